This is an optimization exercise on Yosys and OpenROAD, whose aim is small area, a short achievable clock period and few clock cycles per item, not a production implementation.
At most, simulation tests tie the RTL to the original design; equivalence was not proved.
The runs stand in the order in which they began. Some may have run side by side, so a run need not build on the results above it, and the first need not be the original design.
Some runs may be left out. An edit can pass the tests and still lose a function that they never use.
No functional check of the RTL was part of runs 2 and 3.

[flow/design.v]
module xq_pinctl (
    input  wire        clk,
    input  wire        rst,            
    input  wire        req_valid,
    output wire        req_ready,
    input  wire [31:0] req_desc,
    input  wire [2:0]  req_dev,
    input  wire [31:0] req_data,
    output reg         resp_valid,
    output reg  [1:0]  resp_status,
    output reg  [31:0] resp_rdata,
    output reg         ledb_valid,
    output reg         ledb_level,
    output reg         ledg_valid,
    output reg         ledg_level,
    output wire [15:0] gpioa_wire,
    output wire [15:0] gpiob_wire,
    output wire        btn_wire
);
    localparam [1:0] ST_DONE    = 2'd0;
    localparam [1:0] ST_FAULT   = 2'd1;
    localparam [1:0] ST_REFUSED = 2'd2;
    localparam [2:0] DEV_GPIOA = 3'd0;
    localparam [2:0] DEV_GPIOB = 3'd1;
    localparam [2:0] DEV_RCC   = 3'd2;
    localparam [2:0] DEV_BTN   = 3'd3;
    localparam [2:0] DEV_LEDB  = 3'd4;
    localparam [2:0] DEV_LEDG  = 3'd5;
    localparam [1:0] CL_GPIO = 2'd0;
    localparam [1:0] CL_CSR  = 2'd1;
    localparam [1:0] CL_BTN  = 2'd2;
    localparam [1:0] CL_LED  = 2'd3;
    localparam [3:0] K_READ    = 4'h0;
    localparam [3:0] K_WRITE   = 4'h1;
    localparam [3:0] K_RESET   = 4'h2;
    localparam [3:0] K_PIN_IN  = 4'h3;
    localparam [3:0] K_CONNECT = 4'h4;
    localparam [3:0] K_BYTE_IN = 4'h5;
    localparam [3:0] R_MODE   = 4'd0;
    localparam [3:0] R_OTYPE  = 4'd1;
    localparam [3:0] R_OSPEED = 4'd2;
    localparam [3:0] R_PUPD   = 4'd3;
    localparam [3:0] R_IDR    = 4'd4;
    localparam [3:0] R_ODR    = 4'd5;
    localparam [3:0] R_BSRR   = 4'd6;
    localparam [3:0] R_LCK    = 4'd7;
    localparam [3:0] R_AFRL   = 4'd8;
    localparam [3:0] R_AFRH   = 4'd9;
    localparam [31:0] A_MODE_RST   = 32'hA800_0000;
    localparam [31:0] A_PUPD_RST   = 32'h6400_0000;
    localparam [31:0] A_OSPEED_RST = 32'h0C00_0000;
    localparam [31:0] B_MODE_RST   = 32'h0000_0280;
    localparam [31:0] B_PUPD_RST   = 32'h0000_0100;
    localparam [31:0] B_OSPEED_RST = 32'h0000_00C0;
    localparam NSUB = 16;
    localparam [7:0] SRC_BTN = 8'h80;
    function [31:0] rcc_reset_value;
        input [3:0] n;
        begin
            case (n)
                4'd0:    rcc_reset_value = 32'h0000_0300;
                4'd1:    rcc_reset_value = 32'h0000_B000;
                4'd7:    rcc_reset_value = 32'h0000_8000;
                4'd10:   rcc_reset_value = 32'h0101_903F;
                4'd11:   rcc_reset_value = 32'h0000_5A1D;
                4'd12:   rcc_reset_value = 32'hB0E6_4A37;
                4'd13:   rcc_reset_value = 32'h0C00_0000;
                default: rcc_reset_value = 32'h0000_0000;
            endcase
        end
    endfunction
    reg [31:0] g_mode   [0:1];
    reg [31:0] g_otype  [0:1];
    reg [31:0] g_ospeed [0:1];
    reg [31:0] g_pupd   [0:1];
    reg [15:0] g_idr    [0:1];
    reg [31:0] g_odr    [0:1];
    reg [31:0] g_odr_old[0:1];
    reg [31:0] g_lck    [0:1];
    reg [31:0] g_afrl   [0:1];
    reg [31:0] g_afrh   [0:1];
    reg [31:0] rcc [0:13];
    reg [15:0] wa_level, wb_level, wa_exists, wb_exists;
    reg        wbtn_level, wbtn_exists;
    reg [NSUB-1:0] sub_valid;
    reg [7:0]      sub_src  [0:NSUB-1];
    reg [5:0]      sub_sink [0:NSUB-1];
    reg [4:0]      sub_count;
    localparam [1:0] S_IDLE = 2'd0;
    localparam [1:0] S_PIN  = 2'd1;
    localparam [1:0] S_SUB  = 2'd2;
    reg [1:0]  state;
    reg        p_gpio;       
    reg        p_btn;        
    reg [15:0] p_changed;    
    reg [3:0]  p_pin;
    reg [3:0]  p_ent;
    reg        p_level;
    assign req_ready  = (state == S_IDLE);
    assign gpioa_wire = wa_level;
    assign gpiob_wire = wb_level;
    assign btn_wire   = wbtn_level;
    wire [3:0]  d_k  = req_desc[31:28];
    wire [1:0]  d_wc = req_desc[27:26];
    wire [1:0]  d_c  = req_desc[25:24];
    wire [7:0]  d_z  = req_desc[23:16];
    wire [15:0] d_a  = req_desc[15:0];
    reg [1:0] dev_class;
    reg       dev_ok;
    always @(*) begin
        dev_ok = 1'b1;
        case (req_dev)
            DEV_GPIOA, DEV_GPIOB: dev_class = CL_GPIO;
            DEV_RCC:              dev_class = CL_CSR;
            DEV_BTN:              dev_class = CL_BTN;
            DEV_LEDB, DEV_LEDG:   dev_class = CL_LED;
            default: begin
                dev_class = CL_GPIO;
                dev_ok    = 1'b0;
            end
        endcase
    end
    wire       is_bus   = (d_k == K_READ) || (d_k == K_WRITE);
    wire       gsel     = req_dev[0];               
    wire [3:0] reg_idx  = d_a[5:2];
    wire gpio_off_ok = (d_a[15:6] == 10'd0) && (d_a[1:0] == 2'b00) && (d_a[5:2] <= 4'd9);
    wire rcc_off_ok  = (d_a[15:6] == 10'd0) && (d_a[1:0] == 2'b00) && (d_a[5:2] <= 4'd13);
    reg [31:0] wmask;
    always @(*) begin
        case (d_wc)
            2'b00:   wmask = 32'h0000_00FF;
            2'b01:   wmask = 32'h0000_FFFF;
            default: wmask = 32'hFFFF_FFFF;
        endcase
    end
    wire [31:0] eff = req_data & wmask;
    wire [2:0]  c_sink_dev = req_data[18:16];
    wire [15:0] c_sink_pin = req_data[15:0];
    reg         c_sink_ok;
    reg  [5:0]  c_sink;
    always @(*) begin
        c_sink_ok = 1'b0;
        c_sink    = 6'd0;
        case (c_sink_dev)
            DEV_GPIOA: begin c_sink_ok = (c_sink_pin <= 16'd15); c_sink = {2'd0, c_sink_pin[3:0]}; end
            DEV_GPIOB: begin c_sink_ok = (c_sink_pin <= 16'd15); c_sink = {2'd1, c_sink_pin[3:0]}; end
            DEV_LEDB:  begin c_sink_ok = (c_sink_pin == 16'd0);  c_sink = {2'd2, 4'd0}; end
            DEV_LEDG:  begin c_sink_ok = (c_sink_pin == 16'd0);  c_sink = {2'd3, 4'd0}; end
            default:   begin c_sink_ok = 1'b0; c_sink = 6'd0; end
        endcase
    end
    reg [1:0] outcome;
    always @(*) begin
        if (d_k[3] || (d_z != 8'd0) || !dev_ok || (dev_class != d_c))
            outcome = ST_REFUSED;
        else if (is_bus) begin
            if (d_c == CL_BTN || d_c == CL_LED)
                outcome = ST_FAULT;
            else if (d_wc == 2'b11)
                outcome = ST_FAULT;
            else if (d_c == CL_GPIO && gpio_off_ok)
                outcome = ST_DONE;
            else if (d_c == CL_CSR && rcc_off_ok)
                outcome = ST_DONE;
            else
                outcome = ST_FAULT;
        end else if (d_wc != 2'b00)
            outcome = ST_REFUSED;
        else begin
            case (d_k)
                K_RESET:   outcome = (d_a == 16'd0) ? ST_DONE : ST_REFUSED;
                K_PIN_IN:  outcome = ((d_c == CL_GPIO && d_a <= 16'd15) ||
                                      (d_c == CL_LED  && d_a == 16'd0)) ? ST_DONE : ST_REFUSED;
                K_CONNECT: outcome = (((d_c == CL_GPIO && d_a <= 16'd63) ||
                                       (d_c == CL_BTN  && d_a == 16'd0)) &&
                                      c_sink_ok && (sub_count < NSUB)) ? ST_DONE : ST_REFUSED;
                K_BYTE_IN: outcome = (d_c == CL_BTN && d_a == 16'd0) ? ST_DONE : ST_REFUSED;
                default:   outcome = ST_REFUSED;
            endcase
        end
    end
    reg [31:0] rd_val;
    always @(*) begin
        rd_val = 32'd0;
        if (d_c == CL_CSR) begin
            if (reg_idx <= 4'd13)
                rd_val = rcc[reg_idx];
        end else begin
            case (reg_idx)
                R_MODE:   rd_val = g_mode[gsel];
                R_OTYPE:  rd_val = g_otype[gsel];
                R_OSPEED: rd_val = g_ospeed[gsel];
                R_PUPD:   rd_val = g_pupd[gsel];
                R_IDR:    rd_val = {16'd0, g_idr[gsel]};
                R_ODR:    rd_val = g_odr[gsel];
                R_BSRR:   rd_val = 32'd0;
                R_LCK:    rd_val = g_lck[gsel];
                R_AFRL:   rd_val = g_afrl[gsel];
                R_AFRH:   rd_val = g_afrh[gsel];
                default:  rd_val = 32'd0;
            endcase
        end
    end
    reg [31:0] odr_new;
    always @(*) begin
        if (reg_idx == R_BSRR)
            odr_new = {g_odr[gsel][31:16],
                       (g_odr[gsel][15:0] | eff[15:0]) & ~eff[31:16]};
        else
            odr_new = eff;
    end
    reg [15:0] out_en;
    integer i;
    always @(*) begin
        for (i = 0; i < 16; i = i + 1)
            out_en[i] = (g_mode[gsel][2*i +: 2] != 2'b00);
    end
    function in_enabled;
        input [31:0] mode;
        input [31:0] pupd;
        input [3:0]  q;
        begin
            in_enabled = (pupd[2*q +: 2] != 2'b00) && (mode[2*q +: 2] == 2'b00);
        end
    endfunction
    wire [7:0] p_src      = p_btn ? SRC_BTN : {1'b0, p_gpio, 2'b00, p_pin};
    wire       p_pin_lvl  = g_odr[p_gpio][{1'b0, p_pin}];
    wire       p_pin_exst = p_gpio ? wb_exists[p_pin] : wa_exists[p_pin];
    wire       p_pin_wlvl = p_gpio ? wb_level[p_pin]  : wa_level[p_pin];
    wire       p_pin_emit = p_changed[p_pin] && p_pin_exst && (p_pin_wlvl != p_pin_lvl);
    wire       btn_b      = (req_data[7:0] != 8'd0);
    integer n, g;
    always @(posedge clk) begin
        resp_valid <= 1'b0;
        ledb_valid <= 1'b0;
        ledg_valid <= 1'b0;
        if (rst) begin
            for (g = 0; g < 2; g = g + 1) begin
                g_otype[g]   <= 32'd0;
                g_idr[g]     <= 16'd0;
                g_odr[g]     <= 32'd0;
                g_odr_old[g] <= 32'd0;
                g_lck[g]     <= 32'd0;
                g_afrl[g]    <= 32'd0;
                g_afrh[g]    <= 32'd0;
            end
            g_mode[0]   <= A_MODE_RST;
            g_pupd[0]   <= A_PUPD_RST;
            g_ospeed[0] <= A_OSPEED_RST;
            g_mode[1]   <= B_MODE_RST;
            g_pupd[1]   <= B_PUPD_RST;
            g_ospeed[1] <= B_OSPEED_RST;
            for (n = 0; n < 14; n = n + 1)
                rcc[n] <= rcc_reset_value(n[3:0]);
            wa_level    <= 16'd0;
            wb_level    <= 16'd0;
            wbtn_level  <= 1'b0;
            wa_exists   <= 16'd0;
            wb_exists   <= 16'h00C0;
            wbtn_exists <= 1'b1;
            sub_valid   <= {{(NSUB-3){1'b0}}, 3'b111};
            sub_src[0]  <= SRC_BTN;
            sub_sink[0] <= {2'd0, 4'd1};
            sub_src[1]  <= {2'd1, 6'd6};
            sub_sink[1] <= {2'd2, 4'd0};
            sub_src[2]  <= {2'd1, 6'd7};
            sub_sink[2] <= {2'd3, 4'd0};
            sub_count   <= 5'd3;
            state       <= S_IDLE;
        end else begin
            case (state)
            S_IDLE: if (req_valid) begin
                resp_valid  <= 1'b1;
                resp_status <= outcome;
                resp_rdata  <= 32'd0;
                if (outcome == ST_DONE) begin
                    case (d_k)
                    K_READ:
                        resp_rdata <= rd_val & wmask;
                    K_WRITE:
                        if (d_c == CL_CSR)
                            rcc[reg_idx] <= eff;
                        else begin
                            case (reg_idx)
                                R_MODE:   g_mode[gsel]   <= eff;
                                R_OTYPE:  g_otype[gsel]  <= eff;
                                R_OSPEED: g_ospeed[gsel] <= eff;
                                R_PUPD:   g_pupd[gsel]   <= eff;
                                R_LCK:    g_lck[gsel]    <= eff;
                                R_AFRL:   g_afrl[gsel]   <= eff;
                                R_AFRH:   g_afrh[gsel]   <= eff;
                                R_ODR, R_BSRR: begin
                                    g_odr[gsel]     <= odr_new;
                                    g_odr_old[gsel] <= odr_new;
                                    p_gpio          <= gsel;
                                    p_btn           <= 1'b0;
                                    p_changed       <= (g_odr_old[gsel][15:0] ^ odr_new[15:0]) & out_en;
                                    p_pin           <= 4'd0;
                                    resp_valid      <= 1'b0;
                                    state           <= S_PIN;
                                end
                                default: ;   
                            endcase
                        end
                    K_RESET:
                        case (req_dev)
                            DEV_GPIOA, DEV_GPIOB: begin
                                g_mode[gsel]    <= gsel ? B_MODE_RST   : A_MODE_RST;
                                g_pupd[gsel]    <= gsel ? B_PUPD_RST   : A_PUPD_RST;
                                g_ospeed[gsel]  <= gsel ? B_OSPEED_RST : A_OSPEED_RST;
                                g_otype[gsel]   <= 32'd0;
                                g_idr[gsel]     <= 16'd0;
                                g_odr[gsel]     <= 32'd0;
                                g_odr_old[gsel] <= 32'd0;
                                g_lck[gsel]     <= 32'd0;
                                g_afrl[gsel]    <= 32'd0;
                                g_afrh[gsel]    <= 32'd0;
                            end
                            DEV_RCC:
                                for (n = 0; n < 14; n = n + 1)
                                    rcc[n] <= rcc_reset_value(n[3:0]);
                            default: ;   
                        endcase
                    K_PIN_IN:
                        if (d_c == CL_GPIO) begin
                            if (in_enabled(g_mode[gsel], g_pupd[gsel], d_a[3:0]))
                                g_idr[gsel][d_a[3:0]] <= (req_data != 32'd0);
                        end else if (req_dev == DEV_LEDB) begin
                            ledb_valid <= 1'b1;
                            ledb_level <= (req_data != 32'd0);
                        end else begin
                            ledg_valid <= 1'b1;
                            ledg_level <= (req_data != 32'd0);
                        end
                    K_CONNECT: begin
                        sub_valid[sub_count[3:0]] <= 1'b1;
                        sub_sink[sub_count[3:0]]  <= c_sink;
                        sub_count                 <= sub_count + 5'd1;
                        if (d_c == CL_BTN) begin
                            sub_src[sub_count[3:0]] <= SRC_BTN;
                            wbtn_exists             <= 1'b1;
                        end else begin
                            sub_src[sub_count[3:0]] <= {1'b0, gsel, d_a[5:0]};
                            if (d_a[5:4] == 2'b00) begin
                                if (gsel) wb_exists[d_a[3:0]] <= 1'b1;
                                else      wa_exists[d_a[3:0]] <= 1'b1;
                            end
                        end
                    end
                    K_BYTE_IN:
                        if (wbtn_exists && (btn_b != wbtn_level)) begin
                            wbtn_level <= btn_b;
                            p_btn      <= 1'b1;
                            p_level    <= btn_b;
                            p_ent      <= 4'd0;
                            resp_valid <= 1'b0;
                            state      <= S_SUB;
                        end
                    default: ;
                    endcase
                end
            end
            S_PIN: begin
                if (p_pin_emit) begin
                    if (p_gpio) wb_level[p_pin] <= p_pin_lvl;
                    else        wa_level[p_pin] <= p_pin_lvl;
                    p_level <= p_pin_lvl;
                    p_ent   <= 4'd0;
                    state   <= S_SUB;
                end else if (p_pin == 4'd15) begin
                    resp_valid <= 1'b1;
                    state      <= S_IDLE;
                end else
                    p_pin <= p_pin + 4'd1;
            end
            S_SUB: begin
                if (sub_valid[p_ent] && sub_src[p_ent] == p_src) begin
                    case (sub_sink[p_ent][5:4])
                        2'd0, 2'd1: begin
                            if (in_enabled(g_mode[sub_sink[p_ent][4]], g_pupd[sub_sink[p_ent][4]],
                                           sub_sink[p_ent][3:0]))
                                g_idr[sub_sink[p_ent][4]][sub_sink[p_ent][3:0]] <= p_level;
                        end
                        2'd2: begin
                            ledb_valid <= 1'b1;
                            ledb_level <= p_level;
                        end
                        default: begin
                            ledg_valid <= 1'b1;
                            ledg_level <= p_level;
                        end
                    endcase
                end
                if (p_ent == 4'd15) begin
                    if (p_btn || p_pin == 4'd15) begin
                        p_btn      <= 1'b0;
                        resp_valid <= 1'b1;
                        state      <= S_IDLE;
                    end else begin
                        p_pin <= p_pin + 4'd1;
                        state <= S_PIN;
                    end
                end else
                    p_ent <= p_ent + 4'd1;
            end
            default: state <= S_IDLE;
            endcase
        end
    end
endmodule
[flow/run.sh]
#!/bin/bash
# synth_recipe.tcl (not shown) runs the flow's synth.tcl, then flattens the netlist and writes it again
# the make line also repeats each setting of config.mk as NAME=value (left out here)
make -C /OpenROAD-flow-scripts/flow DESIGN_CONFIG=/design/flow/config.mk WORK_HOME=/design/flow/orfs CLKGATE_MAP_FILE= SYNTH_SCRIPT=/design/flow/synth_recipe.tcl finish
[flow/config.mk]
export PLATFORM = sky130hd
export DESIGN_NAME = xq_pinctl
export DESIGN_NICKNAME = xq_pinctl
export VERILOG_FILES = /design/flow/design.v
export SDC_FILE = /design/flow/constraint.sdc
export NUM_CORES = 4
export LEC_CHECK = 0
export CAP_MARGIN = 20
export CORE_MARGIN = 2
export CORE_UTILIZATION = 40
export SLEW_MARGIN = 20
[flow/constraint.sdc]
create_clock -name core_clock -period 10.0 [get_ports {clk}]
set_input_delay 2.0000 -clock core_clock [delete_from_list [all_inputs] [get_ports {clk}]]
set_output_delay 2.0000 -clock core_clock [all_outputs]
set_load 0.01 [all_outputs]
==> impl_metrics.ini, run 1 <==
[yosys]
avgSynthCellArea_um2 = 12.79
synth_seq_cells = 1439
yosysSeqAreaShare_pct = 64.10
netlist_area_um2 = 65630
ys_types = 86
synth_ff_type = edfxtp_1
async_flop_share_pct = 0
synth_warnings = 2
syn_inst = 5130
synth_edf_count = 1325

[route]
drtIter0Drc = 6450
ant_nets = 0
vias = 45030
viasPerCell = 6.006
drcViolationCount = 0
drtPass1Iterations = 6
wl_um = 217800
wire_per_inst_um = 29.05

[final_layout]
area_delta_synth_final_pct = 13.90
fin_nets = 5288
largest_reg_flops = 512
final_common_cell = edfxtp_1
top_regs = rcc: 512 flops, sub_src: 128 flops, sub_sink: 96 flops
final_cells = 7497
layout_common_cells = edfxtp_1 (1325), nor2_1 (1138), nand2_1 (283)
regMostFlops = rcc
drive_above_1_share_pct = 13.25
final_util_pct = 45.92
fillers = 14320

[floorplanning]
coreArea_um2 = 162800
dieHeight_um = 409.1
die_area_um2 = 167300
num_rows = 148
io_pins = 143
initial_core_util_pct = 40.32
die_w_um = 409.1

[critical_path]
crit-reg2reg-launch = p_ent[0]
cp_slowest_cell = nor4_1
start_kind = primary input
cp.required_ns = 10.41
cp_cell_sequence = clkdlybuf4s50_1, nor4_1, nor2b_1, o31ai_1, nand3_1, nor3_2, o21ai_2, or2_1, nor4_4, buf_4, nand2_1, nand2_2
cp_top_family = simple AND/OR/NAND/NOR gates
cp-startpoint = req_data[0]
critPathMaxStageDelay_ns = 1.18
crit_type = primary input to flip-flop
cp-end-kind = flip-flop
path_buf_inv = 2
arrival_ns = 8.60
path_max_fanout = 32

[sta]
finalWorstSetupSlack_ns = 1.815
fin_skew_ns = 0.05374
setup_viol = 0
rsz0062_at_grt = no
worstMarginPinSlew_ns = 1.203
max_clock_freq_mhz = 122.2
final-hold-violation-count = 0
min_period_over_period_pct = 81.85
period_needed_ns = 8.185
fin_tns_setup_ns = 0
finalMaxSlewViolations = 0
relSlewSlack_pct = 19.06

[cts]
clk_pin_slew_worst_paths_ns = 0.06
cts_buffers = 155
insertion_delay_ns = 0.83
htree_levels = 4
cts_sinks = 1439
root_buffer = clkbuf_16
cts_tree = built
cts_resized = 0
cts.path.max_buffers = 3
cts_setup_buffers = 0
hold_buffers = 0

[place]
pre_cts_ws_ns = 1.258
portBuffers = 142
place.gp.congestion = 0.9434
post-place-cells = 7207
dp_hpwl_um = 143400

[global_route]
grt-ovfl-total = 0
grt_usage_pct = 25.59
grt_max_degree = 117
grt_pass1_wl_um = 311300
grt_pass1_vias = 43150
antenna_found_initial = 15

[min_path]
hold_path_class = flip-flop to flip-flop
hp-start = sub_valid[1]

[flow_run]
drv_cap = 0

[outcome]
status = finished clean
==> per-stage QoR <==
stage,hold slack (ns),cell area (um^2)
2_1_floorplan,0.4080,65860
3_3_place_gp,0.4138,69460
3_5_place_dp,0.4265,69460
4_1_cts,0.4403,74690
5_1_grt,0.4583,74730
6_report,0.4363,74750
==> synthesized netlist by cell type, types with 45 or more instances <==
| library cell | count | area [um^2] |
|---|---|---|
| nand3_1 | 56 | 280.3 |
| buf_1 | 58 | 217.7 |
| inv_1 | 72 | 270.3 |
| a21oi_1 | 145 | 725.7 |
| and2_1 | 66 | 412.9 |
| o21ai_0 | 86 | 430.4 |
| nand2_1 | 298 | 1119 |
| dfxtp_1 | 114 | 2282 |
| and3_1 | 80 | 500.5 |
| mux4_2 | 220 | 4955 |
| buf_2 | 45 | 225.2 |
| mux2i_1 | 259 | 2592 |
| edfxtp_1 | 1325 | 39790 |
| a22oi_1 | 70 | 525.5 |
| o22ai_1 | 110 | 688.2 |
| nor3_1 | 74 | 370.4 |
| clkbuf_1 | 318 | 1194 |
| nor2_1 | 1143 | 4290 |
==> worst paths after layout <==
path	end	slack, ns	cells after the start
worst max register to register	g_idr[1][7]	2.93	12
worst min-delay path	sub_valid[1]	0.44	1
worst min register to register	sub_valid[1]	0.44	1
worst max-delay path	rcc[5][0]	1.81	12
==> layer usage <==
layer	global-route usage (%)	part of all wire [%]
met2	38.59	45
met1	35.26	40
met5	0	0.043
met4	10.61	4.3
met3	6.415	11
==> cells by family after synthesis <==
kind of cell	synth area share, %
xor+xnor	0.4271
simple gates	12.86
compound gates	7.041
fa+ha+maj	0.5148
mux	11.98
buf+inv	3.060
other cells	0.005714
flops	64.10
==> cell type report <==
cell class,count,area [um^2],area share (%)
multi-input cells,3248,21970,29.40
well taps,2175,2721,3.641
inverters,74,277.8,0.3716
clock buffers,192,4143,5.542
clock inverters,89,1085,1.451
flip-flops and latches,1439,42070,56.28
diodes,7,17.52,0.02343
repair buffers,273,2460,3.291
Testbench counts, summed over its fixed seeds: cycles 113,264, items 8,000.
Power of run 1 is not shown: the default activity estimate is doubtful for this run.
==> inputs of run 2 (changes only) <==
==> flow/design.v (replaced) <==
module xq_pinctl (
    input  wire        clk,
    input  wire        rst,            
    input  wire        req_valid,
    output wire        req_ready,
    input  wire [31:0] req_desc,
    input  wire [2:0]  req_dev,
    input  wire [31:0] req_data,
    output reg         resp_valid,
    output reg  [1:0]  resp_status,
    output reg  [31:0] resp_rdata,
    output reg         ledb_valid,
    output reg         ledb_level,
    output reg         ledg_valid,
    output reg         ledg_level,
    output wire [15:0] gpioa_wire,
    output wire [15:0] gpiob_wire,
    output wire        btn_wire
);
    localparam [1:0] ST_DONE    = 2'd0;
    localparam [1:0] ST_FAULT   = 2'd1;
    localparam [1:0] ST_REFUSED = 2'd2;
    localparam [2:0] DEV_GPIOA = 3'd0;
    localparam [2:0] DEV_GPIOB = 3'd1;
    localparam [2:0] DEV_RCC   = 3'd2;
    localparam [2:0] DEV_BTN   = 3'd3;
    localparam [2:0] DEV_LEDB  = 3'd4;
    localparam [2:0] DEV_LEDG  = 3'd5;
    localparam [1:0] CL_GPIO = 2'd0;
    localparam [1:0] CL_CSR  = 2'd1;
    localparam [1:0] CL_BTN  = 2'd2;
    localparam [1:0] CL_LED  = 2'd3;
    localparam [3:0] K_READ    = 4'h0;
    localparam [3:0] K_WRITE   = 4'h1;
    localparam [3:0] K_RESET   = 4'h2;
    localparam [3:0] K_PIN_IN  = 4'h3;
    localparam [3:0] K_CONNECT = 4'h4;
    localparam [3:0] K_BYTE_IN = 4'h5;
    localparam [3:0] R_MODE   = 4'd0;
    localparam [3:0] R_OTYPE  = 4'd1;
    localparam [3:0] R_OSPEED = 4'd2;
    localparam [3:0] R_PUPD   = 4'd3;
    localparam [3:0] R_IDR    = 4'd4;
    localparam [3:0] R_ODR    = 4'd5;
    localparam [3:0] R_BSRR   = 4'd6;
    localparam [3:0] R_LCK    = 4'd7;
    localparam [3:0] R_AFRL   = 4'd8;
    localparam [3:0] R_AFRH   = 4'd9;
    localparam [31:0] A_MODE_RST   = 32'hA800_0000;
    localparam [31:0] A_PUPD_RST   = 32'h6400_0000;
    localparam [31:0] A_OSPEED_RST = 32'h0C00_0000;
    localparam [31:0] B_MODE_RST   = 32'h0000_0280;
    localparam [31:0] B_PUPD_RST   = 32'h0000_0100;
    localparam [31:0] B_OSPEED_RST = 32'h0000_00C0;
    localparam [1:0] SRC_NONE = 2'd0;
    localparam [1:0] SRC_A    = 2'd1;
    localparam [1:0] SRC_B    = 2'd2;
    localparam [1:0] SRC_BTN  = 2'd3;
    localparam [5:0] SINK_LEDB = 6'h20;
    localparam [5:0] SINK_LEDG = 6'h30;
    localparam [1:0] M_NORMAL = 2'd0;
    localparam [1:0] M_WALK   = 2'd1;
    localparam [1:0] M_EMIT   = 2'd2;
    function [31:0] rcc_reset_value;
        input [3:0] n;
        begin
            case (n)
                4'd0:    rcc_reset_value = 32'h0000_0300;
                4'd1:    rcc_reset_value = 32'h0000_B000;
                4'd7:    rcc_reset_value = 32'h0000_8000;
                4'd10:   rcc_reset_value = 32'h0101_903F;
                4'd11:   rcc_reset_value = 32'h0000_5A1D;
                4'd12:   rcc_reset_value = 32'hB0E6_4A37;
                4'd13:   rcc_reset_value = 32'h0C00_0000;
                default: rcc_reset_value = 32'h0000_0000;
            endcase
        end
    endfunction
    reg [31:0] g_mode   [0:1];
    reg [31:0] g_otype  [0:1];
    reg [31:0] g_ospeed [0:1];
    reg [31:0] g_pupd   [0:1];
    reg [15:0] g_idr    [0:1];
    reg [31:0] g_odr    [0:1];
    reg [15:0] g_sh     [0:1];    
    reg [31:0] g_lck    [0:1];
    reg [31:0] g_afrl   [0:1];
    reg [31:0] g_afrh   [0:1];
    reg [31:0] rcc [0:13];
    reg [15:0] wa_level, wb_level;
    reg        wbtn_level;
    reg [15:0] wa_ex, wb_ex_r;
    wire [15:0] wb_ex = {wb_ex_r[15:8], 2'b11, wb_ex_r[5:0]};
    reg [1:0] t_src  [3:15];
    reg [3:0] t_pin  [3:15];
    reg [5:0] t_sink [3:15];
    reg [4:0] sub_count;
    assign gpioa_wire = wa_level;
    assign gpiob_wire = wb_level;
    assign btn_wire   = wbtn_level;
    reg        r_v;
    reg [31:0] r_desc;
    reg [2:0]  r_dev;
    reg [31:0] r_data;
    reg [1:0]  mode;
    wire       busy = (mode != M_NORMAL);
    wire       go   = r_v & ~busy;
    assign req_ready = ~r_v | ~busy;
    always @(posedge clk) begin
        if (rst)
            r_v <= 1'b0;
        else if (req_ready)
            r_v <= req_valid;
        if (req_ready) begin
            r_desc <= req_desc;
            r_dev  <= req_dev;
            r_data <= req_data;
        end
    end
    wire [3:0]  d_k  = r_desc[31:28];
    wire [1:0]  d_wc = r_desc[27:26];
    wire [1:0]  d_c  = r_desc[25:24];
    wire [7:0]  d_z  = r_desc[23:16];
    wire [15:0] d_a  = r_desc[15:0];
    reg [1:0] dev_class;
    reg       dev_ok;
    always @(*) begin
        dev_ok = 1'b1;
        case (r_dev)
            DEV_GPIOA, DEV_GPIOB: dev_class = CL_GPIO;
            DEV_RCC:              dev_class = CL_CSR;
            DEV_BTN:              dev_class = CL_BTN;
            DEV_LEDB, DEV_LEDG:   dev_class = CL_LED;
            default: begin
                dev_class = CL_GPIO;
                dev_ok    = 1'b0;
            end
        endcase
    end
    wire       is_bus  = (d_k == K_READ) || (d_k == K_WRITE);
    wire       gsel    = r_dev[0];
    wire [3:0] reg_idx = d_a[5:2];
    wire gpio_off_ok = (d_a[15:6] == 10'd0) && (d_a[1:0] == 2'b00) && (d_a[5:2] <= 4'd9);
    wire rcc_off_ok  = (d_a[15:6] == 10'd0) && (d_a[1:0] == 2'b00) && (d_a[5:2] <= 4'd13);
    reg [31:0] wmask;
    always @(*) begin
        case (d_wc)
            2'b00:   wmask = 32'h0000_00FF;
            2'b01:   wmask = 32'h0000_FFFF;
            default: wmask = 32'hFFFF_FFFF;
        endcase
    end
    wire [31:0] eff = r_data & wmask;
    wire [2:0]  c_sink_dev = r_data[18:16];
    wire [15:0] c_sink_pin = r_data[15:0];
    reg         c_sink_ok;
    reg  [5:0]  c_sink;
    always @(*) begin
        case (c_sink_dev)
            DEV_GPIOA: begin c_sink_ok = (c_sink_pin <= 16'd15); c_sink = {2'd0, c_sink_pin[3:0]}; end
            DEV_GPIOB: begin c_sink_ok = (c_sink_pin <= 16'd15); c_sink = {2'd1, c_sink_pin[3:0]}; end
            DEV_LEDB:  begin c_sink_ok = (c_sink_pin == 16'd0);  c_sink = SINK_LEDB; end
            DEV_LEDG:  begin c_sink_ok = (c_sink_pin == 16'd0);  c_sink = SINK_LEDG; end
            default:   begin c_sink_ok = 1'b0; c_sink = 6'd0; end
        endcase
    end
    reg [1:0] outcome;
    always @(*) begin
        if (d_k[3] || (d_z != 8'd0) || !dev_ok || (dev_class != d_c))
            outcome = ST_REFUSED;
        else if (is_bus) begin
            if (d_c == CL_BTN || d_c == CL_LED)
                outcome = ST_FAULT;
            else if (d_wc == 2'b11)
                outcome = ST_FAULT;
            else if (d_c == CL_GPIO && gpio_off_ok)
                outcome = ST_DONE;
            else if (d_c == CL_CSR && rcc_off_ok)
                outcome = ST_DONE;
            else
                outcome = ST_FAULT;
        end else if (d_wc != 2'b00)
            outcome = ST_REFUSED;
        else begin
            case (d_k)
                K_RESET:   outcome = (d_a == 16'd0) ? ST_DONE : ST_REFUSED;
                K_PIN_IN:  outcome = ((d_c == CL_GPIO && d_a <= 16'd15) ||
                                      (d_c == CL_LED  && d_a == 16'd0)) ? ST_DONE : ST_REFUSED;
                K_CONNECT: outcome = (((d_c == CL_GPIO && d_a <= 16'd63) ||
                                       (d_c == CL_BTN  && d_a == 16'd0)) &&
                                      c_sink_ok && !sub_count[4]) ? ST_DONE : ST_REFUSED;
                K_BYTE_IN: outcome = (d_c == CL_BTN && d_a == 16'd0) ? ST_DONE : ST_REFUSED;
                default:   outcome = ST_REFUSED;
            endcase
        end
    end
    wire x      = go && (outcome == ST_DONE);
    wire x_rd   = x && (d_k == K_READ);
    wire x_wr   = x && (d_k == K_WRITE);
    wire x_rst  = x && (d_k == K_RESET);
    wire x_pin  = x && (d_k == K_PIN_IN);
    wire x_con  = x && (d_k == K_CONNECT);
    wire x_byte = x && (d_k == K_BYTE_IN);
    wire x_odr  = x_wr && (d_c == CL_GPIO) && ((reg_idx == R_ODR) || (reg_idx == R_BSRR));
    wire [31:0] odr_cur = g_odr[gsel];
    wire [31:0] odr_new = (reg_idx == R_BSRR) ?
                          {odr_cur[31:16], (odr_cur[15:0] | eff[15:0]) & ~eff[31:16]} : eff;
    reg [15:0] out_en;
    integer i;
    always @(*) begin
        for (i = 0; i < 16; i = i + 1)
            out_en[i] = (g_mode[gsel][2*i +: 2] != 2'b00);
    end
    reg  [1:0]  s2_src;
    reg  [15:0] s2_f1, s2_f0;
    wire [15:0] s2_tog  = s2_f1 | s2_f0;
    wire [15:0] wl_cur  = gsel ? (wb_level ^ ((s2_src == SRC_B) ? s2_tog : 16'd0))
                               : (wa_level ^ ((s2_src == SRC_A) ? s2_tog : 16'd0));
    wire [15:0] ex_cur  = gsel ? wb_ex : wa_ex;
    wire [15:0] fire    = (g_sh[gsel] ^ odr_new[15:0]) & out_en & ex_cur & (wl_cur ^ odr_new[15:0]);
    wire btn_b   = (r_data[7:0] != 8'd0);
    wire btn_cur = wbtn_level ^ ((s2_src == SRC_BTN) & s2_tog[0]);
    wire btn_f   = btn_b ^ btn_cur;
    integer g, n;
    reg rst_g [0:1];
    always @(*) begin
        for (g = 0; g < 2; g = g + 1)
            rst_g[g] = rst || (x_rst && (d_c == CL_GPIO) && (gsel == g[0]));
    end
    wire rst_rcc  = rst || (x_rst && (d_c == CL_CSR));
    wire wr_gpio  = x_wr && (d_c == CL_GPIO);
    wire wr_rcc   = x_wr && (d_c == CL_CSR);
    always @(posedge clk) begin
        for (g = 0; g < 2; g = g + 1) begin
            if (rst_g[g] || (wr_gpio && gsel == g[0] && reg_idx == R_MODE))
                g_mode[g] <= rst_g[g] ? (g[0] ? B_MODE_RST : A_MODE_RST) : eff;
            if (rst_g[g] || (wr_gpio && gsel == g[0] && reg_idx == R_PUPD))
                g_pupd[g] <= rst_g[g] ? (g[0] ? B_PUPD_RST : A_PUPD_RST) : eff;
            if (rst_g[g] || (wr_gpio && gsel == g[0] && reg_idx == R_OSPEED))
                g_ospeed[g] <= rst_g[g] ? (g[0] ? B_OSPEED_RST : A_OSPEED_RST) : eff;
            if (rst_g[g] || (wr_gpio && gsel == g[0] && reg_idx == R_OTYPE))
                g_otype[g] <= rst_g[g] ? 32'd0 : eff;
            if (rst_g[g] || (wr_gpio && gsel == g[0] && reg_idx == R_LCK))
                g_lck[g] <= rst_g[g] ? 32'd0 : eff;
            if (rst_g[g] || (wr_gpio && gsel == g[0] && reg_idx == R_AFRL))
                g_afrl[g] <= rst_g[g] ? 32'd0 : eff;
            if (rst_g[g] || (wr_gpio && gsel == g[0] && reg_idx == R_AFRH))
                g_afrh[g] <= rst_g[g] ? 32'd0 : eff;
            if (rst_g[g] || (wr_gpio && gsel == g[0] && (reg_idx == R_ODR || reg_idx == R_BSRR))) begin
                g_odr[g] <= rst_g[g] ? 32'd0 : odr_new;
                g_sh[g]  <= rst_g[g] ? 16'd0 : odr_new[15:0];
            end
        end
        for (n = 0; n < 14; n = n + 1)
            if (rst_rcc || (wr_rcc && reg_idx == n[3:0]))
                rcc[n] <= rst_rcc ? rcc_reset_value(n[3:0]) : eff;
    end
    always @(posedge clk) begin
        if (rst) begin
            wa_ex     <= 16'd0;
            wb_ex_r   <= 16'd0;
            sub_count <= 5'd3;
        end else if (x_con) begin
            sub_count <= sub_count + 5'd1;
            if (d_c == CL_GPIO && d_a[5:4] == 2'b00) begin
                if (gsel) wb_ex_r[d_a[3:0]] <= 1'b1;
                else      wa_ex[d_a[3:0]]   <= 1'b1;
            end
        end
        for (n = 3; n < 16; n = n + 1)
            if (x_con && sub_count[3:0] == n[3:0]) begin
                t_sink[n] <= c_sink;
                if (d_c == CL_BTN) begin
                    t_src[n] <= SRC_BTN;
                    t_pin[n] <= 4'd0;
                end else begin
                    t_src[n] <= (d_a[5:4] != 2'b00) ? SRC_NONE : (gsel ? SRC_B : SRC_A);
                    t_pin[n] <= d_a[3:0];
                end
            end
    end
    reg       s2_v;
    reg [1:0] s2_stat;
    reg       s2_rd, s2_rrcc, s2_rg;
    reg [3:0] s2_ridx;
    reg [1:0] s2_rwc;
    reg       s2_pv, s2_plvl;
    reg [5:0] s2_psink;
    reg [1:0] s2_ridr;
    always @(posedge clk) begin
        if (rst) begin
            s2_v    <= 1'b0;
            s2_src  <= SRC_NONE;
            s2_pv   <= 1'b0;
            s2_ridr <= 2'b00;
            s2_rd   <= 1'b0;
        end else if (!busy) begin
            s2_v    <= go;
            s2_src  <= x_odr ? (gsel ? SRC_B : SRC_A) : (x_byte ? SRC_BTN : SRC_NONE);
            s2_pv   <= x_pin;
            s2_ridr <= {x_rst && d_c == CL_GPIO && gsel, x_rst && d_c == CL_GPIO && !gsel};
            s2_rd   <= x_rd;
        end
        if (!busy) begin
            s2_stat  <= outcome;
            s2_rrcc  <= (d_c == CL_CSR);
            s2_rg    <= gsel;
            s2_ridx  <= reg_idx;
            s2_rwc   <= d_wc;
            s2_f1    <= ({16{x_odr}} & fire & odr_new[15:0])  | {15'd0, x_byte & btn_f & btn_b};
            s2_f0    <= ({16{x_odr}} & fire & ~odr_new[15:0]) | {15'd0, x_byte & btn_f & ~btn_b};
            s2_plvl  <= (r_data != 32'd0);
            s2_psink <= (d_c == CL_GPIO) ? {1'b0, gsel, d_a[3:0]} : (r_dev[0] ? SINK_LEDG : SINK_LEDB);
        end
    end
    reg [1:0]  w_src;
    reg [15:0] w_f1, w_f0;
    reg [4:0]  w_cnt;
    reg [31:0] w_cs;          
    reg        w_walk;
    reg [15:0] e_b, e_g;      
    reg        e_blvl, e_glvl;
    wire normal = (mode == M_NORMAL);
    wire walk   = (mode == M_WALK);
    wire [15:0] w_rem = w_f1 | w_f0;
    wire [15:0] w_low = w_rem & (~w_rem + 16'd1);
    wire [1:0]  d_src = walk ? w_src : s2_src;
    wire [15:0] d_f1  = walk ? (w_f1 & w_low) : (normal ? s2_f1 : 16'd0);
    wire [15:0] d_f0  = walk ? (w_f0 & w_low) : (normal ? s2_f0 : 16'd0);
    wire [4:0]  d_cnt = walk ? w_cnt : sub_count;
    wire        d_pv  = normal & s2_pv;
    wire        d_srcok = (d_src != SRC_NONE);
    reg [1:0]  e_src  [0:15];
    reg [3:0]  e_pin  [0:15];
    reg [5:0]  e_sink [0:15];
    reg [15:0] h1, h0;
    reg [15:0] xa1, xa0, xb1, xb0;
    reg [15:0] mb1, mb0, mg1, mg0;
    reg [15:0] sk_oh [0:15];    
    integer ea;
    always @(*) begin
        e_src[0] = SRC_BTN; e_pin[0] = 4'd0; e_sink[0] = {2'd0, 4'd1};
        e_src[1] = SRC_B;   e_pin[1] = 4'd6; e_sink[1] = SINK_LEDB;
        e_src[2] = SRC_B;   e_pin[2] = 4'd7; e_sink[2] = SINK_LEDG;
        for (ea = 3; ea < 16; ea = ea + 1) begin
            e_src[ea]  = t_src[ea];
            e_pin[ea]  = t_pin[ea];
            e_sink[ea] = t_sink[ea];
        end
        for (ea = 0; ea < 16; ea = ea + 1) begin
            h1[ea]    = d_srcok && (e_src[ea] == d_src) && (ea < d_cnt) && d_f1[e_pin[ea]];
            h0[ea]    = d_srcok && (e_src[ea] == d_src) && (ea < d_cnt) && d_f0[e_pin[ea]];
            sk_oh[ea] = 16'd1 << e_sink[ea][3:0];
            xa1[ea]   = h1[ea] && (e_sink[ea][5:4] == 2'd0);
            xa0[ea]   = h0[ea] && (e_sink[ea][5:4] == 2'd0);
            xb1[ea]   = h1[ea] && (e_sink[ea][5:4] == 2'd1);
            xb0[ea]   = h0[ea] && (e_sink[ea][5:4] == 2'd1);
            mb1[ea]   = h1[ea] && (e_sink[ea][5:4] == 2'd2);
            mb0[ea]   = h0[ea] && (e_sink[ea][5:4] == 2'd2);
            mg1[ea]   = h1[ea] && (e_sink[ea][5:4] == 2'd3);
            mg0[ea]   = h0[ea] && (e_sink[ea][5:4] == 2'd3);
        end
        mb1[0] = d_pv && s2_plvl  && (s2_psink == SINK_LEDB);
        mb0[0] = d_pv && !s2_plvl && (s2_psink == SINK_LEDB);
        mg1[0] = d_pv && s2_plvl  && (s2_psink == SINK_LEDG);
        mg0[0] = d_pv && !s2_plvl && (s2_psink == SINK_LEDG);
    end
    wire [15:0] p_oh = 16'd1 << s2_psink[3:0];
    wire        p_a  = d_pv && (s2_psink[5:4] == 2'd0);
    wire        p_b  = d_pv && (s2_psink[5:4] == 2'd1);
    reg [31:0] v1, v0;
    integer qa, eb2;
    always @(*) begin
        for (qa = 0; qa < 16; qa = qa + 1) begin
            v1[qa]      = p_a && s2_plvl  && p_oh[qa];
            v0[qa]      = p_a && !s2_plvl && p_oh[qa];
            v1[16 + qa] = p_b && s2_plvl  && p_oh[qa];
            v0[16 + qa] = p_b && !s2_plvl && p_oh[qa];
            for (eb2 = 0; eb2 < 16; eb2 = eb2 + 1) begin
                v1[qa]      = v1[qa]      | (xa1[eb2] & sk_oh[eb2][qa]);
                v0[qa]      = v0[qa]      | (xa0[eb2] & sk_oh[eb2][qa]);
                v1[16 + qa] = v1[16 + qa] | (xb1[eb2] & sk_oh[eb2][qa]);
                v0[16 + qa] = v0[16 + qa] | (xb0[eb2] & sk_oh[eb2][qa]);
            end
        end
    end
    reg [31:0] gate;
    always @(*) begin
        for (i = 0; i < 16; i = i + 1) begin
            gate[i]      = (g_mode[0][2*i +: 2] == 2'b00) && (g_pupd[0][2*i +: 2] != 2'b00);
            gate[16 + i] = (g_mode[1][2*i +: 2] == 2'b00) && (g_pupd[1][2*i +: 2] != 2'b00);
        end
    end
    wire [15:0] mb = mb1 | mb0;
    wire [15:0] mg = mg1 | mg0;
    wire [15:0] rb = mb & (mb - 16'd1);
    wire [15:0] rg = mg & (mg - 16'd1);
    wire        conflict = normal && (((v1 & v0 & gate) != 32'd0) ||
                                      ((mb1 != 16'd0) && (mb0 != 16'd0)) ||
                                      ((mg1 != 16'd0) && (mg0 != 16'd0)));
    wire [31:0] idr_en = walk ? (w_cs & (v1 | v0)) : ((v1 ^ v0) & gate);
    wire [15:0] eb_nx = e_b & (e_b - 16'd1);
    wire [15:0] eg_nx = e_g & (e_g - 16'd1);
    reg [31:0] rd_val;
    always @(*) begin
        rd_val = 32'd0;
        if (s2_rrcc) begin
            rd_val = rcc[s2_ridx];
        end else begin
            case (s2_ridx)
                R_MODE:   rd_val = g_mode[s2_rg];
                R_OTYPE:  rd_val = g_otype[s2_rg];
                R_OSPEED: rd_val = g_ospeed[s2_rg];
                R_PUPD:   rd_val = g_pupd[s2_rg];
                R_IDR:    rd_val = {16'd0, g_idr[s2_rg]};
                R_ODR:    rd_val = g_odr[s2_rg];
                R_LCK:    rd_val = g_lck[s2_rg];
                R_AFRL:   rd_val = g_afrl[s2_rg];
                R_AFRH:   rd_val = g_afrh[s2_rg];
                default:  rd_val = 32'd0;
            endcase
        end
    end
    reg [31:0] rmask;
    always @(*) begin
        case (s2_rwc)
            2'b00:   rmask = 32'h0000_00FF;
            2'b01:   rmask = 32'h0000_FFFF;
            default: rmask = 32'hFFFF_FFFF;
        endcase
    end
    always @(posedge clk) begin
        for (g = 0; g < 2; g = g + 1) begin
            if (rst || (normal && s2_ridr[g]))
                g_idr[g] <= 16'd0;
            else
                for (i = 0; i < 16; i = i + 1)
                    if (idr_en[16*g + i])
                        g_idr[g][i] <= v1[16*g + i];
        end
        if (rst) begin
            wa_level   <= 16'd0;
            wb_level   <= 16'd0;
            wbtn_level <= 1'b0;
        end else if (normal) begin
            if (s2_src == SRC_A)   wa_level   <= wa_level ^ s2_tog;
            if (s2_src == SRC_B)   wb_level   <= wb_level ^ s2_tog;
            if (s2_src == SRC_BTN) wbtn_level <= wbtn_level ^ s2_tog[0];
        end
    end
    always @(posedge clk) begin
        resp_valid  <= 1'b0;
        ledb_valid  <= 1'b0;
        ledg_valid  <= 1'b0;
        resp_status <= normal ? s2_stat : ST_DONE;
        resp_rdata  <= (normal && s2_rd) ? (rd_val & rmask) : 32'd0;
        if (rst) begin
            mode <= M_NORMAL;
        end else begin
            case (mode)
            M_NORMAL: begin
                w_src  <= s2_src;
                w_f1   <= s2_f1;
                w_f0   <= s2_f0;
                w_cnt  <= sub_count;
                w_cs   <= v1 & v0 & gate;
                w_walk <= 1'b1;
                if (conflict)
                    mode <= M_WALK;
                else begin
                    ledb_valid <= (mb != 16'd0);
                    ledb_level <= (mb1 != 16'd0);
                    ledg_valid <= (mg != 16'd0);
                    ledg_level <= (mg1 != 16'd0);
                    e_b    <= rb;
                    e_g    <= rg;
                    e_blvl <= (mb1 != 16'd0);
                    e_glvl <= (mg1 != 16'd0);
                    w_walk <= 1'b0;
                    if ((rb != 16'd0) || (rg != 16'd0))
                        mode <= M_EMIT;
                    else
                        resp_valid <= s2_v;
                end
            end
            M_WALK: begin
                w_f1 <= w_f1 & ~w_low;
                w_f0 <= w_f0 & ~w_low;
                ledb_valid <= (mb != 16'd0);
                ledb_level <= (mb1 != 16'd0);
                ledg_valid <= (mg != 16'd0);
                ledg_level <= (mg1 != 16'd0);
                e_b    <= rb;
                e_g    <= rg;
                e_blvl <= (mb1 != 16'd0);
                e_glvl <= (mg1 != 16'd0);
                if ((rb != 16'd0) || (rg != 16'd0))
                    mode <= M_EMIT;
                else if ((w_rem & ~w_low) == 16'd0) begin
                    mode       <= M_NORMAL;
                    resp_valid <= 1'b1;
                end
            end
            default: begin   
                ledb_valid <= (e_b != 16'd0);
                ledb_level <= e_blvl;
                ledg_valid <= (e_g != 16'd0);
                ledg_level <= e_glvl;
                e_b <= eb_nx;
                e_g <= eg_nx;
                if ((eb_nx == 16'd0) && (eg_nx == 16'd0)) begin
                    if (w_walk && (w_rem != 16'd0))
                        mode <= M_WALK;
                    else begin
                        mode       <= M_NORMAL;
                        resp_valid <= 1'b1;
                    end
                end
            end
            endcase
        end
    end
endmodule
--- a/flow/config.mk
+++ b/flow/config.mk
@@ -8,4 +8,5 @@
 export CAP_MARGIN = 20
 export CORE_MARGIN = 2
 export CORE_UTILIZATION = 40
+export SETUP_SLACK_MARGIN = 5
 export SLEW_MARGIN = 20
==> impl_metrics.ini, run 2 <==
[global_route]
grt-ovfl-total = 0
grt_max_degree = 152
grt_pass1_wl_um = 489200
grt_usage_pct = 35.89
antenna_found_initial = 15
grt_pass1_vias = 63120

[yosys]
async_flop_share_pct = 0
synth_commonest_cells = edfxtp_1 (1336), nor2_1 (695), nand2_1 (548)
synth_ff_type = edfxtp_1
ys_types = 108
synthTopCellsByArea = edfxtp_1 (54%), dfxtp_1 (3.9%), nor2_1 (3.5%)
yosys.area_share.adder_pct = 1.318
synth_edf_count = 1336
synth_compound_area_share_pct = 17.58
synth_warnings = 20
synth-simple-area-share_pct = 17.00
avgSynthCellArea_um2 = 10.94
synth.most_common_cell = edfxtp_1
synth_xor_area_share_pct = 0.1873
synth_comb_area_leader = compound AO/OA/AOI/OAI gates
synth.largest_area_cell = edfxtp_1
synth_seq_cells = 1483
yosysSeqAreaShare_pct = 57.56
syn_inst = 6839
synth_top_area_share_pct = 53.63
synth.area.mux_share_pct = 3.360
netlist_area_um2 = 74810

[critical_path]
cp-startpoint = w_f0[1]
critPathMaxStageDelay_ns = 0.58
arrival_ns = 7.70
start_kind = flip-flop
path_max_fanout = 8
cp_slowest_cell = or4_1
reg2reg_depth = 29
cp.required_ns = 10.73
crit-reg2reg-launch = w_f0[1]
crit_type = flip-flop to flip-flop
r2r_setup_slack_ns = 3.03
path_common_cell = buf_4
worstReg2RegEnd = resp_valid
cp-endpoint = resp_valid
cp-end-kind = flip-flop

[route]
wl_um = 354500
vias = 67180
drcViolationCount = 0
drtIter0Drc = 10230
drtPass1Iterations = 9
viasPerCell = 6.771
ant_nets = 0
wire_per_inst_um = 35.73

[flow_run]
drv_cap = 0

[sta]
worstMarginPinSlew_ns = 1.331
final-hold-violation-count = 0
period_needed_ns = 6.971
finalMaxSlewViolations = 0
rsz0062_at_grt = yes
relSlewSlack_pct = 10.54
min_period_over_period_pct = 69.71
fin_skew_ns = 0.07221
fin_tns_setup_ns = 0
setup_viol = 0
max_clock_freq_mhz = 143.4

[final_layout]
fillers = 16520
layout_common_cells = edfxtp_1 (1336), nor2_1 (664), nand2_1 (518)
top_regs = rcc: 448 flops, t_sink: 78 flops
area_delta_synth_final_pct = 22.27
largest_reg_flops = 448
multiInputGateArea_um2 = 32520
regMostFlops = rcc
seqCellArea_um2 = 43070
drive_above_1_share_pct = 19.02
fin_nets = 7441
final_common_cell = edfxtp_1

[floorplanning]
dieHeight_um = 436.5
initial_core_util_pct = 40.30
coreArea_um2 = 185600
die_w_um = 436.5
io_pins = 143
num_rows = 158
die_area_um2 = 190500

[cts]
root_buffer = clkbuf_16
clk_pin_slew_worst_paths_ns = 0.06
cts_buffers = 159
cts_tree = built
cts_sinks = 1483
htree_levels = 4
insertion_delay_ns = 0.85
cts.path.max_buffers = 3

[min_path]
hold_path_class = flip-flop to flip-flop
hold_depth = 1

[place]
portBuffers = 142
dp_hpwl_um = 238000
place.gp.congestion = 1.080

[outcome]
status = finished clean
-- run 2: cell types whose count changed in the layout (fill, tap and decap cells not counted), sizes merged, moves of 112 or more --
| cell | before | now |
|---|---|---|
| a21oi | 145 | 257 |
| o21ai | 102 | 302 |
| nand2 | 298 | 550 |
| a22oi | 70 | 200 |
| o22ai | 110 | 310 |
| nor2 | 1143 | 696 |
| nand3 | 56 | 235 |
| buf | 137 | 594 |
| mux4 | 220 | 7 |
| nor3 | 77 | 202 |
-- run 2: per-stage QoR --
| stage | utilization [%] | instances | cell area (um^2) | hold slack [ns] | setup slack (ns) |
|---|---|---|---|---|---|
| 3_3_place_gp | 43.06 | 9210 | 79940 | 0.4454 | 1.398 |
| 4_1_cts | 48.57 | 9845 | 90160 | 0.4575 | 3.308 |
| 3_5_place_dp | 43.08 | 9214 | 79980 | 0.4445 | 1.401 |
| 5_1_grt | 49.27 | 9913 | 91450 | 0.4946 | 2.976 |
| 6_report | 49.28 | 9921 | 91470 | 0.4542 | 3.029 |
| 2_1_floorplan | - | 6839 | 75140 | 0.4064 | 3.731 |
-- run 2: area by class of cell --
type,instances,area share [%]
Sequential cell,1483,47.09
Multi-Input combinational cell,4787,35.56
Timing Repair Buffer,742,7.620
Clock buffer,207,4.737
Tap cell,2480,3.392
Clock inverter,87,1.040
Inverter,124,0.5376
Antenna cell,11,0.03009
-- run 2: how the worst min path moves through the flow --
stage / from / endpoint / slack, ns
final: s2_stat[0] / resp_status[0] / 0.45
after global routing: s2_stat[0] / resp_status[0] / 0.49
after CTS: s2_stat[0] / resp_status[0] / 0.46
after detailed placement: s2_stat[0] / resp_status[0] / 0.44
after global placement: s2_stat[1] / resp_status[1] / 0.45
after floorplan: sub_count[2] / w_cnt[2] / 0.41
-- run 2: metal layers --
layer / track usage (%) / routed length (um) / up-vias
li1: - / - / 27680
met1: 45.72 / 132000 / 33460
met2: 54.25 / 154500 / 4830
met3: 9.300 / 40060 / 1204
met4: 22.87 / 27830 / 6
met5: 0 / 34 / -
-- run 2: kinds of logic (layout without fill, tap and decap cells) --
| logic type | after synthesis | count (layout) |
|---|---|---|
| flops | 1483 | 1483 |
| xor+xnor | 16 | 16 |
| fa+ha+maj | 80 | 80 |
| compound gates | 1885 | 1887 |
| buf+inv | 576 | 1160 |
| other cells | 0 | 11 |
| simple gates | 2560 | 2565 |
| mux | 239 | 239 |
-- run 2: critical path: cells and delay by family, from the launching register on --
family,cells,cell delay [ns]
AOI/OAI and AO/OA,11,2.05
adders and majority gates,1,0.20
buffers and inverters,7,1.21
DFF,1,0.44
and+or+nand+nor,10,2.92
-- run 2: repair_timing --
action	CTS	global route
setup endpoints to repair	1967	1285
setup buffers	321	59
hold buffers	0	0
gates cloned	16	4
endpoints found under the hold margin	0	0
pin swaps	133	71
resized for setup	436	136
Power of run 2 is not shown: the default activity estimate is doubtful for this run.
==> inputs of run 3 (changes only) <==
--- a/flow/design.v
+++ b/flow/design.v
@@ -61,6 +61,26 @@
     localparam [1:0] M_NORMAL = 2'd0;
     localparam [1:0] M_WALK   = 2'd1;
     localparam [1:0] M_EMIT   = 2'd2;
+    function [15:0] above_low;
+        input [15:0] m;
+        reg   [15:0] p;
+        integer k;
+        begin
+            p[0] = 1'b0;
+            for (k = 1; k < 16; k = k + 1)
+                p[k] = p[k-1] | m[k-1];
+            above_low = m & p;
+        end
+    endfunction
+    function [3:0] low_index;
+        input [15:0] m;
+        integer k;
+        begin
+            low_index = 4'd0;
+            for (k = 15; k >= 0; k = k - 1)
+                if (m[k]) low_index = k[3:0];
+        end
+    endfunction
     function [31:0] rcc_reset_value;
         input [3:0] n;
         begin
@@ -105,12 +125,18 @@
     reg [1:0]  mode;
     wire       busy = (mode != M_NORMAL);
     wire       go   = r_v & ~busy;
-    assign req_ready = ~r_v | ~busy;
+    reg  ready_q;         
+    reg  [1:0] mode_nx;
+    assign req_ready = ready_q;
     always @(posedge clk) begin
-        if (rst)
-            r_v <= 1'b0;
-        else if (req_ready)
-            r_v <= req_valid;
+        if (rst) begin
+            r_v     <= 1'b0;
+            ready_q <= 1'b1;
+        end else begin
+            if (req_ready)
+                r_v <= req_valid;
+            ready_q <= ~(req_ready ? req_valid : r_v) | (mode_nx == M_NORMAL);
+        end
         if (req_ready) begin
             r_desc <= req_desc;
             r_dev  <= req_dev;
@@ -212,8 +238,8 @@
             out_en[i] = (g_mode[gsel][2*i +: 2] != 2'b00);
     end
     reg  [1:0]  s2_src;
-    reg  [15:0] s2_f1, s2_f0;
-    wire [15:0] s2_tog  = s2_f1 | s2_f0;
+    reg  [15:0] s2_tog;       
+    reg  [15:0] s2_h1, s2_h0;  
     wire [15:0] wl_cur  = gsel ? (wb_level ^ ((s2_src == SRC_B) ? s2_tog : 16'd0))
                                : (wa_level ^ ((s2_src == SRC_A) ? s2_tog : 16'd0));
     wire [15:0] ex_cur  = gsel ? wb_ex : wa_ex;
@@ -221,6 +247,31 @@
     wire btn_b   = (r_data[7:0] != 8'd0);
     wire btn_cur = wbtn_level ^ ((s2_src == SRC_BTN) & s2_tog[0]);
     wire btn_f   = btn_b ^ btn_cur;
+    reg [1:0]  e_src  [0:15];
+    reg [3:0]  e_pin  [0:15];
+    reg [5:0]  e_sink [0:15];
+    integer ea;
+    always @(*) begin
+        e_src[0] = SRC_BTN; e_pin[0] = 4'd0; e_sink[0] = {2'd0, 4'd1};
+        e_src[1] = SRC_B;   e_pin[1] = 4'd6; e_sink[1] = SINK_LEDB;
+        e_src[2] = SRC_B;   e_pin[2] = 4'd7; e_sink[2] = SINK_LEDG;
+        for (ea = 3; ea < 16; ea = ea + 1) begin
+            e_src[ea]  = t_src[ea];
+            e_pin[ea]  = t_pin[ea];
+            e_sink[ea] = t_sink[ea];
+        end
+    end
+    wire [15:0] xf1  = ({16{x_odr}} & fire & odr_new[15:0])  | {15'd0, x_byte & btn_f & btn_b};
+    wire [15:0] xf0  = ({16{x_odr}} & fire & ~odr_new[15:0]) | {15'd0, x_byte & btn_f & ~btn_b};
+    wire [1:0]  xsrc = (d_k == K_BYTE_IN) ? SRC_BTN : (gsel ? SRC_B : SRC_A);
+    reg  [15:0] xh1, xh0;
+    integer eh;
+    always @(*) begin
+        for (eh = 0; eh < 16; eh = eh + 1) begin
+            xh1[eh] = (e_src[eh] == xsrc) && (eh < sub_count) && xf1[e_pin[eh]];
+            xh0[eh] = (e_src[eh] == xsrc) && (eh < sub_count) && xf0[e_pin[eh]];
+        end
+    end
     integer g, n;
     reg rst_g [0:1];
     always @(*) begin
@@ -291,12 +342,14 @@
         if (rst) begin
             s2_v    <= 1'b0;
             s2_src  <= SRC_NONE;
+            s2_tog  <= 16'd0;
             s2_pv   <= 1'b0;
             s2_ridr <= 2'b00;
             s2_rd   <= 1'b0;
         end else if (!busy) begin
             s2_v    <= go;
             s2_src  <= x_odr ? (gsel ? SRC_B : SRC_A) : (x_byte ? SRC_BTN : SRC_NONE);
+            s2_tog  <= xf1 | xf0;
             s2_pv   <= x_pin;
             s2_ridr <= {x_rst && d_c == CL_GPIO && gsel, x_rst && d_c == CL_GPIO && !gsel};
             s2_rd   <= x_rd;
@@ -307,49 +360,36 @@
             s2_rg    <= gsel;
             s2_ridx  <= reg_idx;
             s2_rwc   <= d_wc;
-            s2_f1    <= ({16{x_odr}} & fire & odr_new[15:0])  | {15'd0, x_byte & btn_f & btn_b};
-            s2_f0    <= ({16{x_odr}} & fire & ~odr_new[15:0]) | {15'd0, x_byte & btn_f & ~btn_b};
+            s2_h1    <= xh1;
+            s2_h0    <= xh0;
             s2_plvl  <= (r_data != 32'd0);
             s2_psink <= (d_c == CL_GPIO) ? {1'b0, gsel, d_a[3:0]} : (r_dev[0] ? SINK_LEDG : SINK_LEDB);
         end
     end
-    reg [1:0]  w_src;
-    reg [15:0] w_f1, w_f0;
-    reg [4:0]  w_cnt;
+    reg [15:0] w_h1, w_h0;    
+    reg [15:0] w_pins;        
+    reg [3:0]  w_cur;         
     reg [31:0] w_cs;          
     reg        w_walk;
     reg [15:0] e_b, e_g;      
     reg        e_blvl, e_glvl;
     wire normal = (mode == M_NORMAL);
     wire walk   = (mode == M_WALK);
-    wire [15:0] w_rem = w_f1 | w_f0;
-    wire [15:0] w_low = w_rem & (~w_rem + 16'd1);
-    wire [1:0]  d_src = walk ? w_src : s2_src;
-    wire [15:0] d_f1  = walk ? (w_f1 & w_low) : (normal ? s2_f1 : 16'd0);
-    wire [15:0] d_f0  = walk ? (w_f0 & w_low) : (normal ? s2_f0 : 16'd0);
-    wire [4:0]  d_cnt = walk ? w_cnt : sub_count;
-    wire        d_pv  = normal & s2_pv;
-    wire        d_srcok = (d_src != SRC_NONE);
-    reg [1:0]  e_src  [0:15];
-    reg [3:0]  e_pin  [0:15];
-    reg [5:0]  e_sink [0:15];
-    reg [15:0] h1, h0;
+    wire [15:0] w_pins_nx = w_pins & ~(16'd1 << w_cur);
+    reg  [15:0] w_sel;
+    integer ew;
+    always @(*) begin
+        for (ew = 0; ew < 16; ew = ew + 1)
+            w_sel[ew] = (e_pin[ew] == w_cur);
+    end
+    wire [15:0] h1   = ({16{normal}} & s2_h1) | ({16{walk}} & w_h1 & w_sel);
+    wire [15:0] h0   = ({16{normal}} & s2_h0) | ({16{walk}} & w_h0 & w_sel);
+    wire        d_pv = normal & s2_pv;
     reg [15:0] xa1, xa0, xb1, xb0;
     reg [15:0] mb1, mb0, mg1, mg0;
     reg [15:0] sk_oh [0:15];    
-    integer ea;
     always @(*) begin
-        e_src[0] = SRC_BTN; e_pin[0] = 4'd0; e_sink[0] = {2'd0, 4'd1};
-        e_src[1] = SRC_B;   e_pin[1] = 4'd6; e_sink[1] = SINK_LEDB;
-        e_src[2] = SRC_B;   e_pin[2] = 4'd7; e_sink[2] = SINK_LEDG;
-        for (ea = 3; ea < 16; ea = ea + 1) begin
-            e_src[ea]  = t_src[ea];
-            e_pin[ea]  = t_pin[ea];
-            e_sink[ea] = t_sink[ea];
-        end
         for (ea = 0; ea < 16; ea = ea + 1) begin
-            h1[ea]    = d_srcok && (e_src[ea] == d_src) && (ea < d_cnt) && d_f1[e_pin[ea]];
-            h0[ea]    = d_srcok && (e_src[ea] == d_src) && (ea < d_cnt) && d_f0[e_pin[ea]];
             sk_oh[ea] = 16'd1 << e_sink[ea][3:0];
             xa1[ea]   = h1[ea] && (e_sink[ea][5:4] == 2'd0);
             xa0[ea]   = h0[ea] && (e_sink[ea][5:4] == 2'd0);
@@ -393,14 +433,14 @@
     end
     wire [15:0] mb = mb1 | mb0;
     wire [15:0] mg = mg1 | mg0;
-    wire [15:0] rb = mb & (mb - 16'd1);
-    wire [15:0] rg = mg & (mg - 16'd1);
+    wire [15:0] rb = above_low(mb);
+    wire [15:0] rg = above_low(mg);
     wire        conflict = normal && (((v1 & v0 & gate) != 32'd0) ||
                                       ((mb1 != 16'd0) && (mb0 != 16'd0)) ||
                                       ((mg1 != 16'd0) && (mg0 != 16'd0)));
     wire [31:0] idr_en = walk ? (w_cs & (v1 | v0)) : ((v1 ^ v0) & gate);
-    wire [15:0] eb_nx = e_b & (e_b - 16'd1);
-    wire [15:0] eg_nx = e_g & (e_g - 16'd1);
+    wire [15:0] eb_nx = above_low(e_b);
+    wire [15:0] eg_nx = above_low(e_g);
     reg [31:0] rd_val;
     always @(*) begin
         rd_val = 32'd0;
@@ -448,76 +488,69 @@
             if (s2_src == SRC_BTN) wbtn_level <= wbtn_level ^ s2_tog[0];
         end
     end
+    wire any_b  = (mb != 16'd0);
+    wire any_g  = (mg != 16'd0);
+    wire more   = (rb != 16'd0) || (rg != 16'd0);    
+    wire w_last = (w_pins_nx == 16'd0);
+    wire e_last = (eb_nx == 16'd0) && (eg_nx == 16'd0);
+    always @(*) begin
+        case (mode)
+            M_NORMAL: mode_nx = conflict ? M_WALK : (more ? M_EMIT : M_NORMAL);
+            M_WALK:   mode_nx = more ? M_EMIT : (w_last ? M_NORMAL : M_WALK);
+            default:  mode_nx = !e_last ? M_EMIT : ((w_walk && (w_pins != 16'd0)) ? M_WALK : M_NORMAL);
+        endcase
+    end
     always @(posedge clk) begin
-        resp_valid  <= 1'b0;
-        ledb_valid  <= 1'b0;
-        ledg_valid  <= 1'b0;
         resp_status <= normal ? s2_stat : ST_DONE;
         resp_rdata  <= (normal && s2_rd) ? (rd_val & rmask) : 32'd0;
         if (rst) begin
-            mode <= M_NORMAL;
+            mode       <= M_NORMAL;
+            resp_valid <= 1'b0;
+            ledb_valid <= 1'b0;
+            ledg_valid <= 1'b0;
         end else begin
+            mode <= mode_nx;
             case (mode)
             M_NORMAL: begin
-                w_src  <= s2_src;
-                w_f1   <= s2_f1;
-                w_f0   <= s2_f0;
-                w_cnt  <= sub_count;
-                w_cs   <= v1 & v0 & gate;
-                w_walk <= 1'b1;
-                if (conflict)
-                    mode <= M_WALK;
-                else begin
-                    ledb_valid <= (mb != 16'd0);
-                    ledb_level <= (mb1 != 16'd0);
-                    ledg_valid <= (mg != 16'd0);
-                    ledg_level <= (mg1 != 16'd0);
-                    e_b    <= rb;
-                    e_g    <= rg;
-                    e_blvl <= (mb1 != 16'd0);
-                    e_glvl <= (mg1 != 16'd0);
-                    w_walk <= 1'b0;
-                    if ((rb != 16'd0) || (rg != 16'd0))
-                        mode <= M_EMIT;
-                    else
-                        resp_valid <= s2_v;
-                end
+                resp_valid <= s2_v && !conflict && !more;
+                ledb_valid <= !conflict && any_b;
+                ledg_valid <= !conflict && any_g;
             end
             M_WALK: begin
-                w_f1 <= w_f1 & ~w_low;
-                w_f0 <= w_f0 & ~w_low;
-                ledb_valid <= (mb != 16'd0);
-                ledb_level <= (mb1 != 16'd0);
-                ledg_valid <= (mg != 16'd0);
-                ledg_level <= (mg1 != 16'd0);
-                e_b    <= rb;
-                e_g    <= rg;
-                e_blvl <= (mb1 != 16'd0);
-                e_glvl <= (mg1 != 16'd0);
-                if ((rb != 16'd0) || (rg != 16'd0))
-                    mode <= M_EMIT;
-                else if ((w_rem & ~w_low) == 16'd0) begin
-                    mode       <= M_NORMAL;
-                    resp_valid <= 1'b1;
-                end
+                resp_valid <= !more && w_last;
+                ledb_valid <= any_b;
+                ledg_valid <= any_g;
             end
-            default: begin   
+            default: begin
+                resp_valid <= e_last && !(w_walk && (w_pins != 16'd0));
                 ledb_valid <= (e_b != 16'd0);
-                ledb_level <= e_blvl;
                 ledg_valid <= (e_g != 16'd0);
-                ledg_level <= e_glvl;
-                e_b <= eb_nx;
-                e_g <= eg_nx;
-                if ((eb_nx == 16'd0) && (eg_nx == 16'd0)) begin
-                    if (w_walk && (w_rem != 16'd0))
-                        mode <= M_WALK;
-                    else begin
-                        mode       <= M_NORMAL;
-                        resp_valid <= 1'b1;
-                    end
-                end
             end
             endcase
         end
+        if (normal) begin
+            w_h1   <= s2_h1;
+            w_h0   <= s2_h0;
+            w_pins <= s2_tog;
+            w_cur  <= low_index(s2_tog);
+            w_cs   <= v1 & v0 & gate;
+            w_walk <= conflict;
+        end else if (walk) begin
+            w_pins <= w_pins_nx;
+            w_cur  <= low_index(w_pins_nx);
+        end
+        if (normal || walk) begin
+            ledb_level <= (mb1 != 16'd0);
+            ledg_level <= (mg1 != 16'd0);
+            e_b    <= rb;
+            e_g    <= rg;
+            e_blvl <= (mb1 != 16'd0);
+            e_glvl <= (mg1 != 16'd0);
+        end else begin
+            ledb_level <= e_blvl;
+            ledg_level <= e_glvl;
+            e_b <= eb_nx;
+            e_g <= eg_nx;
+        end
     end
 endmodule
==> impl_metrics.ini, run 3 <==
[critical_path]
cp-endpoint = ledg_valid
cp_slowest_cell = a2111oi_1
crit_type = flip-flop to flip-flop
crit-reg2reg-launch = w_cur[0]
worstReg2RegEnd = ledg_valid
reg2reg_depth = 22
cp-startpoint = w_cur[0]
start_kind = flip-flop
arrival_ns = 5.99
cp_cell_sequence = buf_6, buf_12, xor2_2, nor4_2, buf_4, nand3_1, a21boi_2, nand2b_1, buf_8, o22ai_1, a2111oi_1, nand3_1, ha_2, and2_4, or4_4, nor4_4, nand2_2, a221oi_4, buf_4, nor2_4, a31o_4, a21oi_2
r2r_setup_slack_ns = 4.76
cp-end-kind = flip-flop
cp.required_ns = 10.75
critPathMaxStageDelay_ns = 0.66
path_max_fanout = 10

[cts]
cts.path.max_buffers = 3
clk_pin_slew_worst_paths_ns = 0.06
cts_tree = built
insertion_delay_ns = 0.83
hold_buffers = 0
cts_sinks = 1511
htree_levels = 4
root_buffer = clkbuf_16
cts_buffers = 163

[route]
drcViolationCount = 0
wl_um = 334000
drtPass1Iterations = 8
ant_nets = 0
vias = 63520
drtIter0Drc = 9822
wire_per_inst_um = 35.21
viasPerCell = 6.695

[place]
portBuffers = 142
dpl_cell_area_um2 = 79670
place.gp.congestion = 1.024
dp_hpwl_um = 227600

[yosys]
netlist_area_um2 = 74940
syn_inst = 6688
synth_ff_type = edfxtp_1
synthTopCellsByArea = edfxtp_1 (53%), dfxtp_1 (5.2%), nor2_1 (3.5%)
ys_types = 98
synth_commonest_cells = edfxtp_1 (1318), nor2_1 (697), nand2_1 (522)
synth_edf_count = 1318
synth_warnings = 20
synth.most_common_cell = edfxtp_1
async_flop_share_pct = 0
yosysSeqAreaShare_pct = 57.97
avgSynthCellArea_um2 = 11.21
synth.largest_area_cell = edfxtp_1
synth_top_area_share_pct = 52.81
synth_seq_cells = 1511

[final_layout]
layout_common_cells = edfxtp_1 (1318), nor2_1 (672), nand2_1 (496)
final_common_cell = edfxtp_1
top_regs = rcc: 448 flops, t_sink: 78 flops
design_area_um2 = 88080
area_delta_synth_final_pct = 17.53
regMostFlops = rcc
fin_nets = 7011
drive_above_1_share_pct = 14.85
largest_reg_flops = 448

[sta]
fin_skew_ns = 0.06737
fin_tns_setup_ns = 0
final-hold-violation-count = 0
worstMarginPinSlew_ns = 1.234
min_period_over_period_pct = 52.44
finalMaxSlewViolations = 0
rsz0062_at_grt = yes
setup_viol = 0
period_needed_ns = 5.244
max_clock_freq_mhz = 190.7
relSlewSlack_pct = 17.08

[global_route]
grt-ovfl-total = 0
grt_max_degree = 78
grt_usage_pct = 33.77
grt_pass1_vias = 59330
antenna_found_initial = 13
grt_pass1_wl_um = 461400

[floorplanning]
num_rows = 158
die_w_um = 436.9
coreArea_um2 = 185800
die_area_um2 = 190800
dieHeight_um = 436.9
initial_core_util_pct = 40.33
io_pins = 143

[outcome]
status = finished clean

[min_path]
hold_path_class = flip-flop to flip-flop

[flow_run]
drv_cap = 0
==> run 3: critical path: cells and delay by family (launching register included) <==
| kind | cells | cell delay, ns |
|---|---|---|
| buf+inv | 5 | 0.82 |
| simple gates | 9 | 1.87 |
| xor+xnor | 1 | 0.16 |
| compound gates | 6 | 1.59 |
| fa+ha+maj | 1 | 0.30 |
| flops | 1 | 0.40 |
==> run 3: per-layer routing <==
metal  vias up  GRT usage, %  wire length (um)  share of wire (%)
li1      26280             -                 -                  -
met5         -             0               135              0.040
met4        12         15.97             19030                5.7
met1     31890         44.29            126800                 38
met2      4487         53.48            151800                 45
met3       850         6.967             36290                 11
==> run 3: stage by stage <==
step / util [%] / std cells / setup WS (ns) / hold slack [ns]
floorplan: - / 6688 / 5.076 / 0.4203
global placement: 42.86 / 9044 / 3.013 / 0.4395
detailed placement: 42.87 / 9044 / 2.916 / 0.4436
CTS: 47.07 / 9456 / 4.819 / 0.4612
global route: 47.39 / 9484 / 4.677 / 0.4822
finish: 47.40 / 9487 / 4.756 / 0.4580
==> run 3: cell type report <==
type,count,area [um^2]
Fill cell,16780,97750
Sequential cell,1511,43450
Multi-Input combinational cell,4603,31530
Clock buffer,217,4468
Timing Repair Buffer,463,4265
Tap cell,2480,3103
Clock inverter,84,769.5
Inverter,125,480.5
Antenna cell,4,10.01
==> run 3: cells by family after synthesis <==
| family | Yosys count | share of synthesized area (%) |
|---|---|---|
| simple gates | 2464 | 16.04 |
| compound gates | 1627 | 15.12 |
| flops | 1511 | 57.97 |
| buf+inv | 577 | 3.033 |
| mux | 334 | 5.418 |
| xor+xnor | 92 | 1.075 |
| fa+ha+maj | 83 | 1.357 |
==> run 3: worst min path at each step <==
stage	startpoint	end	slack (ns)	depth (start not counted)
2_1_floorplan	s2_stat[0]	resp_status[0]	0.42	1
3_3_place_gp	s2_stat[0]	resp_status[0]	0.44	1
3_5_place_dp	s2_stat[1]	resp_status[1]	0.44	1
4_1_cts	s2_stat[1]	resp_status[1]	0.46	1
5_1_grt	s2_stat[1]	resp_status[1]	0.48	1
6_report	s2_stat[1]	resp_status[1]	0.46	1
==> run 3: timing repair <==
action                                   CTS  global route
pin swaps                                 73            60
cloned                                     6             2
setup buffers                            105            24
endpoints found under the setup margin  1652           961
gates resized for setup                  336            77
Power of run 3 is not shown: the default activity estimate is doubtful for this run.
==> inputs of run 4 (changes only) <==
--- a/flow/design.v
+++ b/flow/design.v
@@ -118,116 +118,118 @@
     assign gpioa_wire = wa_level;
     assign gpiob_wire = wb_level;
     assign btn_wire   = wbtn_level;
-    reg        r_v;
-    reg [31:0] r_desc;
-    reg [2:0]  r_dev;
-    reg [31:0] r_data;
-    reg [1:0]  mode;
-    wire       busy = (mode != M_NORMAL);
-    wire       go   = r_v & ~busy;
-    reg  ready_q;         
-    reg  [1:0] mode_nx;
-    assign req_ready = ready_q;
-    always @(posedge clk) begin
-        if (rst) begin
-            r_v     <= 1'b0;
-            ready_q <= 1'b1;
-        end else begin
-            if (req_ready)
-                r_v <= req_valid;
-            ready_q <= ~(req_ready ? req_valid : r_v) | (mode_nx == M_NORMAL);
-        end
-        if (req_ready) begin
-            r_desc <= req_desc;
-            r_dev  <= req_dev;
-            r_data <= req_data;
-        end
-    end
-    wire [3:0]  d_k  = r_desc[31:28];
-    wire [1:0]  d_wc = r_desc[27:26];
-    wire [1:0]  d_c  = r_desc[25:24];
-    wire [7:0]  d_z  = r_desc[23:16];
-    wire [15:0] d_a  = r_desc[15:0];
-    reg [1:0] dev_class;
-    reg       dev_ok;
-    always @(*) begin
-        dev_ok = 1'b1;
-        case (r_dev)
-            DEV_GPIOA, DEV_GPIOB: dev_class = CL_GPIO;
-            DEV_RCC:              dev_class = CL_CSR;
-            DEV_BTN:              dev_class = CL_BTN;
-            DEV_LEDB, DEV_LEDG:   dev_class = CL_LED;
+    wire [3:0]  q_k  = req_desc[31:28];
+    wire [1:0]  q_wc = req_desc[27:26];
+    wire [1:0]  q_c  = req_desc[25:24];
+    wire        q_znz = (req_desc[23:16] != 8'd0);
+    wire        q_ahz = (req_desc[15:6] == 10'd0);
+    wire [5:0]  q_a  = req_desc[5:0];
+    wire        q_le15 = q_ahz && (q_a[5:4] == 2'b00);
+    wire        q_zero = q_ahz && (q_a == 6'd0);
+    reg [1:0] q_class;
+    reg       q_devok;
+    always @(*) begin
+        q_devok = 1'b1;
+        case (req_dev)
+            DEV_GPIOA, DEV_GPIOB: q_class = CL_GPIO;
+            DEV_RCC:              q_class = CL_CSR;
+            DEV_BTN:              q_class = CL_BTN;
+            DEV_LEDB, DEV_LEDG:   q_class = CL_LED;
             default: begin
-                dev_class = CL_GPIO;
-                dev_ok    = 1'b0;
+                q_class = CL_GPIO;
+                q_devok = 1'b0;
             end
         endcase
     end
-    wire       is_bus  = (d_k == K_READ) || (d_k == K_WRITE);
-    wire       gsel    = r_dev[0];
-    wire [3:0] reg_idx = d_a[5:2];
-    wire gpio_off_ok = (d_a[15:6] == 10'd0) && (d_a[1:0] == 2'b00) && (d_a[5:2] <= 4'd9);
-    wire rcc_off_ok  = (d_a[15:6] == 10'd0) && (d_a[1:0] == 2'b00) && (d_a[5:2] <= 4'd13);
-    reg [31:0] wmask;
-    always @(*) begin
-        case (d_wc)
-            2'b00:   wmask = 32'h0000_00FF;
-            2'b01:   wmask = 32'h0000_FFFF;
-            default: wmask = 32'hFFFF_FFFF;
-        endcase
-    end
-    wire [31:0] eff = r_data & wmask;
-    wire [2:0]  c_sink_dev = r_data[18:16];
-    wire [15:0] c_sink_pin = r_data[15:0];
-    reg         c_sink_ok;
-    reg  [5:0]  c_sink;
-    always @(*) begin
-        case (c_sink_dev)
-            DEV_GPIOA: begin c_sink_ok = (c_sink_pin <= 16'd15); c_sink = {2'd0, c_sink_pin[3:0]}; end
-            DEV_GPIOB: begin c_sink_ok = (c_sink_pin <= 16'd15); c_sink = {2'd1, c_sink_pin[3:0]}; end
-            DEV_LEDB:  begin c_sink_ok = (c_sink_pin == 16'd0);  c_sink = SINK_LEDB; end
-            DEV_LEDG:  begin c_sink_ok = (c_sink_pin == 16'd0);  c_sink = SINK_LEDG; end
-            default:   begin c_sink_ok = 1'b0; c_sink = 6'd0; end
-        endcase
-    end
-    reg [1:0] outcome;
-    always @(*) begin
-        if (d_k[3] || (d_z != 8'd0) || !dev_ok || (dev_class != d_c))
-            outcome = ST_REFUSED;
-        else if (is_bus) begin
-            if (d_c == CL_BTN || d_c == CL_LED)
-                outcome = ST_FAULT;
-            else if (d_wc == 2'b11)
-                outcome = ST_FAULT;
-            else if (d_c == CL_GPIO && gpio_off_ok)
-                outcome = ST_DONE;
-            else if (d_c == CL_CSR && rcc_off_ok)
-                outcome = ST_DONE;
+    wire q_bus     = (q_k == K_READ) || (q_k == K_WRITE);
+    wire q_offok   = q_ahz && (q_a[1:0] == 2'b00) &&
+                     ((q_c == CL_GPIO) ? (q_a[5:2] <= 4'd9) : (q_a[5:2] <= 4'd13));
+    wire q_sinkok  = ((req_data[18:17] == 2'b00) && (req_data[15:4] == 12'd0)) ||
+                     ((req_data[18:17] == 2'b10) && (req_data[15:0] == 16'd0));
+    reg [1:0] q_out;
+    always @(*) begin
+        if (q_k[3] || q_znz || !q_devok || (q_class != q_c))
+            q_out = ST_REFUSED;
+        else if (q_bus) begin
+            if (q_c[1] || (q_wc == 2'b11) || !q_offok)
+                q_out = ST_FAULT;
             else
-                outcome = ST_FAULT;
-        end else if (d_wc != 2'b00)
-            outcome = ST_REFUSED;
+                q_out = ST_DONE;
+        end else if (q_wc != 2'b00)
+            q_out = ST_REFUSED;
         else begin
-            case (d_k)
-                K_RESET:   outcome = (d_a == 16'd0) ? ST_DONE : ST_REFUSED;
-                K_PIN_IN:  outcome = ((d_c == CL_GPIO && d_a <= 16'd15) ||
-                                      (d_c == CL_LED  && d_a == 16'd0)) ? ST_DONE : ST_REFUSED;
-                K_CONNECT: outcome = (((d_c == CL_GPIO && d_a <= 16'd63) ||
-                                       (d_c == CL_BTN  && d_a == 16'd0)) &&
-                                      c_sink_ok && !sub_count[4]) ? ST_DONE : ST_REFUSED;
-                K_BYTE_IN: outcome = (d_c == CL_BTN && d_a == 16'd0) ? ST_DONE : ST_REFUSED;
-                default:   outcome = ST_REFUSED;
+            case (q_k)
+                K_RESET:   q_out = q_zero ? ST_DONE : ST_REFUSED;
+                K_PIN_IN:  q_out = ((q_c == CL_GPIO && q_le15) ||
+                                    (q_c == CL_LED  && q_zero)) ? ST_DONE : ST_REFUSED;
+                K_CONNECT: q_out = (((q_c == CL_GPIO && q_ahz) ||
+                                     (q_c == CL_BTN  && q_zero)) && q_sinkok) ? ST_DONE : ST_REFUSED;
+                K_BYTE_IN: q_out = (q_c == CL_BTN && q_zero) ? ST_DONE : ST_REFUSED;
+                default:   q_out = ST_REFUSED;
             endcase
         end
     end
-    wire x      = go && (outcome == ST_DONE);
-    wire x_rd   = x && (d_k == K_READ);
-    wire x_wr   = x && (d_k == K_WRITE);
-    wire x_rst  = x && (d_k == K_RESET);
-    wire x_pin  = x && (d_k == K_PIN_IN);
-    wire x_con  = x && (d_k == K_CONNECT);
-    wire x_byte = x && (d_k == K_BYTE_IN);
-    wire x_odr  = x_wr && (d_c == CL_GPIO) && ((reg_idx == R_ODR) || (reg_idx == R_BSRR));
+    reg [31:0] q_wmask;
+    always @(*) begin
+        case (q_wc)
+            2'b00:   q_wmask = 32'h0000_00FF;
+            2'b01:   q_wmask = 32'h0000_FFFF;
+            default: q_wmask = 32'hFFFF_FFFF;
+        endcase
+    end
+    reg        r_v;
+    reg [1:0]  r_st;          
+    reg        r_rd, r_wr, r_rs, r_pin, r_con, r_byte;    
+    reg        r_odr;         
+    reg [1:0]  r_c;
+    reg [1:0]  r_wc;
+    reg [5:0]  r_a;
+    reg [2:0]  r_dev;
+    reg [31:0] r_data;        
+    wire       adv;           
+    wire       go = r_v & adv;
+    assign req_ready = ~r_v | adv;
+    wire q_done = (q_out == ST_DONE);
+    always @(posedge clk) begin
+        if (rst)
+            r_v <= 1'b0;
+        else if (req_ready)
+            r_v <= req_valid;
+        if (req_ready) begin
+            r_st   <= q_out;
+            r_rd   <= q_done && (q_k == K_READ);
+            r_wr   <= q_done && (q_k == K_WRITE);
+            r_rs   <= q_done && (q_k == K_RESET);
+            r_pin  <= q_done && (q_k == K_PIN_IN);
+            r_con  <= q_done && (q_k == K_CONNECT);
+            r_byte <= q_done && (q_k == K_BYTE_IN);
+            r_odr  <= q_done && (q_k == K_WRITE) && (q_c == CL_GPIO) &&
+                      ((q_a[5:2] == R_ODR) || (q_a[5:2] == R_BSRR));
+            r_c    <= q_c;
+            r_wc   <= q_wc;
+            r_a    <= q_a;
+            r_dev  <= req_dev;
+            r_data <= q_bus ? (req_data & q_wmask) : req_data;
+        end
+    end
+    wire [1:0]  d_c  = r_c;
+    wire [1:0]  d_wc = r_wc;
+    wire [5:0]  d_a  = r_a;
+    wire        gsel    = r_dev[0];
+    wire [3:0]  reg_idx = d_a[5:2];
+    wire [31:0] eff     = r_data;
+    wire [5:0] c_sink = (r_data[18:17] == 2'b00) ? {1'b0, r_data[16], r_data[3:0]}
+                                                 : (r_data[16] ? SINK_LEDG : SINK_LEDB);
+    wire        con_full = r_con && sub_count[4];
+    wire [1:0]  outcome  = con_full ? ST_REFUSED : r_st;
+    wire x      = go;
+    wire x_rd   = go && r_rd;
+    wire x_wr   = go && r_wr;
+    wire x_rst  = go && r_rs;
+    wire x_pin  = go && r_pin;
+    wire x_con  = go && r_con && !sub_count[4];
+    wire x_byte = go && r_byte;
+    wire x_odr  = go && r_odr;
     wire [31:0] odr_cur = g_odr[gsel];
     wire [31:0] odr_new = (reg_idx == R_BSRR) ?
                           {odr_cur[31:16], (odr_cur[15:0] | eff[15:0]) & ~eff[31:16]} : eff;
@@ -263,7 +265,7 @@
     end
     wire [15:0] xf1  = ({16{x_odr}} & fire & odr_new[15:0])  | {15'd0, x_byte & btn_f & btn_b};
     wire [15:0] xf0  = ({16{x_odr}} & fire & ~odr_new[15:0]) | {15'd0, x_byte & btn_f & ~btn_b};
-    wire [1:0]  xsrc = (d_k == K_BYTE_IN) ? SRC_BTN : (gsel ? SRC_B : SRC_A);
+    wire [1:0]  xsrc = r_byte ? SRC_BTN : (gsel ? SRC_B : SRC_A);
     reg  [15:0] xh1, xh0;
     integer eh;
     always @(*) begin
@@ -343,38 +345,49 @@
             s2_v    <= 1'b0;
             s2_src  <= SRC_NONE;
             s2_tog  <= 16'd0;
+            s2_h1   <= 16'd0;
+            s2_h0   <= 16'd0;
             s2_pv   <= 1'b0;
             s2_ridr <= 2'b00;
             s2_rd   <= 1'b0;
-        end else if (!busy) begin
+        end else if (adv) begin
             s2_v    <= go;
             s2_src  <= x_odr ? (gsel ? SRC_B : SRC_A) : (x_byte ? SRC_BTN : SRC_NONE);
             s2_tog  <= xf1 | xf0;
+            s2_h1   <= xh1;
+            s2_h0   <= xh0;
             s2_pv   <= x_pin;
             s2_ridr <= {x_rst && d_c == CL_GPIO && gsel, x_rst && d_c == CL_GPIO && !gsel};
             s2_rd   <= x_rd;
         end
-        if (!busy) begin
+        if (adv) begin
             s2_stat  <= outcome;
             s2_rrcc  <= (d_c == CL_CSR);
             s2_rg    <= gsel;
             s2_ridx  <= reg_idx;
             s2_rwc   <= d_wc;
-            s2_h1    <= xh1;
-            s2_h0    <= xh0;
             s2_plvl  <= (r_data != 32'd0);
             s2_psink <= (d_c == CL_GPIO) ? {1'b0, gsel, d_a[3:0]} : (r_dev[0] ? SINK_LEDG : SINK_LEDB);
         end
     end
+    reg        o_v;           
+    reg [15:0] e_b, e_g;      
+    reg        e_blvl, e_glvl;
+    reg        o_bany, o_gany;  
+    reg        o_bm, o_gm;    
+    reg        o_mix;         
+    reg [3:0]  o_csp;         
+    reg        wk;            
+    reg        wact;          
     reg [15:0] w_h1, w_h0;    
     reg [15:0] w_pins;        
     reg [3:0]  w_cur;         
     reg [31:0] w_cs;          
-    reg        w_walk;
-    reg [15:0] e_b, e_g;      
-    reg        e_blvl, e_glvl;
-    wire normal = (mode == M_NORMAL);
-    wire walk   = (mode == M_WALK);
+    wire last  = ~o_bm & ~o_gm;                                
+    wire fix   = o_v & ~wk & (o_mix | (o_csp != 4'd0));        
+    wire wstep = wact & last;                                  
+    wire done  = o_v & ~fix & last & ~wact;
+    assign adv = ~o_v | done;
     wire [15:0] w_pins_nx = w_pins & ~(16'd1 << w_cur);
     reg  [15:0] w_sel;
     integer ew;
@@ -382,9 +395,9 @@
         for (ew = 0; ew < 16; ew = ew + 1)
             w_sel[ew] = (e_pin[ew] == w_cur);
     end
-    wire [15:0] h1   = ({16{normal}} & s2_h1) | ({16{walk}} & w_h1 & w_sel);
-    wire [15:0] h0   = ({16{normal}} & s2_h0) | ({16{walk}} & w_h0 & w_sel);
-    wire        d_pv = normal & s2_pv;
+    wire [15:0] h1   = wact ? (w_h1 & w_sel) : s2_h1;
+    wire [15:0] h0   = wact ? (w_h0 & w_sel) : s2_h0;
+    wire        d_pv = ~wact & s2_pv;
     reg [15:0] xa1, xa0, xb1, xb0;
     reg [15:0] mb1, mb0, mg1, mg0;
     reg [15:0] sk_oh [0:15];    
@@ -431,14 +444,10 @@
             gate[16 + i] = (g_mode[1][2*i +: 2] == 2'b00) && (g_pupd[1][2*i +: 2] != 2'b00);
         end
     end
-    wire [15:0] mb = mb1 | mb0;
-    wire [15:0] mg = mg1 | mg0;
-    wire [15:0] rb = above_low(mb);
-    wire [15:0] rg = above_low(mg);
-    wire        conflict = normal && (((v1 & v0 & gate) != 32'd0) ||
-                                      ((mb1 != 16'd0) && (mb0 != 16'd0)) ||
-                                      ((mg1 != 16'd0) && (mg0 != 16'd0)));
-    wire [31:0] idr_en = walk ? (w_cs & (v1 | v0)) : ((v1 ^ v0) & gate);
+    wire [15:0] mb  = mb1 | mb0;
+    wire [15:0] mg  = mg1 | mg0;
+    wire [31:0] cs  = v1 & v0 & gate;
+    wire [31:0] idr_en = wact ? ({32{wstep}} & w_cs & (v1 | v0)) : ({32{adv}} & (v1 ^ v0) & gate);
     wire [15:0] eb_nx = above_low(e_b);
     wire [15:0] eg_nx = above_low(e_g);
     reg [31:0] rd_val;
@@ -471,7 +480,7 @@
     end
     always @(posedge clk) begin
         for (g = 0; g < 2; g = g + 1) begin
-            if (rst || (normal && s2_ridr[g]))
+            if (rst || (adv && s2_ridr[g]))
                 g_idr[g] <= 16'd0;
             else
                 for (i = 0; i < 16; i = i + 1)
@@ -482,75 +491,85 @@
             wa_level   <= 16'd0;
             wb_level   <= 16'd0;
             wbtn_level <= 1'b0;
-        end else if (normal) begin
+        end else if (adv) begin
             if (s2_src == SRC_A)   wa_level   <= wa_level ^ s2_tog;
             if (s2_src == SRC_B)   wb_level   <= wb_level ^ s2_tog;
             if (s2_src == SRC_BTN) wbtn_level <= wbtn_level ^ s2_tog[0];
         end
     end
-    wire any_b  = (mb != 16'd0);
-    wire any_g  = (mg != 16'd0);
-    wire more   = (rb != 16'd0) || (rg != 16'd0);    
-    wire w_last = (w_pins_nx == 16'd0);
-    wire e_last = (eb_nx == 16'd0) && (eg_nx == 16'd0);
-    always @(*) begin
-        case (mode)
-            M_NORMAL: mode_nx = conflict ? M_WALK : (more ? M_EMIT : M_NORMAL);
-            M_WALK:   mode_nx = more ? M_EMIT : (w_last ? M_NORMAL : M_WALK);
-            default:  mode_nx = !e_last ? M_EMIT : ((w_walk && (w_pins != 16'd0)) ? M_WALK : M_NORMAL);
-        endcase
+    reg [1:0]  o_stat;
+    reg [31:0] o_rdata;
+    always @(*) begin
+        resp_valid  = done;
+        resp_status = o_stat;
+        resp_rdata  = o_rdata;
+        ledb_valid  = ~fix & o_bany;
+        ledb_level  = e_blvl;
+        ledg_valid  = ~fix & o_gany;
+        ledg_level  = e_glvl;
     end
+    integer qc;
     always @(posedge clk) begin
-        resp_status <= normal ? s2_stat : ST_DONE;
-        resp_rdata  <= (normal && s2_rd) ? (rd_val & rmask) : 32'd0;
-        if (rst) begin
-            mode       <= M_NORMAL;
-            resp_valid <= 1'b0;
-            ledb_valid <= 1'b0;
-            ledg_valid <= 1'b0;
-        end else begin
-            mode <= mode_nx;
-            case (mode)
-            M_NORMAL: begin
-                resp_valid <= s2_v && !conflict && !more;
-                ledb_valid <= !conflict && any_b;
-                ledg_valid <= !conflict && any_g;
-            end
-            M_WALK: begin
-                resp_valid <= !more && w_last;
-                ledb_valid <= any_b;
-                ledg_valid <= any_g;
-            end
-            default: begin
-                resp_valid <= e_last && !(w_walk && (w_pins != 16'd0));
-                ledb_valid <= (e_b != 16'd0);
-                ledg_valid <= (e_g != 16'd0);
-            end
-            endcase
-        end
-        if (normal) begin
-            w_h1   <= s2_h1;
-            w_h0   <= s2_h0;
-            w_pins <= s2_tog;
-            w_cur  <= low_index(s2_tog);
-            w_cs   <= v1 & v0 & gate;
-            w_walk <= conflict;
-        end else if (walk) begin
-            w_pins <= w_pins_nx;
-            w_cur  <= low_index(w_pins_nx);
-        end
-        if (normal || walk) begin
-            ledb_level <= (mb1 != 16'd0);
-            ledg_level <= (mg1 != 16'd0);
-            e_b    <= rb;
-            e_g    <= rg;
+        if (adv) begin
+            o_stat  <= s2_stat;
+            o_rdata <= s2_rd ? (rd_val & rmask) : 32'd0;
+            w_h1    <= s2_h1;
+            w_h0    <= s2_h0;
+            w_pins  <= s2_tog;
+            w_cur   <= low_index(s2_tog);
+            w_cs    <= cs;
+        end else if (wstep) begin
+            w_pins  <= w_pins_nx;
+            w_cur   <= low_index(w_pins_nx);
+        end
+        if (adv || wstep) begin
+            e_b    <= mb;
+            e_g    <= mg;
             e_blvl <= (mb1 != 16'd0);
             e_glvl <= (mg1 != 16'd0);
         end else begin
-            ledb_level <= e_blvl;
-            ledg_level <= e_glvl;
-            e_b <= eb_nx;
-            e_g <= eg_nx;
+            e_b    <= eb_nx;
+            e_g    <= eg_nx;
+        end
+        if (rst) begin
+            o_v    <= 1'b0;
+            wk     <= 1'b0;
+            wact   <= 1'b0;
+            o_bany <= 1'b0;
+            o_gany <= 1'b0;
+            o_bm   <= 1'b0;
+            o_gm   <= 1'b0;
+            o_mix  <= 1'b0;
+            o_csp  <= 4'd0;
+        end else if (adv) begin
+            o_v    <= s2_v;
+            wk     <= 1'b0;
+            wact   <= 1'b0;
+            o_bany <= (mb != 16'd0);
+            o_gany <= (mg != 16'd0);
+            o_bm   <= (above_low(mb) != 16'd0);
+            o_gm   <= (above_low(mg) != 16'd0);
+            o_mix  <= ((mb1 != 16'd0) && (mb0 != 16'd0)) || ((mg1 != 16'd0) && (mg0 != 16'd0));
+            for (qc = 0; qc < 4; qc = qc + 1)
+                o_csp[qc] <= (cs[8*qc +: 8] != 8'd0);
+        end else if (fix) begin
+            wk     <= 1'b1;
+            wact   <= 1'b1;
+            o_bany <= 1'b0;
+            o_gany <= 1'b0;
+            o_bm   <= 1'b0;
+            o_gm   <= 1'b0;
+        end else if (wstep) begin
+            wact   <= (w_pins_nx != 16'd0);
+            o_bany <= (mb != 16'd0);
+            o_gany <= (mg != 16'd0);
+            o_bm   <= (above_low(mb) != 16'd0);
+            o_gm   <= (above_low(mg) != 16'd0);
+        end else begin
+            o_bany <= (eb_nx != 16'd0);
+            o_gany <= (eg_nx != 16'd0);
+            o_bm   <= (above_low(eb_nx) != 16'd0);
+            o_gm   <= (above_low(eg_nx) != 16'd0);
         end
     end
 endmodule
==> impl_metrics.ini, run 4 <==
[critical_path]
path_max_fanout = 26
start_kind = flip-flop
arrival_ns = 5.81
cp.required_ns = 10.68
cp-end-kind = flip-flop
crit_type = flip-flop to flip-flop

[sta]
rsz0062_at_grt = yes
final-hold-violation-count = 0
fin_tns_setup_ns = 0
hold_slack_ns = 0.4196
max_clock_freq_mhz = 195.0
setup_viol = 0
period_needed_ns = 5.129
min_period_over_period_pct = 51.29
fin_skew_ns = 0.04757
relSlewSlack_pct = 14.17
finalMaxSlewViolations = 0
worstMarginPinSlew_ns = 1.255

[yosys]
yosysSeqAreaShare_pct = 56.43
synth.largest_area_cell = edfxtp_1
synth_seq_cells = 1504
synth_top_area_share_pct = 51.19
ys_types = 107
async_flop_share_pct = 0
syn_inst = 6856
synth_commonest_cells = edfxtp_1 (1304), nor2_1 (613), nand2_1 (502)
synth_warnings = 20
avgSynthCellArea_um2 = 11.16
synth_edf_count = 1304
synth_ff_type = edfxtp_1
synth.most_common_cell = edfxtp_1
netlist_area_um2 = 76490
synthTopCellsByArea = edfxtp_1 (51%), dfxtp_1 (5.2%), mux2i_1 (3.7%)

[place]
dp_hpwl_um = 239500
portBuffers = 142
place.gp.congestion = 1.075

[global_route]
grt_max_degree = 119
grt_usage_pct = 34.51
grt_pass1_vias = 59420
grt-ovfl-total = 0
antenna_found_initial = 18
grt_pass1_wl_um = 472700

[outcome]
status = finished clean

[final_layout]
area_delta_synth_final_pct = 14.16
fillers = 17170
drive_above_1_share_pct = 11.06
fin_nets = 7052
regMostFlops = rcc
largest_reg_flops = 448
top_regs = rcc: 448 flops, t_sink: 78 flops
final_common_cell = edfxtp_1
layout_common_cells = edfxtp_1 (1304), nor2_1 (589), nand2_1 (495)

[floorplanning]
io_pins = 143
die_w_um = 441.3
dieHeight_um = 441.3
coreArea_um2 = 190000
initial_core_util_pct = 40.26
die_area_um2 = 194700
num_rows = 160

[cts]
hold_buffers = 0
htree_levels = 4
cts.path.max_buffers = 3
insertion_delay_ns = 0.85
root_buffer = clkbuf_16
cts_sinks = 1504
clk_pin_slew_worst_paths_ns = 0.06
cts_tree = built
cts_buffers = 163

[route]
wl_um = 345200
drcViolationCount = 0
drtPass1Iterations = 8
wire_per_inst_um = 36.11
drtIter0Drc = 10020
viasPerCell = 6.699
vias = 64040
ant_nets = 0

[min_path]
hold_path_class = flip-flop to flip-flop

[flow_run]
drv_cap = 0
## run 4: worst paths after layout
check             cells after the start   endpoint  slack [ns]  startpoint
hold reg to reg                       0  o_stat[1]        0.42  s2_stat[1]
setup reg to reg                     17   o_csp[2]        4.87    w_cur[3]
hold / removal                        0  o_stat[1]        0.42  s2_stat[1]
setup / recovery                     17   o_csp[2]        4.87    w_cur[3]
## run 4: layout make-up
cell class	count	area (um^2)	share of cell area (%)
Sequential cell	1504	43160	49.43
Antenna cell	7	17.52	0.02006
Multi-Input combinational cell	4734	31780	36.40
Tap cell	2511	3142	3.598
Timing Repair Buffer	390	3418	3.915
Inverter	115	441.7	0.5058
Clock buffer	204	4448	5.094
Clock inverter	95	902.1	1.033
## run 4: kinds of logic after synthesis
family | Yosys count | synth area share [%]
adder cells (fa/ha/maj) | 84 | 1.345
XOR/XNOR | 91 | 1.042
flip-flops | 1504 | 56.43
multiplexers | 370 | 5.737
buffers and inverters | 618 | 3.275
AND/OR/NAND/NOR | 2450 | 16.23
AO/OA/AOI/OAI | 1739 | 15.94
## run 4: metrics by stage
step	utilization (%)	cell area, um^2	worst slack, ns	cells
floorplan	-	76490	4.891	6856
global placement	42.81	81330	4.104	9220
detailed placement	42.85	81400	4.035	9224
CTS	45.74	86900	4.929	9525
global route	45.95	87300	4.913	9553
finish	45.96	87320	4.871	9560
## run 4: what timing repair did
item | 4_1_cts | 5_1_grt
pin swaps | 0 | 6
gates cloned | 1 | 0
endpoints found under the setup margin | 823 | 76
endpoints found under the hold margin | 0 | 0
resized for setup | 29 | 28
setup buffers | 1 | 26
## run 4: worst max-delay path, stage by stage, from the launching register on
cell and delay [ns]:
edfxtp_1 0.35, buf_6 0.32, xnor2_1 0.13, nand4_1 0.35, o2bb2ai_1 0.33, nand2_1 0.16, buf_4 0.38, o22ai_1 0.12
a221oi_1 0.28, o2111ai_1 0.19, a2111oi_2 0.51, o221ai_1 0.22, ha_1 0.23, and2_1 0.15, or4_1 0.65, o41a_1 0.36
a21oi_1 0.13, nor2_1 0.06
## run 4: routing by layer
layer / vias up / track usage [%] / routed length (um)
met5: - / 0 / 80
met3: 980 / 7.918 / 36860
li1: 26620 / - / -
met2: 4366 / 52.12 / 151000
met4: 12 / 18.42 / 21580
met1: 32060 / 46.14 / 135700
Testbench counts for the RTL of run 4, summed over its fixed seeds: cycles 8,381, items 8,000.
Power of run 4 is not shown: the default activity estimate is doubtful for this run.
==> inputs of run 5 (changes only) <==
--- a/flow/design.v
+++ b/flow/design.v
@@ -115,9 +115,11 @@
     reg [3:0] t_pin  [3:15];
     reg [5:0] t_sink [3:15];
     reg [4:0] sub_count;
-    assign gpioa_wire = wa_level;
-    assign gpiob_wire = wb_level;
-    assign btn_wire   = wbtn_level;
+    reg [15:0] wa_out, wb_out;    
+    reg        wbtn_out;
+    assign gpioa_wire = wa_out;
+    assign gpiob_wire = wb_out;
+    assign btn_wire   = wbtn_out;
     wire [3:0]  q_k  = req_desc[31:28];
     wire [1:0]  q_wc = req_desc[27:26];
     wire [1:0]  q_c  = req_desc[25:24];
@@ -177,41 +179,55 @@
             default: q_wmask = 32'hFFFF_FFFF;
         endcase
     end
-    reg        r_v;
-    reg [1:0]  r_st;          
-    reg        r_rd, r_wr, r_rs, r_pin, r_con, r_byte;    
-    reg        r_odr;         
-    reg [1:0]  r_c;
-    reg [1:0]  r_wc;
-    reg [5:0]  r_a;
-    reg [2:0]  r_dev;
-    reg [31:0] r_data;        
-    wire       adv;           
-    wire       go = r_v & adv;
-    assign req_ready = ~r_v | adv;
+    localparam PK = 54;
     wire q_done = (q_out == ST_DONE);
+    wire [PK-1:0] q_pk = {
+        q_out,
+        q_done && (q_k == K_READ),
+        q_done && (q_k == K_WRITE),
+        q_done && (q_k == K_RESET),
+        q_done && (q_k == K_PIN_IN),
+        q_done && (q_k == K_CONNECT),
+        q_done && (q_k == K_BYTE_IN),
+        q_done && (q_k == K_WRITE) && (q_c == CL_GPIO) &&
+            ((q_a[5:2] == R_ODR) || (q_a[5:2] == R_BSRR)),
+        q_c, q_wc, q_a, req_dev,
+        (q_bus ? (req_data & q_wmask) : req_data)};
+    reg          r_v, r1_v;
+    reg [PK-1:0] r0_pk, r1_pk;
+    wire         adv;           
+    wire         go = r_v & adv;
+    wire         r0_free = ~r_v | go;
+    wire         acc = req_valid & ~r1_v;
+    reg          ready_q;       
+    assign req_ready = ready_q;
     always @(posedge clk) begin
-        if (rst)
-            r_v <= 1'b0;
-        else if (req_ready)
-            r_v <= req_valid;
-        if (req_ready) begin
-            r_st   <= q_out;
-            r_rd   <= q_done && (q_k == K_READ);
-            r_wr   <= q_done && (q_k == K_WRITE);
-            r_rs   <= q_done && (q_k == K_RESET);
-            r_pin  <= q_done && (q_k == K_PIN_IN);
-            r_con  <= q_done && (q_k == K_CONNECT);
-            r_byte <= q_done && (q_k == K_BYTE_IN);
-            r_odr  <= q_done && (q_k == K_WRITE) && (q_c == CL_GPIO) &&
-                      ((q_a[5:2] == R_ODR) || (q_a[5:2] == R_BSRR));
-            r_c    <= q_c;
-            r_wc   <= q_wc;
-            r_a    <= q_a;
-            r_dev  <= req_dev;
-            r_data <= q_bus ? (req_data & q_wmask) : req_data;
-        end
-    end
+        if (rst) begin
+            r_v     <= 1'b0;
+            r1_v    <= 1'b0;
+            ready_q <= 1'b1;
+        end else if (r0_free) begin
+            r_v     <= r1_v | acc;
+            r1_v    <= 1'b0;
+            ready_q <= 1'b1;
+        end else if (acc) begin
+            r1_v    <= 1'b1;
+            ready_q <= 1'b0;
+        end
+        if (r0_free)
+            r0_pk <= r1_v ? r1_pk : q_pk;
+        if (!r1_v)
+            r1_pk <= q_pk;
+    end
+    wire [1:0]  r_st;          
+    wire        r_rd, r_wr, r_rs, r_pin, r_con, r_byte;    
+    wire        r_odr;         
+    wire [1:0]  r_c;
+    wire [1:0]  r_wc;
+    wire [5:0]  r_a;
+    wire [2:0]  r_dev;
+    wire [31:0] r_data;        
+    assign {r_st, r_rd, r_wr, r_rs, r_pin, r_con, r_byte, r_odr, r_c, r_wc, r_a, r_dev, r_data} = r0_pk;
     wire [1:0]  d_c  = r_c;
     wire [1:0]  d_wc = r_wc;
     wire [5:0]  d_a  = r_a;
@@ -334,12 +350,29 @@
     end
     reg       s2_v;
     reg [1:0] s2_stat;
-    reg       s2_rd, s2_rrcc, s2_rg;
-    reg [3:0] s2_ridx;
+    reg [31:0] s2_rsel;       
     reg [1:0] s2_rwc;
     reg       s2_pv, s2_plvl;
     reg [5:0] s2_psink;
     reg [1:0] s2_ridr;
+    function [3:0] gslot;
+        input [3:0] k;
+        begin
+            gslot = (k >= 4'd7) ? k - 4'd1 : k;    
+        end
+    endfunction
+    reg [31:0] rsel;
+    integer rs;
+    always @(*) begin
+        rsel = 32'd0;
+        if (d_c == CL_CSR) begin
+            for (rs = 0; rs < 14; rs = rs + 1)
+                rsel[rs] = (reg_idx == rs[3:0]);
+        end else if (reg_idx != R_BSRR) begin
+            for (rs = 0; rs < 9; rs = rs + 1)
+                rsel[14 + 9*gsel + rs] = (gslot(reg_idx) == rs[3:0]);
+        end
+    end
     always @(posedge clk) begin
         if (rst) begin
             s2_v    <= 1'b0;
@@ -349,7 +382,7 @@
             s2_h0   <= 16'd0;
             s2_pv   <= 1'b0;
             s2_ridr <= 2'b00;
-            s2_rd   <= 1'b0;
+            s2_rsel <= 32'd0;
         end else if (adv) begin
             s2_v    <= go;
             s2_src  <= x_odr ? (gsel ? SRC_B : SRC_A) : (x_byte ? SRC_BTN : SRC_NONE);
@@ -358,13 +391,10 @@
             s2_h0   <= xh0;
             s2_pv   <= x_pin;
             s2_ridr <= {x_rst && d_c == CL_GPIO && gsel, x_rst && d_c == CL_GPIO && !gsel};
-            s2_rd   <= x_rd;
+            s2_rsel <= x_rd ? rsel : 32'd0;
         end
         if (adv) begin
             s2_stat  <= outcome;
-            s2_rrcc  <= (d_c == CL_CSR);
-            s2_rg    <= gsel;
-            s2_ridx  <= reg_idx;
             s2_rwc   <= d_wc;
             s2_plvl  <= (r_data != 32'd0);
             s2_psink <= (d_c == CL_GPIO) ? {1'b0, gsel, d_a[3:0]} : (r_dev[0] ? SINK_LEDG : SINK_LEDB);
@@ -376,7 +406,7 @@
     reg        o_bany, o_gany;  
     reg        o_bm, o_gm;    
     reg        o_mix;         
-    reg [3:0]  o_csp;         
+    reg [7:0]  o_csp;         
     reg        wk;            
     reg        wact;          
     reg [15:0] w_h1, w_h0;    
@@ -384,16 +414,21 @@
     reg [3:0]  w_cur;         
     reg [31:0] w_cs;          
     wire last  = ~o_bm & ~o_gm;                                
-    wire fix   = o_v & ~wk & (o_mix | (o_csp != 4'd0));        
+    wire fix   = o_v & ~wk & (o_mix | (o_csp != 8'd0));        
     wire wstep = wact & last;                                  
     wire done  = o_v & ~fix & last & ~wact;
     assign adv = ~o_v | done;
     wire [15:0] w_pins_nx = w_pins & ~(16'd1 << w_cur);
-    reg  [15:0] w_sel;
+    reg  [15:0] w_sel;        
+    reg  [15:0] sel_a, sel_b;
+    wire [3:0]  cur_a = low_index(s2_tog);
+    wire [3:0]  cur_b = low_index(w_pins_nx);
     integer ew;
     always @(*) begin
-        for (ew = 0; ew < 16; ew = ew + 1)
-            w_sel[ew] = (e_pin[ew] == w_cur);
+        for (ew = 0; ew < 16; ew = ew + 1) begin
+            sel_a[ew] = (e_pin[ew] == cur_a);
+            sel_b[ew] = (e_pin[ew] == cur_b);
+        end
     end
     wire [15:0] h1   = wact ? (w_h1 & w_sel) : s2_h1;
     wire [15:0] h0   = wact ? (w_h0 & w_sel) : s2_h0;
@@ -450,25 +485,26 @@
     wire [31:0] idr_en = wact ? ({32{wstep}} & w_cs & (v1 | v0)) : ({32{adv}} & (v1 ^ v0) & gate);
     wire [15:0] eb_nx = above_low(e_b);
     wire [15:0] eg_nx = above_low(e_g);
+    reg [31:0] rd_word [0:31];
     reg [31:0] rd_val;
+    integer rw;
     always @(*) begin
-        rd_val = 32'd0;
-        if (s2_rrcc) begin
-            rd_val = rcc[s2_ridx];
-        end else begin
-            case (s2_ridx)
-                R_MODE:   rd_val = g_mode[s2_rg];
-                R_OTYPE:  rd_val = g_otype[s2_rg];
-                R_OSPEED: rd_val = g_ospeed[s2_rg];
-                R_PUPD:   rd_val = g_pupd[s2_rg];
-                R_IDR:    rd_val = {16'd0, g_idr[s2_rg]};
-                R_ODR:    rd_val = g_odr[s2_rg];
-                R_LCK:    rd_val = g_lck[s2_rg];
-                R_AFRL:   rd_val = g_afrl[s2_rg];
-                R_AFRH:   rd_val = g_afrh[s2_rg];
-                default:  rd_val = 32'd0;
-            endcase
+        for (rw = 0; rw < 14; rw = rw + 1)
+            rd_word[rw] = rcc[rw];
+        for (rw = 0; rw < 2; rw = rw + 1) begin
+            rd_word[14 + 9*rw + 0] = g_mode[rw];
+            rd_word[14 + 9*rw + 1] = g_otype[rw];
+            rd_word[14 + 9*rw + 2] = g_ospeed[rw];
+            rd_word[14 + 9*rw + 3] = g_pupd[rw];
+            rd_word[14 + 9*rw + 4] = {16'd0, g_idr[rw]};
+            rd_word[14 + 9*rw + 5] = g_odr[rw];
+            rd_word[14 + 9*rw + 6] = g_lck[rw];
+            rd_word[14 + 9*rw + 7] = g_afrl[rw];
+            rd_word[14 + 9*rw + 8] = g_afrh[rw];
         end
+        rd_val = 32'd0;
+        for (rw = 0; rw < 32; rw = rw + 1)
+            rd_val = rd_val | ({32{s2_rsel[rw]}} & rd_word[rw]);
     end
     reg [31:0] rmask;
     always @(*) begin
@@ -499,28 +535,39 @@
     end
     reg [1:0]  o_stat;
     reg [31:0] o_rdata;
-    always @(*) begin
-        resp_valid  = done;
-        resp_status = o_stat;
-        resp_rdata  = o_rdata;
-        ledb_valid  = ~fix & o_bany;
-        ledb_level  = e_blvl;
-        ledg_valid  = ~fix & o_gany;
-        ledg_level  = e_glvl;
+    always @(posedge clk) begin
+        if (rst) begin
+            resp_valid <= 1'b0;
+            ledb_valid <= 1'b0;
+            ledg_valid <= 1'b0;
+        end else begin
+            resp_valid <= done;
+            ledb_valid <= ~fix & o_bany;
+            ledg_valid <= ~fix & o_gany;
+        end
+        resp_status <= o_stat;
+        resp_rdata  <= o_rdata;
+        ledb_level  <= e_blvl;
+        ledg_level  <= e_glvl;
+        wa_out      <= wa_level;
+        wb_out      <= wb_level;
+        wbtn_out    <= wbtn_level;
     end
     integer qc;
     always @(posedge clk) begin
         if (adv) begin
             o_stat  <= s2_stat;
-            o_rdata <= s2_rd ? (rd_val & rmask) : 32'd0;
+            o_rdata <= rd_val & rmask;
             w_h1    <= s2_h1;
             w_h0    <= s2_h0;
             w_pins  <= s2_tog;
-            w_cur   <= low_index(s2_tog);
+            w_cur   <= cur_a;
+            w_sel   <= sel_a;
             w_cs    <= cs;
         end else if (wstep) begin
             w_pins  <= w_pins_nx;
-            w_cur   <= low_index(w_pins_nx);
+            w_cur   <= cur_b;
+            w_sel   <= sel_b;
         end
         if (adv || wstep) begin
             e_b    <= mb;
@@ -540,7 +587,7 @@
             o_bm   <= 1'b0;
             o_gm   <= 1'b0;
             o_mix  <= 1'b0;
-            o_csp  <= 4'd0;
+            o_csp  <= 8'd0;
         end else if (adv) begin
             o_v    <= s2_v;
             wk     <= 1'b0;
@@ -550,8 +597,8 @@
             o_bm   <= (above_low(mb) != 16'd0);
             o_gm   <= (above_low(mg) != 16'd0);
             o_mix  <= ((mb1 != 16'd0) && (mb0 != 16'd0)) || ((mg1 != 16'd0) && (mg0 != 16'd0));
-            for (qc = 0; qc < 4; qc = qc + 1)
-                o_csp[qc] <= (cs[8*qc +: 8] != 8'd0);
+            for (qc = 0; qc < 8; qc = qc + 1)
+                o_csp[qc] <= (cs[4*qc +: 4] != 4'd0);
         end else if (fix) begin
             wk     <= 1'b1;
             wact   <= 1'b1;
==> flow/flow/run.sh (new file) <==
#!/bin/bash
set -euo pipefail
bash standard.sh SETUP_SLACK_MARGIN=6.2 \
    "BUFFER_PORTS_ARGS=-buffer_cell sky130_fd_sc_hd__buf_2" finish > flow_make.log 2>&1
==> flow/standard.sh (new file) <==
#!/bin/bash
# synth_recipe.tcl (not shown) runs the flow's synth.tcl, then flattens the netlist and writes it again
# the make line also repeats each setting of config.mk as NAME=value (left out here)
make -C /OpenROAD-flow-scripts/flow DESIGN_CONFIG=/design/flow/config.mk WORK_HOME=/design/flow/orfs CLKGATE_MAP_FILE= SYNTH_SCRIPT=/design/flow/synth_recipe.tcl "${@:-finish}"
--- a/flow/config.mk
+++ b/flow/config.mk
@@ -8,5 +8,5 @@
 export CAP_MARGIN = 20
 export CORE_MARGIN = 2
 export CORE_UTILIZATION = 40
-export SETUP_SLACK_MARGIN = 5
 export SLEW_MARGIN = 20
+export TNS_END_PERCENT = 5
removed: flow/run.sh
==> impl_metrics.ini, run 5 <==
[outcome]
status = finished clean

[floorplanning]
dieHeight_um = 452.1
coreArea_um2 = 199700
io_pins = 143
num_rows = 164
die_w_um = 452.1
die_area_um2 = 204400
initial_core_util_pct = 40.23

[cts]
cts_sinks = 1676
cts_tree = built
cts.path.max_buffers = 3
root_buffer = clkbuf_16
insertion_delay_ns = 0.87
htree_levels = 4
cts_buffers = 180
clk_pin_slew_worst_paths_ns = 0.06
hold_buffers = 0

[critical_path]
cp.required_ns = 10.49
crit_type = flip-flop to flip-flop
worstReg2RegEnd = g_otype[1][7]
cp-startpoint = wact
cp-endpoint = g_otype[1][7]
cp_slowest_cell = o21ai_4
cp_cell_sequence = or4b_4, o21ai_4, nor2_4, bufinv_16, nand4_1, buf_4, o21ai_4, buf_4
cp-end-kind = flip-flop
arrival_ns = 4.62
crit-reg2reg-launch = wact
path_max_fanout = 83
critPathMaxStageDelay_ns = 0.73
start_kind = flip-flop
r2r_setup_slack_ns = 5.87
reg2reg_depth = 8

[final_layout]
regMostFlops = rcc
drive_above_1_share_pct = 14.61
final_common_cell = edfxtp_1
largest_reg_flops = 448
layout_common_cells = edfxtp_1 (1315), nor2_1 (599), nand2_1 (504)
top_regs = rcc: 448 flops, t_sink: 78 flops
area_delta_synth_final_pct = 14.64
fin_nets = 7325

[sta]
fin_tns_setup_ns = 0
period_needed_ns = 4.131
relSlewSlack_pct = 16.16
finalMaxSlewViolations = 0
fin_skew_ns = 0.06677
rsz0062_at_grt = yes
worstMarginPinSlew_ns = 1.248
setup_viol = 0
max_clock_freq_mhz = 242.1
final-hold-violation-count = 0
min_period_over_period_pct = 41.31

[yosys]
synth.area.mux_share_pct = 3.069
avgSynthCellArea_um2 = 11.34
yosysSeqAreaShare_pct = 58.16
synth-simple-area-share_pct = 15.63
yosys.area_share.adder_pct = 1.380
synth_warnings = 21
synth_top_area_share_pct = 49.16
netlist_area_um2 = 80330
synth_ff_type = edfxtp_1
syn_inst = 7081
synth_seq_cells = 1676
synth.largest_area_cell = edfxtp_1
synth.most_common_cell = edfxtp_1
synth_xor_area_share_pct = 0.8941
synth_compound_area_share_pct = 17.64
synth_edf_count = 1315
synth_comb_area_leader = compound AO/OA/AOI/OAI gates
synthTopCellsByArea = edfxtp_1 (49%), dfxtp_1 (9.0%), a22oi_1 (3.1%)
ys_types = 120
async_flop_share_pct = 0
synth_commonest_cells = edfxtp_1 (1315), nor2_1 (614), nand2_1 (519)

[global_route]
grt_pass1_vias = 63950
grt-ovfl-total = 0
antenna_found_initial = 30
grt_pass1_wl_um = 538300
grt_max_degree = 95
grt_usage_pct = 37.98

[place]
portBuffers = 142
dp_hpwl_um = 268300
place.gp.congestion = 1.071

[route]
drcViolationCount = 0
drtIter0Drc = 11470
wire_per_inst_um = 40.03
ant_nets = 0
viasPerCell = 6.876
vias = 68800
drtPass1Iterations = 8
wl_um = 400500

[min_path]
hold_path_class = flip-flop to flip-flop

[flow_run]
drv_cap = 0
run 5: cell types whose count changed after synthesis, moves of 48 or more:
cell and change:
a22oi_1 +156, a222oi_1 -48, and3_1 +77, a221oi_1 +57, mux2i_1 -190, dfxtp_1 +161
o22ai_1 -99, a22o_1 +121
run 5: logic make-up (layout without fill, tap and decap cells):
| family | Yosys count | in the layout |
|---|---|---|
| adder cells (fa/ha/maj) | 91 | 91 |
| AND/OR/NAND/NOR | 2466 | 2468 |
| multiplexers | 183 | 183 |
| AO/OA/AOI/OAI | 1956 | 1957 |
| buffers and inverters | 627 | 872 |
| other | 0 | 20 |
| XOR/XNOR | 82 | 82 |
| flip-flops | 1676 | 1676 |
run 5: layer usage:
layer	wire length, um	vias to the layer above	track usage (%)	part of all wire (%)
li1	-	27720	-	-
met1	144800	34150	47.34	36
met2	171400	5492	56.34	43
met3	47720	1429	10.29	12
met4	36530	8	28.41	9.1
met5	59	-	0.1866	0.015
run 5: layout make-up:
cell class / instances / area [um^2]
clock buffers: 248 / 5079
multi-input cells: 4781 / 32290
clock inverters: 86 / 954.7
repair buffers: 407 / 3115
inverters: 131 / 518.0
flip-flops and latches: 1676 / 46760
fillers: 18150 / 107600
well taps: 2656 / 3323
diodes: 20 / 50.05
run 5: timing repair:
| item | in CTS | in global routing |
|---|---|---|
| pin swaps | 9 | 9 |
| setup buffers | 18 | 33 |
| cloned | 3 | 3 |
| gates resized for setup | 28 | 150 |
| endpoints found under the setup margin | 2376 | 827 |
run 5: worst min path at each step:
stage | start | to | slack, ns | cells past startpoint
after global routing | o_stat[0] | resp_status[0] | 0.35 | 0
after detailed placement | o_rdata[19] | resp_rdata[19] | 0.33 | 0
final | o_stat[0] | resp_status[0] | 0.33 | 0
after global placement | e_blvl | ledb_level | 0.33 | 0
after CTS | o_rdata[15] | resp_rdata[15] | 0.34 | 0
after floorplan | e_blvl | ledb_level | 0.32 | 0
run 5: stage by stage:
step	util [%]	cells	setup slack (ns)	hold slack [ns]	instance area (um^2)
after detailed placement	42.33	9590	4.535	0.3279	84520
after floorplan	-	7081	5.764	0.3233	80330
after global placement	42.28	9587	4.673	0.3290	84410
after global routing	46.11	9992	5.824	0.3538	92050
after CTS	45.53	9945	5.574	0.3397	90910
final	46.12	10010	5.869	0.3286	92090
run 5: critical path, delay by kind of cell (launching register included):
family	cells	cell delay [ns]
buffers and inverters	3	1.25
AO/OA/AOI/OAI	2	1.02
AND/OR/NAND/NOR	3	0.91
flip-flops	1	0.42
Testbench counts for the RTL of run 5, summed over its fixed seeds: cycles 8,389, items 8,000.
Power of run 5 is not shown: the default activity estimate is doubtful for this run.
==> inputs of run 6 (changes only) <==
--- a/flow/design.v
+++ b/flow/design.v
@@ -115,11 +115,9 @@
     reg [3:0] t_pin  [3:15];
     reg [5:0] t_sink [3:15];
     reg [4:0] sub_count;
-    reg [15:0] wa_out, wb_out;    
-    reg        wbtn_out;
-    assign gpioa_wire = wa_out;
-    assign gpiob_wire = wb_out;
-    assign btn_wire   = wbtn_out;
+    assign gpioa_wire = wa_level;
+    assign gpiob_wire = wb_level;
+    assign btn_wire   = wbtn_level;
     wire [3:0]  q_k  = req_desc[31:28];
     wire [1:0]  q_wc = req_desc[27:26];
     wire [1:0]  q_c  = req_desc[25:24];
@@ -193,31 +191,18 @@
             ((q_a[5:2] == R_ODR) || (q_a[5:2] == R_BSRR)),
         q_c, q_wc, q_a, req_dev,
         (q_bus ? (req_data & q_wmask) : req_data)};
-    reg          r_v, r1_v;
-    reg [PK-1:0] r0_pk, r1_pk;
+    reg          r_v;
+    reg [PK-1:0] r0_pk;
     wire         adv;           
     wire         go = r_v & adv;
-    wire         r0_free = ~r_v | go;
-    wire         acc = req_valid & ~r1_v;
-    reg          ready_q;       
-    assign req_ready = ready_q;
+    assign req_ready = ~r_v | adv;
     always @(posedge clk) begin
-        if (rst) begin
-            r_v     <= 1'b0;
-            r1_v    <= 1'b0;
-            ready_q <= 1'b1;
-        end else if (r0_free) begin
-            r_v     <= r1_v | acc;
-            r1_v    <= 1'b0;
-            ready_q <= 1'b1;
-        end else if (acc) begin
-            r1_v    <= 1'b1;
-            ready_q <= 1'b0;
-        end
-        if (r0_free)
-            r0_pk <= r1_v ? r1_pk : q_pk;
-        if (!r1_v)
-            r1_pk <= q_pk;
+        if (rst)
+            r_v <= 1'b0;
+        else if (req_ready)
+            r_v <= req_valid;
+        if (req_ready)
+            r0_pk <= q_pk;
     end
     wire [1:0]  r_st;          
     wire        r_rd, r_wr, r_rs, r_pin, r_con, r_byte;    
@@ -535,23 +520,14 @@
     end
     reg [1:0]  o_stat;
     reg [31:0] o_rdata;
-    always @(posedge clk) begin
-        if (rst) begin
-            resp_valid <= 1'b0;
-            ledb_valid <= 1'b0;
-            ledg_valid <= 1'b0;
-        end else begin
-            resp_valid <= done;
-            ledb_valid <= ~fix & o_bany;
-            ledg_valid <= ~fix & o_gany;
-        end
-        resp_status <= o_stat;
-        resp_rdata  <= o_rdata;
-        ledb_level  <= e_blvl;
-        ledg_level  <= e_glvl;
-        wa_out      <= wa_level;
-        wb_out      <= wb_level;
-        wbtn_out    <= wbtn_level;
+    always @(*) begin
+        resp_valid  = done;
+        resp_status = o_stat;
+        resp_rdata  = o_rdata;
+        ledb_valid  = ~fix & o_bany;
+        ledb_level  = e_blvl;
+        ledg_valid  = ~fix & o_gany;
+        ledg_level  = e_glvl;
     end
     integer qc;
     always @(posedge clk) begin
--- a/flow/config.mk
+++ b/flow/config.mk
@@ -7,6 +7,8 @@
 export LEC_CHECK = 0
 export CAP_MARGIN = 20
 export CORE_MARGIN = 2
-export CORE_UTILIZATION = 40
+export CORE_UTILIZATION = 55
+export CTS_CLUSTER_DIAMETER = 80
+export CTS_CLUSTER_SIZE = 25
 export SLEW_MARGIN = 20
 export TNS_END_PERCENT = 5
==> impl_metrics.ini, run 6 <==
[outcome]
status = finished clean

[critical_path]
path_common_cell = buf_4
path_max_fanout = 17
cp_slowest_cell = o21ai_4
path_buf_inv = 4
arrival_ns = 4.65
cp.required_ns = 10.42
crit_type = flip-flop to flip-flop
critPathMaxStageDelay_ns = 0.84
start_kind = flip-flop
cp_top_family = buffers and inverters
cp-end-kind = flip-flop
cp_cell_sequence = nor4_4, buf_4, and4_4, buf_4, o21ai_0, nor2_1, nand2_1, buf_4, o21ai_4, buf_4

[global_route]
antenna_found_initial = 24
grt_usage_pct = 49.58
grt_pass1_wl_um = 490700
grt_pass1_vias = 61640
grt-ovfl-total = 0
grt_max_degree = 87

[yosys]
synth_warnings = 21
synth.most_common_cell = edfxtp_1
synth_comb_area_leader = simple AND/OR/NAND/NOR gates
synth_top_area_share_pct = 51.49
synthTopCellsByArea = edfxtp_1 (51%), dfxtp_1 (6.1%), a22oi_1 (3.3%)
synth.largest_area_cell = edfxtp_1
synth_compound_area_share_pct = 17.38
synth_commonest_cells = edfxtp_1 (1315), nor2_1 (631), nand2_1 (523)
ys_types = 94
avgSynthCellArea_um2 = 11.01
synth.area.mux_share_pct = 2.047
yosys.area_share.adder_pct = 1.383
async_flop_share_pct = 0
synth_seq_cells = 1550
netlist_area_um2 = 76700
synth_xor_area_share_pct = 1.051
syn_inst = 6968
synth-simple-area-share_pct = 17.44
yosysSeqAreaShare_pct = 57.62
synth_ff_type = edfxtp_1
synth_edf_count = 1315

[route]
met3WireLength_um = 55700
vias = 67670
drtPass1Iterations = 9
wire_per_inst_um = 40.37
routedLengthMet1_um = 121600
ant_nets = 0
wl_um = 360200
viasPerCell = 7.585
routed.top_layer = met5
drcViolationCount = 0
drtIter0Drc = 12380
dr_wl_met2_um = 147200

[floorplanning]
initial_core_util_pct = 55.17
die_area_um2 = 142500
io_pins = 143
die_w_um = 377.4
dieHeight_um = 377.4
num_rows = 137
coreArea_um2 = 139000

[place]
portBuffers = 142
place.gp.congestion = 1.090
dp_hpwl_um = 243000

[sta]
fin_skew_ns = 0.1070
finalMaxSlewViolations = 0
worstMarginPinSlew_ns = 1.268
min_period_over_period_pct = 42.32
period_needed_ns = 4.232
max_clock_freq_mhz = 236.3
rsz0062_at_grt = yes
setup_viol = 0
relSlewSlack_pct = 15.22
final-hold-violation-count = 0
fin_tns_setup_ns = 0

[min_path]
hold_path_class = flip-flop to flip-flop

[flow_run]
drv_cap = 0

[final_layout]
layout_common_cells = edfxtp_1 (1315), nor2_1 (620), nand2_1 (513)
drive_above_1_share_pct = 11.77
final_common_cell = edfxtp_1
regMostFlops = rcc
top_regs = rcc: 448 flops, t_sink: 78 flops
largest_reg_flops = 448
fin_nets = 7120
area_delta_synth_final_pct = 9.734

[cts]
cts_tree = built
insertion_delay_ns = 0.79
htree_levels = 3
clk_pin_slew_worst_paths_ns = 0.10
cts_buffers = 86
root_buffer = clkbuf_16
hold_buffers = 0
cts_sinks = 1550
cts.path.max_buffers = 3
==> run 6: per-layer routing <==
layer | GRT usage (%) | up-vias
li1 | - | 26890
met1 | 61.79 | 32590
met2 | 70.49 | 6587
met3 | 17.72 | 1571
met4 | 37.52 | 26
met5 | 0.3774 | -
==> run 6: what timing repair did <==
action                      CTS  global route
setup buffers                29            34
resized for setup            50            97
pin swaps                    18            19
setup endpoints to repair  2231           640
cloned                        4             3
==> run 6: final cells by class <==
class | instances | area (um^2)
Inverter | 125 | 476.7
Tap cell | 1876 | 2347
Timing Repair Buffer | 401 | 3007
Clock buffer | 106 | 2290
Antenna cell | 18 | 45.04
Multi-Input combinational cell | 4810 | 31260
Clock inverter | 36 | 486.7
Fill cell | 11250 | 54850
Sequential cell | 1550 | 44250
==> run 6: metrics by stage <==
| stage | std cells | utilization, % | setup WS, ns | area, um^2 | hold WS [ns] |
|---|---|---|---|---|---|
| after global routing | 8905 | 60.51 | 5.787 | 84120 | 0.4371 |
| final | 8922 | 60.54 | 5.768 | 84160 | 0.4282 |
| after detailed placement | 8689 | 57.54 | 4.822 | 79990 | 0.4045 |
| after global placement | 8687 | 57.49 | 4.872 | 79910 | 0.4024 |
| after CTS | 8864 | 59.94 | 5.818 | 83320 | 0.4271 |
| after floorplan | 6968 | - | 4.954 | 76700 | 0.4003 |
==> run 6: final timing paths <==
check | endpoint | start | depth (start not counted) | slack, ns
worst min register to register | s2_rwc[1] | r0_pk[42] | 0 | 0.43
worst max-delay path | rcc[6][2] | o_csp[6] | 10 | 5.77
worst max register to register | rcc[6][2] | o_csp[6] | 10 | 5.77
worst min-delay path | s2_rwc[1] | r0_pk[42] | 0 | 0.43
==> run 6: cells by family after synthesis <==
group / Yosys count
flip-flops: 1550
buffers and inverters: 609
AND/OR/NAND/NOR: 2631
adder cells (fa/ha/maj): 87
multiplexers: 127
XOR/XNOR: 92
AO/OA/AOI/OAI: 1872
Testbench counts for the RTL of run 6, summed over its fixed seeds: cycles 8,381, items 8,000.
Power of run 6 is not shown: the default activity estimate is doubtful for this run.
==> inputs of run 7 (changes only) <==
==> flow/flow/run.sh (replaced) <==
#!/bin/bash
# The standard layout (standard.sh: standard synthesis, floorplan, placement, CTS,
# routing), with these changes to how the layout is made:
#  - the port buffers the standard flow inserts are buf_2 cells instead of the
#    delay-type buffer buffer_ports picks by default;
set -euo pipefail
bash standard.sh SETUP_SLACK_MARGIN=6.2 \
    "BUFFER_PORTS_ARGS=-buffer_cell sky130_fd_sc_hd__buf_2" \
    "CTS_ARGS=-sink_clustering_enable -repair_clock_nets -sink_clustering_size 25 -sink_clustering_max_diameter 80 -dont_use_dummy_load" \
    finish > flow_make.log 2>&1
==> impl_metrics.ini, run 7 <==
[outcome]
status = finished clean

[critical_path]
cp_top_family = simple AND/OR/NAND/NOR gates
crit-reg2reg-launch = o_csp[6]
cp_cell_sequence = nor4_4, buf_4, and4_4, nor2_4, buf_12, nand2_8, buf_6
start_kind = flip-flop
cp-startpoint = o_csp[6]
cp-end-kind = output pin
reg2reg_depth = 10
worstReg2RegEnd = rcc[1][29]
r2r_setup_slack_ns = 5.92
cp_slowest_cell = dfxtp_4
path_buf_inv = 3
arrival_ns = 2.13
path_max_fanout = 3
crit_type = flip-flop to output pin
cp.required_ns = 8.00
critPathMaxStageDelay_ns = 0.38

[sta]
rsz0062_at_grt = yes
final-hold-violation-count = 0
period_needed_ns = 4.128
setup_viol = 0
finalWorstSetupSlack_ns = 5.872
min_period_over_period_pct = 41.28
worstMarginPinSlew_ns = 1.267
hold_slack_ns = 0.4262
max_clock_freq_mhz = 242.3
relSlewSlack_pct = 14.91
fin_skew_ns = 0.1765
finalMaxSlewViolations = 0
fin_tns_setup_ns = 0

[route]
viasPerCell = 7.623
vias = 67610
ant_nets = 0
drtIter0Drc = 12530
drtPass1Iterations = 11
wire_per_inst_um = 40.57
drcViolationCount = 0
wl_um = 359800

[yosys]
synth_commonest_cells = edfxtp_1 (1315), nor2_1 (631), nand2_1 (523)
ys_types = 94
yosysSeqAreaShare_pct = 57.62
yosys.area_share.adder_pct = 1.383
avgSynthCellArea_um2 = 11.01
synth-simple-area-share_pct = 17.44
synth_comb_area_leader = simple AND/OR/NAND/NOR gates
async_flop_share_pct = 0
synth.most_common_cell = edfxtp_1
synth_top_area_share_pct = 51.49
synthTopCellsByArea = edfxtp_1 (51%), dfxtp_1 (6.1%), a22oi_1 (3.3%)
syn_inst = 6968
synth_xor_area_share_pct = 1.051
synth_ff_type = edfxtp_1
synth_compound_area_share_pct = 17.38
synth_edf_count = 1315
synth_seq_cells = 1550
synth.area.mux_share_pct = 2.047
synth.largest_area_cell = edfxtp_1
netlist_area_um2 = 76700
synth_warnings = 21

[global_route]
grt_max_degree = 87
grt_pass1_wl_um = 490200
grt_pass1_vias = 61390
antenna_found_initial = 18
grt-ovfl-total = 0
grt_usage_pct = 49.56

[floorplanning]
initial_core_util_pct = 55.17
io_pins = 143
die_w_um = 377.4
coreArea_um2 = 139000
num_rows = 137
die_area_um2 = 142500
dieHeight_um = 377.4

[cts]
insertion_delay_ns = 0.79
cts_tree = built
cts.path.max_buffers = 3
htree_levels = 3
cts_buffers = 86
cts_sinks = 1550
clk_pin_slew_worst_paths_ns = 0.09
root_buffer = clkbuf_16
hold_buffers = 0

[final_layout]
regMostFlops = rcc
largest_reg_flops = 448
fin_nets = 7119
final_common_cell = edfxtp_1
drive_above_1_share_pct = 11.25
layout_common_cells = edfxtp_1 (1315), nor2_1 (619), nand2_1 (514)
final_util_pct = 60.11
top_regs = rcc: 448 flops, t_sink: 78 flops
area_delta_synth_final_pct = 8.945

[place]
dp_hpwl_um = 243000
pre_cts_ws_ns = 4.822
portBuffers = 142
place.gp.congestion = 1.090

[flow_run]
drv_cap = 0

[min_path]
hp-start = r0_pk[42]
min_to = s2_rwc[1]
hold_depth = 0
hold_path_class = flip-flop to flip-flop
==> run 7: metal layers <==
layer	vias to the layer above	routed length [um]	GRT usage [%]
met1	32680	122300	62.11
met4	16	33910	36.14
met2	6522	148500	71.13
met3	1550	55000	17.24
li1	26840	-	-
met5	-	133	0
==> run 7: logic make-up (layout without fill, tap and decap cells) <==
kind of cell	Yosys count	count (layout)
and+or+nand+nor	2631	2632
AOI/OAI and AO/OA	1872	1872
DFF	1550	1550
buffers and inverters	609	611
muxes	127	127
xor gates and xnor gates	92	92
adders and majority gates	87	87
other	0	22
==> run 7: area by class of cell <==
type                    count  area, um^2
fillers                 11330       55460
flip-flops and latches   1550       44250
multi-input cells        4810       31220
repair buffers            400        3060
well taps                1876        2347
clock buffers              86        2152
inverters                 125       476.7
diodes                     22       55.05
==> run 7: worst max-delay path by stage <==
stage | to | slack (ns) | cells after the start
2_1_floorplan | g_afrl[1][0] | 4.95 | 10
3_3_place_gp | g_ospeed[1][21] | 4.87 | 8
3_5_place_dp | g_ospeed[1][20] | 4.82 | 8
4_1_cts | req_ready | 5.86 | 7
5_1_grt | req_ready | 5.84 | 7
6_report | req_ready | 5.87 | 7
==> run 7: through the flow <==
| stage | area (um^2) | instances |
|---|---|---|
| after floorplan | 76700 | 6968 |
| after global placement | 79910 | 8687 |
| after detailed placement | 79990 | 8689 |
| after CTS | 82790 | 8810 |
| after global routing | 83510 | 8850 |
| final | 83560 | 8869 |
==> run 7: what timing repair did <==
action / in CTS / in global routing
setup endpoints to repair: 2204 / 502
gates cloned: 4 / 2
pin swaps: 19 / 12
setup buffers: 31 / 33
gates resized for setup: 60 / 79
==> run 7: worst register-to-register path, delay by kind of cell, from the launching register on <==
family	cells	cell delay [ns]
buffers and inverters	4	1.34
and+or+nand+nor	4	1.06
AOI/OAI and AO/OA	2	0.97
DFF	1	0.38
Power of run 7 is not shown: the default activity estimate is doubtful for this run.

[separate check: timing with driven ports]
Ports are ideal in the flow. The routed layouts listed here were re-timed in OpenROAD. Step 1, drivers: a clkbuf_16 drives clk and a buf_2 each remaining input, both assumed. Step 2 times the ports against the registers' clock, not the clock port: input delays grow and output delays shrink by t, the midpoint of the rising clock arrivals with the driver on. Slacks: no drivers / after step 1 / after step 2; pairs: no drivers / after step 1.
run	t (ns)	setup WS [ns]	hold WS [ns]	cell pins on the clock port's net
run 1	0.877	1.815 / 1.800 / 0.923	0.436 / 0.436 / 0.436	1
run 2	0.902	3.029 / 3.029 / 3.029	0.454 / 0.454 / 0.454	1
run 3	0.890	4.756 / 4.756 / 4.756	0.458 / 0.458 / 0.458	1
run 4	0.927	4.871 / 4.871 / 4.871	0.420 / 0.420 / 0.420	1
run 5	0.927	5.869 / 5.869 / 5.244	0.329 / 0.329 / 0.329	1
run 6	0.829	5.768 / 5.724 / 5.315	0.428 / 0.428 / 0.428	1
run 7	0.794	5.872 / 5.784 / 5.396	0.426 / 0.426 / 0.426	1
After both steps setup and hold are still met in every run listed. For run 1, which loses most, drivers alone change the setup slack by -0.015 ns; drivers and shift together by -0.892 ns.
